From an optimization exercise on the open Yosys and OpenROAD flow, aimed at small area; shortcuts taken in it are not production practice.
In this exercise RTL edits were held to simulation tests only and were not proved equivalent to the original.
The runs stand in the order in which they began. Some may have run side by side, so a run need not build on the results above it, and the first need not be the original design.
Not every run is shown, and edits may drop behaviour that the tests do not exercise.
Power is estimated from default activity; no workload was simulated.

## flow/config.mk

```make
export PLATFORM = sky130hd
export DESIGN_NAME = arbotix_busctl
export DESIGN_NICKNAME = arbotix_busctl
export VERILOG_FILES = /design/flow/design.v
export SDC_FILE = /design/flow/constraint.sdc
export NUM_CORES = 4
export LEC_CHECK = 0
export CAP_MARGIN = 20
export CORE_MARGIN = 2
export CORE_UTILIZATION = 40
export SLEW_MARGIN = 20
```

## flow/constraint.sdc

```tcl
create_clock -name core_clock -period 10.0 [get_ports {clk}]
set_input_delay 2.0000 -clock core_clock [delete_from_list [all_inputs] [get_ports {clk}]]
set_output_delay 2.0000 -clock core_clock [all_outputs]
set_load 0.01 [all_outputs]
```

## flow/design.v

```verilog
module arbotix_uart_rx (
  input  wire        clk,
  input  wire        rst_n,
  input  wire [15:0] baud_gen,
  input  wire        rxd,
  output reg         byte_valid,
  output reg  [7:0]  byte_data
);
  localparam [1:0] R_IDLE  = 2'd0;
  localparam [1:0] R_START = 2'd1;
  localparam [1:0] R_DATA  = 2'd2;
  localparam [1:0] R_STOP  = 2'd3;
  reg        rxd_s1, rxd_s2;
  reg [1:0]  state;
  reg [18:0] tmr;
  reg [2:0]  bitn;
  reg [7:0]  shreg;
  wire [18:0] bit_period_m1  = {baud_gen, 3'b111};         
  wire [18:0] half_period_m1 = {1'b0, baud_gen, 2'b11};    
  always @(posedge clk) begin
    if (!rst_n) begin
      rxd_s1 <= 1'b1;
      rxd_s2 <= 1'b1;
    end else begin
      rxd_s1 <= rxd;
      rxd_s2 <= rxd_s1;
    end
  end
  always @(posedge clk) begin
    if (!rst_n) begin
      state      <= R_IDLE;
      tmr        <= 19'd0;
      bitn       <= 3'd0;
      shreg      <= 8'd0;
      byte_valid <= 1'b0;
      byte_data  <= 8'd0;
    end else begin
      byte_valid <= 1'b0;
      case (state)
        R_IDLE: begin
          if (!rxd_s2) begin
            tmr   <= half_period_m1;
            state <= R_START;
          end
        end
        R_START: begin
          if (tmr == 19'd0) begin
            if (!rxd_s2) begin
              tmr   <= bit_period_m1;
              bitn  <= 3'd0;
              state <= R_DATA;
            end else begin
              state <= R_IDLE;         
            end
          end else begin
            tmr <= tmr - 19'd1;
          end
        end
        R_DATA: begin
          if (tmr == 19'd0) begin
            shreg <= {rxd_s2, shreg[7:1]};
            tmr   <= bit_period_m1;
            bitn  <= bitn + 3'd1;
            if (bitn == 3'd7)
              state <= R_STOP;
          end else begin
            tmr <= tmr - 19'd1;
          end
        end
        R_STOP: begin
          if (tmr == 19'd0) begin
            byte_valid <= 1'b1;
            byte_data  <= shreg;
            state      <= R_IDLE;
          end else begin
            tmr <= tmr - 19'd1;
          end
        end
      endcase
    end
  end
endmodule
module arbotix_busctl (
  input  wire       clk,
  input  wire       rst_n,
  input  wire [8:0] h_addr,
  input  wire [7:0] h_wdata,
  input  wire       h_we,
  input  wire       h_re,
  output reg  [7:0] h_rdata,
  output wire       irq,
  output wire       txd,
  input  wire       rxd,
  output wire       tx_en,
  output wire       rx_en,
  output wire       seg_en
);
  localparam [7:0] CAP_DEPTH = 8'd32;
  localparam [7:0] SEG_COUNT = 8'd1;
  localparam [7:0] C_SET_TX     = 8'h01;
  localparam [7:0] C_SET_TX_ALL = 8'h02;
  localparam [7:0] C_SET_RX     = 8'h03;
  localparam [7:0] C_SEND       = 8'h04;
  localparam [7:0] C_RECV       = 8'h05;
  localparam [7:0] C_INIT       = 8'h06;
  localparam [7:0] C_READ       = 8'h10;
  localparam [7:0] C_WRITE      = 8'h11;
  localparam [7:0] C_REG_WRITE  = 8'h12;
  localparam [7:0] C_ACTION     = 8'h13;
  localparam [7:0] C_PING       = 8'h14;
  localparam [7:0] C_DEV_RESET  = 8'h15;
  localparam [2:0] E_NONE    = 3'd0;
  localparam [2:0] E_BUSY    = 3'd1;
  localparam [2:0] E_BADCMD  = 3'd2;
  localparam [2:0] E_BADID   = 3'd3;
  localparam [2:0] E_BADW    = 3'd4;
  localparam [2:0] E_BADPC   = 3'd5;
  localparam [2:0] E_BADEXP  = 3'd6;
  localparam [2:0] E_NOTTX   = 3'd7;
  localparam [3:0] S_IDLE   = 4'd0;
  localparam [3:0] S_SETTX  = 4'd1;
  localparam [3:0] S_PUT    = 4'd2;
  localparam [3:0] S_RX1    = 4'd3;
  localparam [3:0] S_RX2    = 4'd4;
  localparam [3:0] S_RX3    = 4'd5;
  localparam [3:0] S_RSETUP = 4'd6;
  localparam [3:0] S_POLL   = 4'd7;
  localparam [3:0] S_CHECK  = 4'd8;
  localparam [3:0] S_INIT   = 4'd9;
  reg [7:0]  cmd_code;
  reg        st_done, st_result, st_cmd_err, st_ovf, st_le_valid;
  reg [1:0]  st_rx_cause;
  reg        ctrl_done_ie, ctrl_wr_reply;
  reg [2:0]  err_cause;
  reg [7:0]  op_id, op_addr, op_width, op_val_lo, op_val_hi;
  reg [7:0]  op_instr, op_pcount, op_explen;
  reg [15:0] rval;
  reg [7:0]  last_error;
  reg        line_tx_en, line_rx_en;
  reg        thr_full, tsr_busy;
  reg        seg_en_r;
  reg [7:0]  wr_idx, tx_idx, rx_bcount, rx_offset;
  reg [7:0]  baud_lo, baud_hi, settle_bits, timeout_lo, timeout_hi, poll_div;
  reg [7:0]  param     [0:31];
  reg [7:0]  frame     [0:31];
  reg [2:0]  seg_table [0:254];
  reg [7:0]  cap_buf   [0:31];
  reg [15:0] baud_gen;
  reg [3:0]  seq;
  reg [7:0]  l_cmd, l_id, l_addr, l_width, l_instr, l_pcount, l_explen;
  reg [15:0] l_val;
  reg [7:0]  l_param [0:31];
  reg        l_route, l_wr_reply;
  reg [7:0]  l_settle;
  reg [15:0] l_timeout, l_baud;
  reg [5:0]  put_idx;
  reg [7:0]  tx_cks;
  reg [18:0] settle_tmr;
  reg [7:0]  settle_left;
  reg [7:0]  bcount, offset;
  reg [15:0] polls;
  reg [7:0]  rx_sum;
  reg [7:0]  poll_tmr;
  reg [7:0]  thr;
  reg [8:0]  tx_sh;
  reg [3:0]  tx_bit;
  reg [18:0] tx_tmr;
  reg        txd_r;
  wire       rx_byte_valid;
  wire [7:0] rx_byte;
  wire [18:0] bit_period_m1 = {baud_gen, 3'b111};
  wire busy = (seq != S_IDLE);
  assign irq    = st_done & ctrl_done_ie;
  assign txd    = txd_r;
  assign tx_en  = line_tx_en;
  assign rx_en  = line_rx_en;
  assign seg_en = seg_en_r;
  arbotix_uart_rx u_rx (
    .clk        (clk),
    .rst_n      (rst_n),
    .baud_gen   (baud_gen),
    .rxd        (rxd),
    .byte_valid (rx_byte_valid),
    .byte_data  (rx_byte)
  );
  wire host_cmd_wr = h_we && (h_addr == 9'h000);
  wire [7:0] c = h_wdata;
  wire c_defined = (c >= C_SET_TX && c <= C_INIT) || (c >= C_READ && c <= C_DEV_RESET);
  wire c_uses_id = (c == C_SET_TX) || (c == C_SET_RX) || (c == C_SEND) ||
                   (c >= C_READ && c <= C_DEV_RESET);
  wire c_uses_w  = (c == C_READ) || (c == C_WRITE) || (c == C_REG_WRITE);
  reg [2:0] v_cause;
  always @(*) begin
    if (!c_defined)                                  v_cause = E_BADCMD;
    else if (c_uses_id && op_id == 8'hFF)            v_cause = E_BADID;
    else if (c_uses_w && op_width != 8'd1 && op_width != 8'd2) v_cause = E_BADW;
    else if (c == C_SEND && op_pcount > 8'd32)       v_cause = E_BADPC;
    else if (c == C_RECV && op_explen > CAP_DEPTH)   v_cause = E_BADEXP;
    else if (c == C_SEND && !line_tx_en)             v_cause = E_NOTTX;
    else                                             v_cause = E_NONE;
  end
  wire [2:0] id_seg = (op_id == 8'hFF) ? 3'd0 : seg_table[op_id];
  wire       id_route = ({5'd0, id_seg} < SEG_COUNT);
  reg [3:0] first_step;
  always @(*) begin
    case (c)
      C_SET_TX, C_SET_TX_ALL: first_step = S_SETTX;
      C_SET_RX:               first_step = S_RX1;
      C_SEND:                 first_step = S_PUT;
      C_RECV:                 first_step = S_RSETUP;
      C_INIT:                 first_step = S_INIT;
      default:                first_step = S_SETTX;
    endcase
  end
  wire accept = host_cmd_wr && !busy && (v_cause == E_NONE);
  reg [7:0] wire_op;
  always @(*) begin
    case (l_cmd)
      C_READ:      wire_op = 8'h02;
      C_WRITE:     wire_op = 8'h03;
      C_REG_WRITE: wire_op = 8'h04;
      C_ACTION:    wire_op = 8'h05;
      C_PING:      wire_op = 8'h01;
      C_DEV_RESET: wire_op = 8'h06;
      default:     wire_op = l_instr;    
    endcase
  end
  wire is_send  = (l_cmd == C_SEND);
  wire is_write = (l_cmd == C_WRITE) || (l_cmd == C_REG_WRITE);
  wire is_rxwr  = is_write || (l_cmd == C_ACTION) || (l_cmd == C_DEV_RESET);
  reg [7:0] n_params;
  always @(*) begin
    if (is_send)               n_params = l_pcount;
    else if (l_cmd == C_READ)  n_params = 8'd2;
    else if (is_write)         n_params = 8'd1 + l_width;
    else                       n_params = 8'd0;
  end
  wire [7:0] pidx = {2'b00, put_idx} - 8'd5;
  reg  [7:0] param_byte;
  always @(*) begin
    if (is_send)
      param_byte = l_param[pidx[4:0]];
    else if (pidx == 8'd0)
      param_byte = l_addr;
    else if (pidx == 8'd1)
      param_byte = (l_cmd == C_READ) ? l_width : l_val[7:0];
    else
      param_byte = l_val[15:8];
  end
  wire last_put = ({2'b00, put_idx} == n_params + 8'd5);
  reg  [7:0] put_byte;
  always @(*) begin
    if (put_idx == 6'd0 || put_idx == 6'd1) put_byte = 8'hFF;
    else if (put_idx == 6'd2)               put_byte = l_id;
    else if (put_idx == 6'd3)               put_byte = n_params + 8'd2;
    else if (put_idx == 6'd4)               put_byte = wire_op;
    else if (last_put)                      put_byte = ~tx_cks;
    else                                    put_byte = param_byte;
  end
  reg [7:0] rx_explen;
  always @(*) begin
    if (l_cmd == C_RECV)      rx_explen = l_explen;
    else if (l_cmd == C_READ) rx_explen = 8'd6 + l_width;
    else                      rx_explen = 8'd6;
  end
  wire [7:0]  ppos      = bcount + offset;
  wire        have_byte = (wr_idx > ppos);
  wire [7:0]  pbyte     = cap_buf[ppos[4:0]];
  wire        discard   = ((bcount == 8'd0) && (pbyte != 8'hFF)) ||
                          ((bcount == 8'd2) && (pbyte == 8'hFF));
  wire [16:0] polls_inc = {1'b0, polls} + 17'd1;
  wire [16:0] tmo_lim   = (l_timeout == 16'd0) ? 17'd1 : {1'b0, l_timeout};
  wire        poll_now  = (seq == S_POLL) && (bcount != rx_explen) && (poll_tmr == 8'd0);
  wire        accept_b  = poll_now && have_byte;
  wire        sum_ok    = (rx_sum == 8'hFF);
  wire capture = rx_byte_valid && line_rx_en && seg_en_r;
  always @(posedge clk) begin
    if (!rst_n) begin
      cmd_code      <= 8'h00;
      st_done       <= 1'b0;
      st_result     <= 1'b0;
      st_rx_cause   <= 2'b00;
      st_cmd_err    <= 1'b0;
      st_ovf        <= 1'b0;
      st_le_valid   <= 1'b0;
      ctrl_done_ie  <= 1'b0;
      ctrl_wr_reply <= 1'b0;
      err_cause     <= 3'd0;
      op_id         <= 8'h00;
      op_addr       <= 8'h00;
      op_width      <= 8'h00;
      op_val_lo     <= 8'h00;
      op_val_hi     <= 8'h00;
      op_instr      <= 8'h00;
      op_pcount     <= 8'h00;
      op_explen     <= 8'h00;
      rval          <= 16'h0000;
      line_tx_en    <= 1'b0;
      line_rx_en    <= 1'b0;
      seg_en_r      <= 1'b0;
      wr_idx        <= 8'd0;
      tx_idx        <= 8'd0;
      rx_bcount     <= 8'd0;
      rx_offset     <= 8'd0;
      baud_lo       <= 8'h00;
      baud_hi       <= 8'h00;
      settle_bits   <= 8'd20;
      timeout_lo    <= 8'hE8;
      timeout_hi    <= 8'h03;
      poll_div      <= 8'd15;
      baud_gen      <= 16'h0000;
      seq           <= S_IDLE;
      thr_full      <= 1'b0;
    end else begin
      if (h_we) begin
        case (h_addr)
          9'h001: begin
            if (h_wdata[1]) st_done <= 1'b0;
            if (h_wdata[5]) begin st_cmd_err <= 1'b0; err_cause <= 3'd0; end
            if (h_wdata[6]) st_ovf <= 1'b0;
          end
          9'h002: begin ctrl_done_ie <= h_wdata[0]; ctrl_wr_reply <= h_wdata[1]; end
          9'h004: op_id       <= h_wdata;
          9'h005: op_addr     <= h_wdata;
          9'h006: op_width    <= h_wdata;
          9'h007: op_val_lo   <= h_wdata;
          9'h008: op_val_hi   <= h_wdata;
          9'h009: op_instr    <= h_wdata;
          9'h00A: op_pcount   <= h_wdata;
          9'h00B: op_explen   <= h_wdata;
          9'h018: baud_lo     <= h_wdata;
          9'h019: baud_hi     <= h_wdata;
          9'h01A: settle_bits <= h_wdata;
          9'h01B: timeout_lo  <= h_wdata;
          9'h01C: timeout_hi  <= h_wdata;
          9'h01D: poll_div    <= h_wdata;
          default: ;
        endcase
      end
      if (host_cmd_wr) begin
        if (busy) begin
          st_cmd_err <= 1'b1;
          err_cause  <= E_BUSY;
        end else begin
          cmd_code    <= c;
          st_done     <= 1'b0;
          st_result   <= 1'b0;
          st_rx_cause <= 2'b00;
          if (v_cause != E_NONE) begin
            st_cmd_err <= 1'b1;
            err_cause  <= v_cause;
            st_done    <= 1'b1;
            st_result  <= 1'b1;
          end else begin
            seq <= first_step;
          end
        end
      end
      if (capture) begin
        if (wr_idx < CAP_DEPTH)
          wr_idx <= wr_idx + 8'd1;
        else
          st_ovf <= 1'b1;
      end
      if (thr_full && !tsr_busy)
        thr_full <= 1'b0;
      case (seq)
        S_SETTX: begin
          line_rx_en <= 1'b0;
          line_tx_en <= 1'b1;
          seg_en_r   <= (l_cmd == C_SET_TX_ALL) ? 1'b1 : l_route;
          wr_idx     <= 8'd0;
          tx_idx     <= 8'd0;
          if (l_cmd == C_SET_TX || l_cmd == C_SET_TX_ALL) begin
            st_done     <= 1'b1;
            st_result   <= 1'b0;
            st_rx_cause <= 2'b00;
            seq         <= S_IDLE;
          end else begin
            seq <= S_PUT;
          end
        end
        S_PUT: begin
          if (!thr_full) begin
            thr_full <= 1'b1;
            tx_idx   <= tx_idx + 8'd1;
            if (last_put) begin
              if (is_send) begin
                st_done     <= 1'b1;
                st_result   <= 1'b0;
                st_rx_cause <= 2'b00;
                seq         <= S_IDLE;
              end else begin
                seq <= S_RX1;
              end
            end
          end
        end
        S_RX1: begin
          if (!thr_full)
            seq <= S_RX2;
        end
        S_RX2: begin
          if (settle_left == 8'd0)
            seq <= S_RX3;
          else if (settle_tmr == 19'd0 && settle_left == 8'd1)
            seq <= S_RX3;
        end
        S_RX3: begin
          if (l_settle < 8'd10 || !tsr_busy) begin
            line_tx_en <= 1'b0;
            seg_en_r   <= l_route;
            wr_idx     <= 8'd0;
            tx_idx     <= 8'd0;
            line_rx_en <= 1'b1;
            if (l_cmd == C_SET_RX || (is_rxwr && !l_wr_reply)) begin
              st_done     <= 1'b1;
              st_result   <= 1'b0;
              st_rx_cause <= 2'b00;
              seq         <= S_IDLE;
            end else begin
              seq <= S_RSETUP;
            end
          end
        end
        S_RSETUP: begin
          seq <= S_POLL;
        end
        S_POLL: begin
          if (bcount == rx_explen) begin
            seq <= S_CHECK;
          end else if (poll_tmr == 8'd0) begin
            if (!have_byte && polls_inc >= tmo_lim) begin
              rx_bcount   <= bcount;
              rx_offset   <= offset;
              if (l_cmd == C_READ) rval <= 16'hFFFF;
              st_done     <= 1'b1;
              st_result   <= 1'b1;
              st_rx_cause <= 2'b01;
              seq         <= S_IDLE;
            end
          end
        end
        S_CHECK: begin
          rx_bcount <= bcount;
          rx_offset <= offset;
          st_done   <= 1'b1;
          seq       <= S_IDLE;
          if (sum_ok) begin
            st_result   <= 1'b0;
            st_rx_cause <= 2'b00;
            if (l_cmd != C_RECV) begin
              last_error  <= frame[4];
              st_le_valid <= 1'b1;
            end
            if (l_cmd == C_READ)
              rval <= (l_width == 8'd1) ? {8'h00, frame[5]} : {frame[6], frame[5]};
          end else begin
            st_result   <= 1'b1;
            st_rx_cause <= 2'b10;
            if (l_cmd == C_READ) rval <= 16'hFFFF;
          end
        end
        S_INIT: begin
          if (!thr_full && !tsr_busy) begin
            baud_gen    <= l_baud;
            line_tx_en  <= 1'b0;
            line_rx_en  <= 1'b1;
            seg_en_r    <= 1'b1;
            wr_idx      <= 8'd0;
            tx_idx      <= 8'd0;
            st_done     <= 1'b1;
            st_result   <= 1'b0;
            st_rx_cause <= 2'b00;
            seq         <= S_IDLE;
          end
        end
        default: ;
      endcase
    end
  end
  integer i;
  always @(posedge clk) begin
    if (accept) begin
      l_cmd      <= c;
      l_id       <= op_id;
      l_addr     <= op_addr;
      l_width    <= op_width;
      l_val      <= {op_val_hi, op_val_lo};
      l_instr    <= op_instr;
      l_pcount   <= op_pcount;
      l_explen   <= op_explen;
      l_route    <= id_route;
      l_wr_reply <= ctrl_wr_reply;
      l_settle   <= settle_bits;
      l_timeout  <= {timeout_hi, timeout_lo};
      l_baud     <= {baud_hi, baud_lo};
      for (i = 0; i < 32; i = i + 1)
        l_param[i] <= param[i];
    end
  end
  always @(posedge clk) begin
    if (accept || seq == S_SETTX) begin
      put_idx <= 6'd0;
      tx_cks  <= 8'd0;
    end else if (seq == S_PUT && !thr_full) begin
      put_idx <= put_idx + 6'd1;
      if (put_idx >= 6'd2)
        tx_cks <= tx_cks + put_byte;
    end
  end
  always @(posedge clk) begin
    if (seq == S_RX1) begin
      settle_left <= l_settle;
      settle_tmr  <= bit_period_m1;
    end else if (seq == S_RX2) begin
      if (settle_tmr == 19'd0) begin
        settle_tmr  <= bit_period_m1;
        settle_left <= settle_left - 8'd1;
      end else begin
        settle_tmr <= settle_tmr - 19'd1;
      end
    end
  end
  always @(posedge clk) begin
    if (seq == S_RSETUP) begin
      bcount   <= 8'd0;
      offset   <= 8'd0;
      polls    <= 16'd0;
      rx_sum   <= 8'd0;
      poll_tmr <= poll_div;
    end else if (seq == S_POLL && bcount != rx_explen) begin
      if (poll_tmr != 8'd0) begin
        poll_tmr <= poll_tmr - 8'd1;
      end else begin
        poll_tmr <= poll_div;
        if (have_byte) begin
          polls <= 16'd0;
          if (discard) begin
            offset <= offset + 8'd1;
          end else begin
            bcount <= bcount + 8'd1;
            if (bcount >= 8'd2)
              rx_sum <= rx_sum + pbyte;
          end
        end else begin
          polls <= polls_inc[15:0];
        end
      end
    end
  end
  always @(posedge clk) begin
    if (accept_b)
      frame[bcount[4:0]] <= pbyte;
  end
  always @(posedge clk) begin
    if (rst_n && capture && wr_idx < CAP_DEPTH)
      cap_buf[wr_idx[4:0]] <= rx_byte;
  end
  always @(posedge clk) begin
    if (!rst_n) begin
      for (i = 0; i < 32; i = i + 1)
        param[i] <= 8'h00;
    end else if (h_we && h_addr[8:5] == 4'b0010) begin
      param[h_addr[4:0]] <= h_wdata;
    end
  end
  always @(posedge clk) begin
    if (!rst_n) begin
      for (i = 0; i < 255; i = i + 1)
        seg_table[i] <= 3'd0;
    end else if (h_we && h_addr[8] && h_addr[7:0] != 8'hFF) begin
      seg_table[h_addr[7:0]] <= h_wdata[2:0];
    end
  end
  always @(posedge clk) begin
    if (seq == S_PUT && !thr_full)
      thr <= put_byte;
  end
  always @(posedge clk) begin
    if (!rst_n) begin
      tsr_busy <= 1'b0;
      txd_r    <= 1'b1;
      tx_sh    <= 9'h1FF;
      tx_bit   <= 4'd0;
      tx_tmr   <= 19'd0;
    end else if (!tsr_busy) begin
      if (thr_full) begin
        tsr_busy <= 1'b1;
        txd_r    <= 1'b0;               
        tx_sh    <= {1'b1, thr};        
        tx_bit   <= 4'd0;
        tx_tmr   <= bit_period_m1;
      end
    end else begin
      if (tx_tmr == 19'd0) begin
        tx_tmr <= bit_period_m1;
        if (tx_bit == 4'd9) begin
          tsr_busy <= 1'b0;             
          txd_r    <= 1'b1;
        end else begin
          txd_r  <= tx_sh[0];
          tx_sh  <= {1'b1, tx_sh[8:1]};
          tx_bit <= tx_bit + 4'd1;
        end
      end else begin
        tx_tmr <= tx_tmr - 19'd1;
      end
    end
  end
  reg [7:0] rd;
  always @(*) begin
    rd = 8'h00;
    if (h_addr[8]) begin
      if (h_addr[7:0] != 8'hFF)
        rd = {5'd0, seg_table[h_addr[7:0]]};
    end else if (h_addr[7:5] == 3'b011) begin
      rd = frame[h_addr[4:0]];
    end else if (h_addr[7:5] == 3'b010) begin
      rd = param[h_addr[4:0]];
    end else begin
      case (h_addr[7:0])
        8'h00: rd = cmd_code;
        8'h01: rd = {st_le_valid, st_ovf, st_cmd_err, st_rx_cause, st_result, st_done, busy};
        8'h02: rd = {6'd0, ctrl_wr_reply, ctrl_done_ie};
        8'h03: rd = {5'd0, err_cause};
        8'h04: rd = op_id;
        8'h05: rd = op_addr;
        8'h06: rd = op_width;
        8'h07: rd = op_val_lo;
        8'h08: rd = op_val_hi;
        8'h09: rd = op_instr;
        8'h0A: rd = op_pcount;
        8'h0B: rd = op_explen;
        8'h0C: rd = rval[7:0];
        8'h0D: rd = rval[15:8];
        8'h0E: rd = last_error;
        8'h0F: rd = {4'd0, tsr_busy, thr_full, line_rx_en, line_tx_en};
        8'h10: rd = {7'd0, seg_en_r};
        8'h11: rd = wr_idx;
        8'h12: rd = tx_idx;
        8'h13: rd = rx_bcount;
        8'h14: rd = rx_offset;
        8'h15: rd = CAP_DEPTH;
        8'h16: rd = SEG_COUNT;
        8'h18: rd = baud_lo;
        8'h19: rd = baud_hi;
        8'h1A: rd = settle_bits;
        8'h1B: rd = timeout_lo;
        8'h1C: rd = timeout_hi;
        8'h1D: rd = poll_div;
        default: rd = 8'h00;
      endcase
    end
  end
  always @(posedge clk) begin
    if (h_re)
      h_rdata <= rd;
  end
endmodule
```

## flow/run.sh

```bash
#!/bin/bash
# synth_recipe.tcl (not shown) runs the flow's synth.tcl, then flattens the netlist and writes it again
# the make line also repeats each setting of config.mk as NAME=value (left out here)
make -C /OpenROAD-flow-scripts/flow DESIGN_CONFIG=/design/flow/config.mk WORK_HOME=/design/flow/orfs CLKGATE_MAP_FILE= SYNTH_SCRIPT=/design/flow/synth_recipe.tcl finish
```

==> results of run 1 <==
through the flow:
step | area, um^2 | cells
floorplan | 106000 | 8155
global placement | 110000 | 11300
detailed placement | 110000 | 11300
CTS | 118000 | 11700
global route | 118000 | 11700
finish | 118000 | 11700
power by group through the flow:
stage / combinational [W] / clock, W / sequential, W
finish: 0.00323 / 0.00932 / 0.0109
global placement: 0.00313 / 0 / 0.0111
global route: 0.00343 / 0.00980 / 0.0110
detailed placement: 0.00316 / 0 / 0.0111
CTS: 0.00318 / 0.00943 / 0.0109
floorplan: 0.00218 / 0 / 0.0110
flip-flops by register name, indices dropped and copies added (netlist names), 19 cells and up, named ones only:
name / count
u_rx.tmr: 19
cap_buf: 256
param: 256
seg_table: 768
frame: 256
tx_tmr: 19
settle_tmr: 19
l_param: 256
critical path: cells and delay by family, from the launching register on:
kind / cells / cell delay (ns)
DFF: 1 / 0.65
and+or+nand+nor: 7 / 1.93
muxes: 1 / 0.38
adders and majority gates: 2 / 0.78
AOI/OAI and AO/OA: 14 / 3.43
buffers and inverters: 1 / 0.23
cell usage in the layout (no fill, tap or decap), types with 25 or more instances in the layout:
| master | n |
|---|---|
| edfxtp_1 | 1962 |
| nor2_1 | 1223 |
| nand2_1 | 604 |
| mux4_2 | 546 |
| a21oi_1 | 435 |
| o21ai_0 | 406 |
| dfxtp_1 | 337 |
| and2_1 | 284 |
| clkbuf_16 | 251 |
| nor3_1 | 216 |
| nand3_1 | 162 |
| buf_4 | 156 |
| a211oi_1 | 101 |
| ha_1 | 82 |
| xnor2_1 | 80 |
| nor4_1 | 77 |
| a22oi_1 | 77 |
| inv_1 | 73 |
| mux2i_1 | 71 |
| clkinv_2 | 62 |
| a221oi_1 | 52 |
| xor2_1 | 51 |
| a22o_1 | 50 |
| clkinv_1 | 49 |
| nand4_1 | 47 |
| nand2b_1 | 44 |
| and3_1 | 38 |
| nor2b_1 | 35 |
| a31oi_1 | 34 |
| bufinv_16 | 32 |
| clkbuf_1 | 25 |
cell families (layout without fill, tap and decap cells):
kind of cell / after synthesis / after routing / share of synthesized area
AO/OA/AOI/OAI: 1413 / 1413 / 0.0832
XOR/XNOR: 133 / 133 / 0.0110
adder cells (fa/ha/maj): 87 / 87 / 0.0105
buffers and inverters: 704 / 730 / 0.0263
flip-flops: 2307 / 2307 / 0.621
multiplexers: 638 / 638 / 0.125
other: 1 / 9 / 0.0000354
AND/OR/NAND/NOR: 2870 / 2870 / 0.123
final cells by class:
| class | count | area, um^2 |
|---|---|---|
| fillers | 23700 | 146000 |
| clock inverters | 173 | 1760 |
| inverters | 78 | 298 |
| diodes | 6 | 15.0 |
| flip-flops and latches | 2307 | 65800 |
| repair buffers | 198 | 1700 |
| multi-input cells | 5144 | 37700 |
| clock buffers | 281 | 6440 |
| well taps | 3533 | 4420 |
worst max-delay path by stage:
stage | slack [ns] | end | start | cells after the start
floorplan | 0.79 | tx_cks[7]$_SDFFE_PP0P_ | h_addr[1] | 13
global placement | 2.40 | tx_cks[7]$_SDFFE_PP0P_ | put_idx[1]$_SDFFE_PP0P_ | 25
detailed placement | 2.55 | tx_cks[7]$_SDFFE_PP0P_ | put_idx[1]$_SDFFE_PP0P_ | 25
CTS | 2.53 | tx_cks[7]$_SDFFE_PP0P_ | put_idx[1]$_SDFFE_PP0P_ | 25
global route | 1.89 | tx_cks[7]$_SDFFE_PP0P_ | put_idx[1]$_SDFFE_PP0P_ | 25
finish | 2.44 | tx_cks[7]$_SDFFE_PP0P_ | put_idx[1]$_SDFFE_PP0P_ | 25
per-layer routing:
layer	routed length [um]	part of all wire	track usage	vias to the layer above
li1	-	-	-	30600
met1	134000	0.41	0.334	36100
met2	151000	0.46	0.374	3725
met3	31200	0.095	0.0462	659
met4	13100	0.040	0.0829	8
met5	55	0.00017	0	-
==> summary.txt, run 1 <==
Pwr
  • Total power: 0.0235 W
  • Leakage: 37.2 nW
  • Reg power frac: 0.466
  • Combinational power share: 0.138
  • Psw: 0.00621 W
  • VDD IR max: 0.150 mV
  • Net Sw Frac: 0.264
  • Pint: 0.0173 W
  • Pwr/cell area: 199 nW/um^2
  • Clock share of power: 0.397

Worst hold path
  • Hold endpoint: u_rx.shreg[6]$_SDFFE_PN0P_
  • Hold Crit Class: flop to flop
  • Hold Path Stages: 2
  • Hold wc startpoint: u_rx.shreg[7]$_SDFFE_PN0P_

Setup path
  • Worst path slowest cell: nor2b_1
  • R2R Setup Slk: 2.44 ns
  • Crit-path max FO: 21
  • Reg2reg path depth: 25
  • Critical path type: flop to flop
  • WP data required: 10.72 ns
  • Worst r2r dst: tx_cks[7]$_SDFFE_PP0P_
  • Arrival @ worst endpoint: 8.28 ns
  • CP peak stage delay: 0.80 ns
  • Critical Path Sink Type: flop
  • CP startpoint kind: flop
  • R2R Path Start: put_idx[1]$_SDFFE_PP0P_

Synth
  • Dominant synthesized flop cell: edfxtp_1
  • Synth top area share: 0.555
  • Post-Syn Instances: 8153
  • Most common cell in the netlist: edfxtp_1
  • Syn Area/Cell: 13.0 um^2
  • Yosys reg bits: 2307
  • Async SR Flop Fraction: 0
  • Cell area after synthesis: 106000 um^2
  • Cell variety after synth: 98
  • Dominant cell type by area after synthesis: edfxtp_1
  • EDFF count, synth: 1962
  • Sequential area share after synthesis: 0.621
  • Main area contributors after synthesis: edfxtp_1, mux4_2, dfxtp_1
  • YS warnings: 3
  • Most frequent cells after synthesis: edfxtp_1, nor2_1, nand2_1

Clock tree
  • Clock tree root driver cell: clkbuf_16
  • Clock Tree Buf Depth: 4
  • CTS buffer count: 247
  • Post-CTS resize count: 0
  • Post-cts hold buffer count: 0
  • Clk Latency, worst-skew pair: 0.95 ns
  • CTS tree: built
  • Post-CTS Repair Setup Buffers: 0
  • CTS Sinks: 2307
  • Htree depth: 4
  • Clock transition at the registers of the reported paths: 0.06 ns

Floorplanning
  • Core ar.: 264000 um^2
  • Core Rows: 189
  • Starting Density: 0.401
  • Die width: 519 um
  • Die area: 269000 um^2
  • Chip height: 519 um
  • I/O Pins: 35

Timing
  • Fin worst setup slack: 2.44 ns
  • Slew HR: 0.226
  • Fin crit share: 0.756
  • Slew of the pin with the lowest slew margin: 1.15 ns
  • Max-slew violations: 0
  • Tmin final: 7.56 ns
  • Hold WS: 0.373 ns
  • Final hold vios: 0
  • Fmax: 0.132 GHz
  • Setup_tns: 0 ns
  • Final setup fails: 0
  • Final worst clock skew: 0.133 ns
  • RSZ-0062 raised after global routing: false

GRT
  • Remaining Overflow, GRT: 0
  • Initial antenna violation count: 10
  • Global-route wire length before repair: 480000 um
  • GRT Overall Usage: 0.239
  • Vias in the first global route: 68800
  • Largest net degree at the start of global routing: 181

Detailed routing
  • Post-route ant nets: 0
  • # DRC: 0
  • DR pass1 iterations: 7
  • DR iter-0 viols: 10100
  • Final WL: 330000 um
  • Drt wl/cell: 28.2 um
  • Vias: 71100
  • Vias per inst: 6.06

Placement
  • Port-buffer cells: 34
  • HPWL Detailed: 221000 um
  • Pre-CTS WS: 2.55 ns
  • Final Wtd Congestion: 0.970

Cells and area
  • Area Growth Syn to Fin: 11.4%
  • NumNets Final: 8085
  • Share of cells above drive strength 1: 0.149
  • Final Core Density: 0.447

Job
  • Max-cap violations: 0

Outcome
  • Status: no timing/DRC/antenna violations
==> run 2, diff against run 1 <==
==> flow/design.v (replaced) <==
module arbotix_uart_rx (
  input  wire        clk,
  input  wire        rst_n,
  input  wire [15:0] baud_gen,
  input  wire        rxd,
  output reg         byte_valid,
  output wire [7:0]  byte_data
);
  localparam [1:0] R_IDLE  = 2'd0;
  localparam [1:0] R_START = 2'd1;
  localparam [1:0] R_DATA  = 2'd3;
  localparam [1:0] R_STOP  = 2'd2;
  reg        rxd_s1, rxd_s2;
  reg [1:0]  state;
  reg [18:0] tmr;
  reg [8:0]  shreg;
  wire tz = (tmr == 19'd0);
  assign byte_data = shreg[8:1];
  always @(posedge clk) begin
    if (!rst_n) begin
      rxd_s1 <= 1'b1;
      rxd_s2 <= 1'b1;
    end else begin
      rxd_s1 <= rxd;
      rxd_s2 <= rxd_s1;
    end
  end
  always @(posedge clk) begin
    if (state == R_IDLE)
      tmr <= {1'b0, baud_gen, 2'b11};
    else if (tz)
      tmr <= {baud_gen, 3'b111};
    else
      tmr <= tmr - 19'd1;
  end
  always @(posedge clk) begin
    if (state == R_START)
      shreg <= 9'h100;
    else if (state == R_DATA && tz)
      shreg <= {rxd_s2, shreg[8:1]};
  end
  always @(posedge clk) begin
    if (!rst_n) begin
      state      <= R_IDLE;
      byte_valid <= 1'b0;
    end else begin
      byte_valid <= (state == R_STOP) && tz;
      case (state)
        R_IDLE:  if (!rxd_s2) state <= R_START;
        R_START: if (tz) state <= rxd_s2 ? R_IDLE : R_DATA;
        R_DATA:  if (tz && shreg[1]) state <= R_STOP;
        default: if (tz) state <= R_IDLE;
      endcase
    end
  end
endmodule
module arbotix_busctl (
  input  wire       clk,
  input  wire       rst_n,
  input  wire [8:0] h_addr,
  input  wire [7:0] h_wdata,
  input  wire       h_we,
  input  wire       h_re,
  output reg  [7:0] h_rdata,
  output wire       irq,
  output wire       txd,
  input  wire       rxd,
  output wire       tx_en,
  output wire       rx_en,
  output wire       seg_en
);
  localparam [7:0] C_SET_TX     = 8'h01;
  localparam [7:0] C_SET_TX_ALL = 8'h02;
  localparam [7:0] C_SET_RX     = 8'h03;
  localparam [7:0] C_SEND       = 8'h04;
  localparam [7:0] C_RECV       = 8'h05;
  localparam [7:0] C_INIT       = 8'h06;
  localparam [7:0] C_READ       = 8'h10;
  localparam [7:0] C_WRITE      = 8'h11;
  localparam [7:0] C_REG_WRITE  = 8'h12;
  localparam [7:0] C_ACTION     = 8'h13;
  localparam [7:0] C_PING       = 8'h14;
  localparam [7:0] C_DEV_RESET  = 8'h15;
  localparam [2:0] E_NONE    = 3'd0;
  localparam [2:0] E_BUSY    = 3'd1;
  localparam [2:0] E_BADCMD  = 3'd2;
  localparam [2:0] E_BADID   = 3'd3;
  localparam [2:0] E_BADW    = 3'd4;
  localparam [2:0] E_BADPC   = 3'd5;
  localparam [2:0] E_BADEXP  = 3'd6;
  localparam [2:0] E_NOTTX   = 3'd7;
  localparam [3:0] S_IDLE   = 4'd0;
  localparam [3:0] S_SETTX  = 4'd1;
  localparam [3:0] S_PUT    = 4'd2;
  localparam [3:0] S_RX1    = 4'd3;
  localparam [3:0] S_RX2    = 4'd4;
  localparam [3:0] S_RX3    = 4'd5;
  localparam [3:0] S_RSETUP = 4'd6;
  localparam [3:0] S_POLL   = 4'd7;
  localparam [3:0] S_CHECK  = 4'd8;
  localparam [3:0] S_INIT   = 4'd9;
  reg [7:0]  cmd_code;
  reg        st_done, st_result, st_cmd_err, st_ovf, st_le_valid;
  reg [1:0]  st_rx_cause;
  reg        ctrl_done_ie, ctrl_wr_reply;
  reg [2:0]  err_cause;
  reg [7:0]  op_id, op_addr, op_width, op_val_lo, op_val_hi;
  reg [7:0]  op_instr, op_pcount, op_explen;
  reg [15:0] rval;
  reg [7:0]  last_error;
  reg        line_tx_en, line_rx_en;
  reg        thr_full, tsr_busy;
  reg        seg_en_r;
  reg [5:0]  wr_idx;
  reg [7:0]  tx_idx;
  reg [5:0]  rx_bcount, rx_offset;
  reg [7:0]  baud_lo, baud_hi, settle_bits, timeout_lo, timeout_hi, poll_div;
  reg [7:0]  param     [0:31];
  reg [7:0]  frame     [1:31];     
  reg [2:0]  seg_table [0:254];
  reg [7:0]  cap_buf   [0:31];
  reg [15:0] baud_gen;
  reg [3:0]  seq;
  reg        l_settx_done;         
  reg        l_is_send;
  reg        l_rx3_done;           
  reg        l_is_read;
  reg        l_is_recv;
  reg        l_route;              
  reg        l_sge10;              
  reg [7:0]  l_id;
  reg [7:0]  l_op;                 
  reg [5:0]  l_np;                 
  reg [5:0]  l_ex;                 
  reg [15:0] l_t;                  
  reg [7:0]  l_param [0:31];       
  reg [5:0]  q;
  reg [7:0]  tx_cks;
  reg [18:0] ca;
  reg [7:0]  cb;
  reg [5:0]  bcount, ppos;
  reg [7:0]  rx_sum;
  reg [7:0]  thr;
  reg [8:0]  tsh;
  reg [3:0]  tx_bit;
  reg [18:0] tx_tmr;
  reg [7:0]  pbyte_r, lparam_q, param_h, frame_h;
  reg [31:0] bc_dec, wr_dec, pp_dec, q_dec, ha_dec;
  wire       rx_byte_valid;
  wire [7:0] rx_byte;
  wire [18:0] bit_period_m1 = {baud_gen, 3'b111};
  wire busy = (seq != S_IDLE);
  assign irq    = st_done & ctrl_done_ie;
  assign txd    = tsh[0];
  assign tx_en  = line_tx_en;
  assign rx_en  = line_rx_en;
  assign seg_en = seg_en_r;
  arbotix_uart_rx u_rx (
    .clk        (clk),
    .rst_n      (rst_n),
    .baud_gen   (baud_gen),
    .rxd        (rxd),
    .byte_valid (rx_byte_valid),
    .byte_data  (rx_byte)
  );
  wire [7:0] seg_idx = (h_re || h_addr[8]) ? h_addr[7:0] : op_id;
  reg  [15:0] seg_hi, seg_lo;
  reg  [2:0]  seg_val;
  integer i;
  always @(*) begin
    for (i = 0; i < 16; i = i + 1) begin
      seg_hi[i] = (seg_idx[7:4] == i);
      seg_lo[i] = (seg_idx[3:0] == i);
    end
    seg_val = 3'd0;
    for (i = 0; i < 255; i = i + 1)
      seg_val = seg_val | (seg_table[i] & {3{seg_hi[i / 16] && seg_lo[i % 16]}});
  end
  wire host_cmd_wr = h_we && (h_addr == 9'h000);
  wire [7:0] c = h_wdata;
  wire c_defined = (c >= C_SET_TX && c <= C_INIT) || (c >= C_READ && c <= C_DEV_RESET);
  wire c_uses_id = (c == C_SET_TX) || (c == C_SET_RX) || (c == C_SEND) ||
                   (c >= C_READ && c <= C_DEV_RESET);
  wire c_uses_w  = (c == C_READ) || (c == C_WRITE) || (c == C_REG_WRITE);
  wire c_send    = (c == C_SEND);
  wire c_read    = (c == C_READ);
  reg [2:0] v_cause;
  always @(*) begin
    if (!c_defined)                                  v_cause = E_BADCMD;
    else if (c_uses_id && op_id == 8'hFF)            v_cause = E_BADID;
    else if (c_uses_w && op_width != 8'd1 && op_width != 8'd2) v_cause = E_BADW;
    else if (c_send && op_pcount > 8'd32)            v_cause = E_BADPC;
    else if (c == C_RECV && op_explen > 8'd32)       v_cause = E_BADEXP;
    else if (c_send && !line_tx_en)                  v_cause = E_NOTTX;
    else                                             v_cause = E_NONE;
  end
  reg [3:0] first_step;
  always @(*) begin
    case (c)
      C_SET_RX: first_step = S_RX1;
      C_SEND:   first_step = S_PUT;
      C_RECV:   first_step = S_RSETUP;
      C_INIT:   first_step = S_INIT;
      default:  first_step = S_SETTX;
    endcase
  end
  wire accept = host_cmd_wr && !busy && (v_cause == E_NONE);
  reg [7:0] c_op;
  always @(*) begin
    case (c[2:0])
      3'd0:    c_op = 8'h02;     
      3'd1:    c_op = 8'h03;     
      3'd2:    c_op = 8'h04;     
      3'd3:    c_op = 8'h05;     
      3'd4:    c_op = 8'h01;     
      default: c_op = 8'h06;     
    endcase
  end
  wire c_write = (c == C_WRITE) || (c == C_REG_WRITE);
  wire [15:0] timeout = {timeout_hi, timeout_lo};
  wire last_put = (q == l_np);
  reg  [7:0] put_byte;
  always @(*) begin
    case (q)
      6'd59, 6'd60: put_byte = 8'hFF;
      6'd61:        put_byte = l_id;
      6'd62:        put_byte = {2'b00, l_np} + 8'd2;
      6'd63:        put_byte = l_op;
      default:      put_byte = last_put ? ~tx_cks : lparam_q;
    endcase
  end
  wire put_fire = (seq == S_PUT) && !thr_full;
  wire        have_byte = (wr_idx != ppos);
  wire [7:0]  pbyte     = pbyte_r;
  wire        discard   = ((bcount == 6'd0) && (pbyte != 8'hFF)) ||
                          ((bcount == 6'd2) && (pbyte == 8'hFF));
  wire        frame_end = (bcount == l_ex);
  wire        cb_zero   = (cb == 8'd0);
  wire        ca_hz     = (ca[18:1] == 18'd0);
  wire        ca_zero   = ca_hz && !ca[0];
  wire        ca_one    = ca_hz && ca[0];
  wire        poll_now  = (seq == S_POLL) && !frame_end && cb_zero;
  wire        accept_b  = poll_now && have_byte;
  wire        sum_ok    = (rx_sum == 8'hFF);
  wire [5:0]  cur_off   = ppos - bcount;
  wire capture = rx_byte_valid && line_rx_en && seg_en_r;
  always @(posedge clk) begin
    if (!rst_n) begin
      cmd_code      <= 8'h00;
      st_done       <= 1'b0;
      st_result     <= 1'b0;
      st_rx_cause   <= 2'b00;
      st_cmd_err    <= 1'b0;
      st_ovf        <= 1'b0;
      st_le_valid   <= 1'b0;
      err_cause     <= 3'd0;
      rval          <= 16'h0000;
      line_tx_en    <= 1'b0;
      line_rx_en    <= 1'b0;
      seg_en_r      <= 1'b0;
      wr_idx        <= 6'd0;
      tx_idx        <= 8'd0;
      rx_bcount     <= 6'd0;
      rx_offset     <= 6'd0;
      baud_gen      <= 16'h0000;
      seq           <= S_IDLE;
      thr_full      <= 1'b0;
    end else begin
      if (h_we) begin
        case (h_addr)
          9'h001: begin
            if (h_wdata[1]) st_done <= 1'b0;
            if (h_wdata[5]) begin st_cmd_err <= 1'b0; err_cause <= 3'd0; end
            if (h_wdata[6]) st_ovf <= 1'b0;
          end
          default: ;
        endcase
      end
      if (host_cmd_wr) begin
        if (busy) begin
          st_cmd_err <= 1'b1;
          err_cause  <= E_BUSY;
        end else begin
          cmd_code    <= c;
          st_done     <= 1'b0;
          st_result   <= 1'b0;
          st_rx_cause <= 2'b00;
          if (v_cause != E_NONE) begin
            st_cmd_err <= 1'b1;
            err_cause  <= v_cause;
            st_done    <= 1'b1;
            st_result  <= 1'b1;
          end else begin
            seq <= first_step;
          end
        end
      end
      if (capture) begin
        if (!wr_idx[5])
          wr_idx <= wr_idx + 6'd1;
        else
          st_ovf <= 1'b1;
      end
      if (thr_full && !tsr_busy)
        thr_full <= 1'b0;
      case (seq)
        S_SETTX: begin
          line_rx_en <= 1'b0;
          line_tx_en <= 1'b1;
          seg_en_r   <= l_route;
          wr_idx     <= 6'd0;
          tx_idx     <= 8'd0;
          if (l_settx_done) begin
            st_done     <= 1'b1;
            st_result   <= 1'b0;
            st_rx_cause <= 2'b00;
            seq         <= S_IDLE;
          end else begin
            seq <= S_PUT;
          end
        end
        S_PUT: begin
          if (!thr_full) begin
            thr_full <= 1'b1;
            tx_idx   <= tx_idx + 8'd1;
            if (last_put) begin
              if (l_is_send) begin
                st_done     <= 1'b1;
                st_result   <= 1'b0;
                st_rx_cause <= 2'b00;
                seq         <= S_IDLE;
              end else begin
                seq <= S_RX1;
              end
            end
          end
        end
        S_RX1: begin
          if (!thr_full)
            seq <= S_RX2;
        end
        S_RX2: begin
          if (cb_zero)
            seq <= S_RX3;
          else if (ca_zero && cb == 8'd1)
            seq <= S_RX3;
        end
        S_RX3: begin
          if (!l_sge10 || !tsr_busy) begin
            line_tx_en <= 1'b0;
            seg_en_r   <= l_route;
            wr_idx     <= 6'd0;
            tx_idx     <= 8'd0;
            line_rx_en <= 1'b1;
            if (l_rx3_done) begin
              st_done     <= 1'b1;
              st_result   <= 1'b0;
              st_rx_cause <= 2'b00;
              seq         <= S_IDLE;
            end else begin
              seq <= S_RSETUP;
            end
          end
        end
        S_RSETUP: begin
          seq <= S_POLL;
        end
        S_POLL: begin
          if (frame_end) begin
            seq <= S_CHECK;
          end else if (cb_zero) begin
            if (!have_byte && ca_one) begin
              rx_bcount   <= bcount;
              rx_offset   <= cur_off;
              if (l_is_read) rval <= 16'hFFFF;
              st_done     <= 1'b1;
              st_result   <= 1'b1;
              st_rx_cause <= 2'b01;
              seq         <= S_IDLE;
            end
          end
        end
        S_CHECK: begin
          rx_bcount <= bcount;
          rx_offset <= cur_off;
          st_done   <= 1'b1;
          seq       <= S_IDLE;
          if (sum_ok) begin
            st_result   <= 1'b0;
            st_rx_cause <= 2'b00;
            if (!l_is_recv)
              st_le_valid <= 1'b1;
            if (l_is_read)
              rval <= l_ex[3] ? {frame[6], frame[5]} : {8'h00, frame[5]};
          end else begin
            st_result   <= 1'b1;
            st_rx_cause <= 2'b10;
            if (l_is_read) rval <= 16'hFFFF;
          end
        end
        S_INIT: begin
          if (!thr_full && !tsr_busy) begin
            baud_gen    <= l_t;
            line_tx_en  <= 1'b0;
            line_rx_en  <= 1'b1;
            seg_en_r    <= 1'b1;
            wr_idx      <= 6'd0;
            tx_idx      <= 8'd0;
            st_done     <= 1'b1;
            st_result   <= 1'b0;
            st_rx_cause <= 2'b00;
            seq         <= S_IDLE;
          end
        end
        default: ;
      endcase
    end
  end
  wire h_lo = h_we && (h_addr[8:5] == 4'd0);
  wire [7:0] wd_rst0 = rst_n ? h_wdata : 8'h00;
  always @(posedge clk) begin
    if (!rst_n || (h_lo && h_addr[4:0] == 5'h02)) begin
      ctrl_done_ie  <= wd_rst0[0];
      ctrl_wr_reply <= wd_rst0[1];
    end
    if (!rst_n || (h_lo && h_addr[4:0] == 5'h04)) op_id     <= wd_rst0;
    if (!rst_n || (h_lo && h_addr[4:0] == 5'h05)) op_addr   <= wd_rst0;
    if (!rst_n || (h_lo && h_addr[4:0] == 5'h06)) op_width  <= wd_rst0;
    if (!rst_n || (h_lo && h_addr[4:0] == 5'h07)) op_val_lo <= wd_rst0;
    if (!rst_n || (h_lo && h_addr[4:0] == 5'h08)) op_val_hi <= wd_rst0;
    if (!rst_n || (h_lo && h_addr[4:0] == 5'h09)) op_instr  <= wd_rst0;
    if (!rst_n || (h_lo && h_addr[4:0] == 5'h0A)) op_pcount <= wd_rst0;
    if (!rst_n || (h_lo && h_addr[4:0] == 5'h0B)) op_explen <= wd_rst0;
    if (!rst_n || (h_lo && h_addr[4:0] == 5'h18)) baud_lo   <= wd_rst0;
    if (!rst_n || (h_lo && h_addr[4:0] == 5'h19)) baud_hi   <= wd_rst0;
    if (!rst_n || (h_lo && h_addr[4:0] == 5'h1A)) settle_bits <= rst_n ? h_wdata : 8'd20;
    if (!rst_n || (h_lo && h_addr[4:0] == 5'h1B)) timeout_lo  <= rst_n ? h_wdata : 8'hE8;
    if (!rst_n || (h_lo && h_addr[4:0] == 5'h1C)) timeout_hi  <= rst_n ? h_wdata : 8'h03;
    if (!rst_n || (h_lo && h_addr[4:0] == 5'h1D)) poll_div    <= rst_n ? h_wdata : 8'd15;
  end
  always @(posedge clk) begin
    if (seq == S_CHECK && sum_ok && !l_is_recv)
      last_error <= frame[4];
  end
  always @(posedge clk) begin
    if (accept) begin
      l_settx_done <= (c == C_SET_TX) || (c == C_SET_TX_ALL);
      l_is_send    <= c_send;
      l_rx3_done   <= (c == C_SET_RX) ||
                      (((c == C_WRITE) || (c == C_REG_WRITE) || (c == C_ACTION) ||
                        (c == C_DEV_RESET)) && !ctrl_wr_reply);
      l_is_read    <= c_read;
      l_is_recv    <= (c == C_RECV);
      l_route      <= (c == C_SET_TX_ALL) || (seg_val == 3'd0);
      l_sge10      <= (settle_bits >= 8'd10);
      l_id         <= op_id;
      l_op         <= c_send ? op_instr : c_op;
      l_np         <= c_send ? op_pcount[5:0] :
                      c_read ? 6'd2 :
                      c_write ? {5'd1, op_width[1]} : 6'd0;
      l_ex         <= (c == C_RECV) ? op_explen[5:0] :
                      c_read ? (op_width[1] ? 6'd8 : 6'd7) : 6'd6;
      l_t          <= (c == C_INIT) ? {baud_hi, baud_lo} :
                      (timeout == 16'd0) ? 16'd1 : timeout;
      l_param[0]   <= c_send ? param[0] : op_addr;
      l_param[1]   <= c_send ? param[1] : (c_read ? op_width : op_val_lo);
      l_param[2]   <= c_send ? param[2] : op_val_hi;
      for (i = 3; i < 32; i = i + 1)
        l_param[i] <= param[i];
    end
  end
  always @(posedge clk) begin
    if (accept) begin
      q      <= 6'd59;
      tx_cks <= 8'h02;             
    end else if (put_fire) begin
      q      <= q + 6'd1;
      tx_cks <= tx_cks + put_byte;
    end
  end
  always @(posedge clk) begin
    if (seq == S_RSETUP || (poll_now && have_byte))
      ca <= {3'd0, l_t};
    else if (seq == S_RX1 || (seq == S_RX2 && ca_zero))
      ca <= bit_period_m1;
    else if (seq == S_RX2 || poll_now)
      ca <= ca - 19'd1;
  end
  always @(posedge clk) begin
    if (accept)
      cb <= settle_bits;
    else if (seq == S_RSETUP || poll_now)
      cb <= poll_div;
    else if ((seq == S_RX2 && ca_zero) || (seq == S_POLL && !frame_end))
      cb <= cb - 8'd1;
  end
  always @(posedge clk) begin
    if (seq == S_RSETUP) begin
      bcount <= 6'd0;
      ppos   <= 6'd0;
      rx_sum <= 8'd0;
    end else if (accept_b) begin
      ppos <= ppos + 6'd1;
      if (!discard) begin
        bcount <= bcount + 6'd1;
        if (bcount[5:1] != 5'd0)
          rx_sum <= rx_sum + pbyte;
      end
    end
  end
  always @(*) begin
    for (i = 0; i < 32; i = i + 1) begin
      bc_dec[i] = (bcount[4:0] == i);
      wr_dec[i] = (wr_idx[4:0] == i);
      pp_dec[i] = (ppos[4:0] == i);
      q_dec[i]  = (q[4:0] == i);
      ha_dec[i] = (h_addr[4:0] == i);
    end
  end
  always @(posedge clk) begin
    for (i = 1; i < 32; i = i + 1)
      if (accept_b && bc_dec[i])
        frame[i] <= pbyte;
  end
  always @(posedge clk) begin
    for (i = 0; i < 32; i = i + 1)
      if (capture && !wr_idx[5] && wr_dec[i])
        cap_buf[i] <= rx_byte;
  end
  wire [7:0] wd0 = rst_n ? h_wdata : 8'h00;
  wire wr_param = h_we && (h_addr[8:5] == 4'b0010);
  wire wr_seg   = h_we && h_addr[8];
  always @(posedge clk) begin
    for (i = 0; i < 32; i = i + 1)
      if (!rst_n || (wr_param && ha_dec[i]))
        param[i] <= wd0;
  end
  always @(posedge clk) begin
    for (i = 0; i < 255; i = i + 1)
      if (!rst_n || (wr_seg && seg_hi[i / 16] && seg_lo[i % 16]))
        seg_table[i] <= wd0[2:0];
  end
  always @(*) begin
    pbyte_r  = 8'h00;
    lparam_q = 8'h00;
    param_h  = 8'h00;
    frame_h  = {8{ha_dec[0]}};
    for (i = 0; i < 32; i = i + 1) begin
      pbyte_r  = pbyte_r  | (cap_buf[i] & {8{pp_dec[i]}});
      lparam_q = lparam_q | (l_param[i] & {8{q_dec[i]}});
      param_h  = param_h  | (param[i]   & {8{ha_dec[i]}});
    end
    for (i = 1; i < 32; i = i + 1)
      frame_h  = frame_h  | (frame[i]   & {8{ha_dec[i]}});
  end
  always @(posedge clk) begin
    if (put_fire)
      thr <= put_byte;
  end
  wire tx_tick = tsr_busy && (tx_tmr == 19'd0);
  always @(posedge clk) begin
    if (!tsr_busy || tx_tick)
      tx_tmr <= bit_period_m1;
    else
      tx_tmr <= tx_tmr - 19'd1;
  end
  always @(posedge clk) begin
    if (!tsr_busy)
      tx_bit <= 4'd0;
    else if (tx_tick)
      tx_bit <= tx_bit + 4'd1;
  end
  always @(posedge clk) begin
    if (!rst_n) begin
      tsr_busy <= 1'b0;
      tsh[0]   <= 1'b1;
    end else if (!tsr_busy) begin
      if (thr_full) begin
        tsr_busy <= 1'b1;
        tsh      <= {thr, 1'b0};    
      end
    end else if (tx_tick) begin
      tsh <= {1'b1, tsh[8:1]};
      if (tx_bit == 4'd9)
        tsr_busy <= 1'b0;           
    end
  end
  reg [7:0] rd;
  always @(*) begin
    rd = 8'h00;
    if (h_addr[8]) begin
      rd = {5'd0, seg_val};
    end else if (h_addr[7:5] == 3'b011) begin
      rd = frame_h;
    end else if (h_addr[7:5] == 3'b010) begin
      rd = param_h;
    end else begin
      case (h_addr[7:0])
        8'h00: rd = cmd_code;
        8'h01: rd = {st_le_valid, st_ovf, st_cmd_err, st_rx_cause, st_result, st_done, busy};
        8'h02: rd = {6'd0, ctrl_wr_reply, ctrl_done_ie};
        8'h03: rd = {5'd0, err_cause};
        8'h04: rd = op_id;
        8'h05: rd = op_addr;
        8'h06: rd = op_width;
        8'h07: rd = op_val_lo;
        8'h08: rd = op_val_hi;
        8'h09: rd = op_instr;
        8'h0A: rd = op_pcount;
        8'h0B: rd = op_explen;
        8'h0C: rd = rval[7:0];
        8'h0D: rd = rval[15:8];
        8'h0E: rd = last_error;
        8'h0F: rd = {4'd0, tsr_busy, thr_full, line_rx_en, line_tx_en};
        8'h10: rd = {7'd0, seg_en_r};
        8'h11: rd = {2'd0, wr_idx};
        8'h12: rd = tx_idx;
        8'h13: rd = {2'd0, rx_bcount};
        8'h14: rd = {2'd0, rx_offset};
        8'h15: rd = 8'd32;
        8'h16: rd = 8'd1;
        8'h18: rd = baud_lo;
        8'h19: rd = baud_hi;
        8'h1A: rd = settle_bits;
        8'h1B: rd = timeout_lo;
        8'h1C: rd = timeout_hi;
        8'h1D: rd = poll_div;
        default: rd = 8'h00;
      endcase
    end
  end
  always @(posedge clk) begin
    if (h_re)
      h_rdata <= rd;
  end
endmodule
==> run 2 against run 1 <==
Compared with the run above:
- count of clock-buffer cells in the layout up 20
- critical path type is now input port to flop
- global-route usage up 8.5 points
- via count fell by 10%
- largest power group unchanged
- synthesized area fell by 16%
- synthesized cell count is 23% lower
- clock skew down 0.056 ns
- combinational power is 51% lower
- sequential share of layout area rose by 7.1 points
==> summary.txt, run 2 <==
Outcome
  • Status: no timing/DRC/antenna violations (unchanged)

Timing
  • Tmin final: 6.67 ns (was 7.56 ns)
  • Slew of the pin with the lowest slew margin: 1.27 ns (was 1.15 ns)
  • Final worst clock skew: 0.0774 ns (was 0.133 ns)
  • Setup_tns: 0 ns (unchanged)
  • Final setup fails: 0 (unchanged)
  • Slew HR: 0.143 (was 0.226)
  • Fin crit share: 0.667 (was 0.756)
  • RSZ-0062 raised after global routing: false (unchanged)
  • Fmax: 0.150 GHz (was 0.132 GHz)
  • Max-slew violations: 0 (unchanged)
  • Final hold vios: 0 (unchanged)

Floorplanning
  • Starting Density: 0.403 (was 0.401)
  • Core ar.: 220000 um^2 (was 264000 um^2)
  • Die width: 475 um (was 519 um)
  • I/O Pins: 35 (unchanged)
  • Die area: 226000 um^2 (was 269000 um^2)
  • Core Rows: 172 (was 189)
  • Chip height: 475 um (was 519 um)

Synth
  • Largest family of logic cells by synthesized area: compound AO/OA/AOI/OAI gates (was multiplexers)
  • Synth top area share: 0.677 (was 0.555)
  • Compound-Gate Fraction of Synth Area: 0.139 (was 0.0832)
  • Post-synthesis xor/xnor area fraction: 0.0108 (was 0.0110)
  • Most frequent cells after synthesis: edfxtp_1, a22oi_1, o21ai_0 (was edfxtp_1, nor2_1, nand2_1)
  • Async SR Flop Fraction: 0 (unchanged)
  • Cell area after synthesis: 88800 um^2 (was 106000 um^2)
  • Dominant cell type by area after synthesis: edfxtp_1 (unchanged)
  • Yosys reg bits: 2180 (was 2307)
  • Post-Syn Instances: 6281 (was 8153)
  • Sequential area share after synthesis: 0.717 (was 0.621)
  • Post-synthesis simple-gate area fraction: 0.0852 (was 0.123)
  • Dominant synthesized flop cell: edfxtp_1 (unchanged)
  • Cell variety after synth: 91 (was 98)
  • EDFF count, synth: 2002 (was 1962)
  • Most common cell in the netlist: edfxtp_1 (unchanged)
  • Post-synthesis mux area share: 0.0168 (was 0.125)
  • Syn Area/Cell: 14.1 um^2 (was 13.0 um^2)
  • YS warnings: 7 (was 3)
  • Main area contributors after synthesis: edfxtp_1, a22oi_1, dfxtp_1 (was edfxtp_1, mux4_2, dfxtp_1)
  • Adder-Cell Fraction of Synth Area: 0.00857 (was 0.0105)

Worst hold path
  • Hold Crit Class: flop to flop (unchanged)

Setup path
  • Most used cell, CP: buf_4
  • Bufs and invs on worst path: 4 (was 1)
  • Crit-path max FO: 37 (was 21)
  • Critical path type: input port to flop (was flop to flop)
  • CP cell instances: clkdlybuf4s50_1 > buf_4 > nor2_4 > buf_4 > mux2_2 > buf_4 > a22oi_1 > a21oi_1 > nor4_1 > or4b_1 > nor4_1 > nand4_1 > mux2_2
  • CP peak stage delay: 0.64 ns (was 0.80 ns)
  • Worst path slowest cell: nor4_1 (was nor2b_1)
  • Arrival @ worst endpoint: 7.28 ns (was 8.28 ns)
  • Largest delay contributor family on the critical path: simple AND/OR/NAND/NOR gates (was compound AO/OA/AOI/OAI gates)
  • Critical Path Sink Type: flop (unchanged)
  • WP data required: 10.61 ns (was 10.72 ns)
  • CP startpoint kind: input port (was flop)

Cells and area
  • Max FFs per register: 765 (was 768)
  • Area Growth Syn to Fin: 14.2% (was 11.4%)
  • Commonest non-fill, non-tap cell in the layout: edfxtp_1 (unchanged)
  • Final cell count without fillers: 9511 (was 11700)
  • NumNets Final: 6430 (was 8085)
  • Fillers: 19200 (was 23700)
  • Reg with most FFs: seg_table (unchanged)
  • Commonest cells after routing, fill and taps aside: edfxtp_1, a22oi_1, o21ai_0 (was edfxtp_1, nor2_1, nand2_1)
  • Final instance area: 101000 um^2 (was 118000 um^2)
  • Share of cells above drive strength 1: 0.125 (was 0.149)

GRT
  • Initial antenna violation count: 14 (was 10)
  • Global-route wire length before repair: 504000 um (was 480000 um)
  • Largest net degree at the start of global routing: 198 (was 181)
  • Remaining Overflow, GRT: 0 (unchanged)
  • GRT Overall Usage: 0.324 (was 0.239)
  • Vias in the first global route: 59800 (was 68800)

Clock tree
  • Post-CTS resize count: 0 (unchanged)
  • CTS tree: built (unchanged)
  • Htree depth: 4 (unchanged)
  • Clock Tree Buf Depth: 3 (was 4)
  • CTS buffer count: 223 (was 247)
  • Post-cts hold buffer count: 0 (unchanged)
  • Clk Latency, worst-skew pair: 0.91 ns (was 0.95 ns)
  • CTS Sinks: 2180 (was 2307)
  • Clock transition at the registers of the reported paths: 0.07 ns (was 0.06 ns)
  • Post-CTS Repair Setup Buffers: 0 (unchanged)
  • Clock tree root driver cell: clkbuf_16 (unchanged)

Placement
  • Final Wtd Congestion: 1.00 (was 0.970)
  • Cells after DPL: 9078 (was 11300)
  • Cell Area, Placed: 93800 um^2 (was 110000 um^2)
  • Port-buffer cells: 34 (unchanged)
  • HPWL Detailed: 247000 um (was 221000 um)

Detailed routing
  • Drt wl/cell: 39.2 um (was 28.2 um)
  • Final WL: 373000 um (was 330000 um)
  • DR pass1 iterations: 12 (was 7)
  • # DRC: 0 (unchanged)
  • Vias: 63600 (was 71100)
  • DR iter-0 viols: 12100 (was 10100)
  • Post-route ant nets: 0 (unchanged)
  • Vias per inst: 6.69 (was 6.06)

Pwr
  • VDD IR max: 0.180 mV (was 0.150 mV)
  • Pwr/cell area: 206 nW/um^2 (was 199 nW/um^2)
  • Leakage: 32.3 nW (was 37.2 nW)

Job
  • Max-cap violations: 0 (unchanged)
run 2: worst register-to-register path: stages, from the launching register on:
cell and delay [ns]:
dfxtp_2 0.69, buf_4 0.54, and4b_1 0.51, a22o_1 0.30, a221oi_1 0.23, nand4_1 0.16, nor4_2 0.97, nand2_1 0.17
o211ai_1 0.14, o2111ai_1 0.24, ha_1 0.37, a21o_1 0.19, a21oi_1 0.23, o21bai_1 0.10, a21oi_1 0.25, o21bai_1 0.10
a21oi_1 0.20, xnor2_1 0.11, or3_1 0.32, a21oi_1 0.12
run 2: final timing paths:
| path | endpoint | slack, ns | from | depth (start not counted) |
|---|---|---|---|---|
| setup / recovery | h_rdata[0]$_DFFE_PP_ | 3.33 | h_re | 13 |
| setup reg to reg | tx_cks[7]$_SDFFE_PP0P_ | 4.00 | q[4]$_SDFFE_PP1P_ | 19 |
| hold / removal | u_rx.tmr[0]$_SDFF_PP1_ | 0.40 | u_rx.tmr[0]$_SDFF_PP1_ | 1 |
| hold reg to reg | u_rx.tmr[0]$_SDFF_PP1_ | 0.40 | u_rx.tmr[0]$_SDFF_PP1_ | 1 |
run 2: metal layers:
metal,global-route usage,share of wire,wire length (um)
met1,0.419,0.36,135000
met2,0.484,0.44,163000
met3,0.0887,0.12,46600
met4,0.200,0.076,28200
met5,0,0.000078,29
run 2: cell type report:
class | instances | area, um^2 | area share
diodes | 5 | 12.5 | 0.000123
clock buffers | 301 | 6030 | 0.0595
well taps | 2958 | 3700 | 0.0365
multi-input cells | 3586 | 23900 | 0.236
inverters | 71 | 274 | 0.00270
repair buffers | 287 | 2320 | 0.0229
clock inverters | 123 | 1400 | 0.0138
flip-flops and latches | 2180 | 63700 | 0.628
run 2: kinds of logic (layout without fill, tap and decap cells):
family / count (synthesis) / in the layout
mux: 136 / 136
simple gates: 1494 / 1494
buf+inv: 515 / 782
flops: 2180 / 2180
compound gates: 1788 / 1788
other cells: 0 / 5
fa+ha+maj: 59 / 59
xor+xnor: 109 / 109
run 2: metrics by stage:
stage,total power (W),hold WS (ns),setup slack (ns),util
2_1_floorplan,0.0115,0.366,1.64,-
3_3_place_gp,0.0124,0.375,2.70,0.426
3_5_place_dp,0.0124,0.389,2.66,0.426
4_1_cts,0.0208,0.403,3.55,0.460
5_1_grt,0.0212,0.425,3.33,0.460
6_report,0.0208,0.398,3.33,0.460
run 2: power by group:
group          switching, W  internal (W)  total (W)
clock               0.00374       0.00480    0.00855
combinational       0.00116      0.000415    0.00158
sequential         0.000328        0.0104     0.0107
total               0.00523        0.0156     0.0208
==> run 3, diff against run 2 <==
--- a/flow/design.v
+++ b/flow/design.v
@@ -134,18 +134,17 @@
   reg [5:0]  l_ex;                 
   reg [15:0] l_t;                  
   reg [7:0]  l_param [0:31];       
-  reg [5:0]  q;
-  reg [7:0]  tx_cks;
+  reg [5:0]  pc;
+  reg [7:0]  acc;
   reg [18:0] ca;
   reg [7:0]  cb;
-  reg [5:0]  bcount, ppos;
-  reg [7:0]  rx_sum;
+  reg [5:0]  ppos;
   reg [7:0]  thr;
   reg [8:0]  tsh;
   reg [3:0]  tx_bit;
   reg [18:0] tx_tmr;
   reg [7:0]  pbyte_r, lparam_q, param_h, frame_h;
-  reg [31:0] bc_dec, wr_dec, pp_dec, q_dec, ha_dec;
+  reg [31:0] pc_dec, wr_dec, ha_dec;
   wire       rx_byte_valid;
   wire [7:0] rx_byte;
   wire [18:0] bit_period_m1 = {baud_gen, 3'b111};
@@ -218,31 +217,31 @@
   end
   wire c_write = (c == C_WRITE) || (c == C_REG_WRITE);
   wire [15:0] timeout = {timeout_hi, timeout_lo};
-  wire last_put = (q == l_np);
+  wire last_put = (pc == l_np);
   reg  [7:0] put_byte;
   always @(*) begin
-    case (q)
+    case (pc)
       6'd59, 6'd60: put_byte = 8'hFF;
       6'd61:        put_byte = l_id;
       6'd62:        put_byte = {2'b00, l_np} + 8'd2;
       6'd63:        put_byte = l_op;
-      default:      put_byte = last_put ? ~tx_cks : lparam_q;
+      default:      put_byte = last_put ? ~acc : lparam_q;
     endcase
   end
   wire put_fire = (seq == S_PUT) && !thr_full;
   wire        have_byte = (wr_idx != ppos);
   wire [7:0]  pbyte     = pbyte_r;
-  wire        discard   = ((bcount == 6'd0) && (pbyte != 8'hFF)) ||
-                          ((bcount == 6'd2) && (pbyte == 8'hFF));
-  wire        frame_end = (bcount == l_ex);
+  wire        discard   = ((pc == 6'd0) && (pbyte != 8'hFF)) ||
+                          ((pc == 6'd2) && (pbyte == 8'hFF));
+  wire        frame_end = (pc == l_ex);
   wire        cb_zero   = (cb == 8'd0);
   wire        ca_hz     = (ca[18:1] == 18'd0);
   wire        ca_zero   = ca_hz && !ca[0];
   wire        ca_one    = ca_hz && ca[0];
   wire        poll_now  = (seq == S_POLL) && !frame_end && cb_zero;
   wire        accept_b  = poll_now && have_byte;
-  wire        sum_ok    = (rx_sum == 8'hFF);
-  wire [5:0]  cur_off   = ppos - bcount;
+  wire        sum_ok    = (acc == 8'hFF);
+  wire [5:0]  cur_off   = ppos - pc;
   wire capture = rx_byte_valid && line_rx_en && seg_en_r;
   always @(posedge clk) begin
     if (!rst_n) begin
@@ -370,7 +369,7 @@
             seq <= S_CHECK;
           end else if (cb_zero) begin
             if (!have_byte && ca_one) begin
-              rx_bcount   <= bcount;
+              rx_bcount   <= pc;
               rx_offset   <= cur_off;
               if (l_is_read) rval <= 16'hFFFF;
               st_done     <= 1'b1;
@@ -381,7 +380,7 @@
           end
         end
         S_CHECK: begin
-          rx_bcount <= bcount;
+          rx_bcount <= pc;
           rx_offset <= cur_off;
           st_done   <= 1'b1;
           seq       <= S_IDLE;
@@ -471,11 +470,15 @@
   end
   always @(posedge clk) begin
     if (accept) begin
-      q      <= 6'd59;
-      tx_cks <= 8'h02;             
-    end else if (put_fire) begin
-      q      <= q + 6'd1;
-      tx_cks <= tx_cks + put_byte;
+      pc  <= 6'd59;
+      acc <= 8'h02;                
+    end else if (seq == S_RSETUP) begin
+      pc  <= 6'd0;
+      acc <= 8'd0;
+    end else if (put_fire || (accept_b && !discard)) begin
+      pc  <= pc + 6'd1;
+      if (put_fire || pc[5:1] != 5'd0)
+        acc <= acc + (put_fire ? put_byte : pbyte);
     end
   end
   always @(posedge clk) begin
@@ -495,31 +498,21 @@
       cb <= cb - 8'd1;
   end
   always @(posedge clk) begin
-    if (seq == S_RSETUP) begin
-      bcount <= 6'd0;
-      ppos   <= 6'd0;
-      rx_sum <= 8'd0;
-    end else if (accept_b) begin
+    if (seq == S_RSETUP)
+      ppos <= 6'd0;
+    else if (accept_b)
       ppos <= ppos + 6'd1;
-      if (!discard) begin
-        bcount <= bcount + 6'd1;
-        if (bcount[5:1] != 5'd0)
-          rx_sum <= rx_sum + pbyte;
-      end
-    end
   end
   always @(*) begin
     for (i = 0; i < 32; i = i + 1) begin
-      bc_dec[i] = (bcount[4:0] == i);
+      pc_dec[i] = (pc[4:0] == i);
       wr_dec[i] = (wr_idx[4:0] == i);
-      pp_dec[i] = (ppos[4:0] == i);
-      q_dec[i]  = (q[4:0] == i);
       ha_dec[i] = (h_addr[4:0] == i);
     end
   end
   always @(posedge clk) begin
     for (i = 1; i < 32; i = i + 1)
-      if (accept_b && bc_dec[i])
+      if (accept_b && pc_dec[i])
         frame[i] <= pbyte;
   end
   always @(posedge clk) begin
@@ -541,13 +534,11 @@
         seg_table[i] <= wd0[2:0];
   end
   always @(*) begin
-    pbyte_r  = 8'h00;
-    lparam_q = 8'h00;
+    pbyte_r  = cap_buf[ppos[4:0]];
+    lparam_q = l_param[pc[4:0]];
     param_h  = 8'h00;
     frame_h  = {8{ha_dec[0]}};
     for (i = 0; i < 32; i = i + 1) begin
-      pbyte_r  = pbyte_r  | (cap_buf[i] & {8{pp_dec[i]}});
-      lparam_q = lparam_q | (l_param[i] & {8{q_dec[i]}});
       param_h  = param_h  | (param[i]   & {8{ha_dec[i]}});
     end
     for (i = 1; i < 32; i = i + 1)
@@ -630,7 +621,6 @@
     end
   end
   always @(posedge clk) begin
-    if (h_re)
-      h_rdata <= rd;
+    h_rdata <= rd;
   end
 endmodule
==> flow/flow/run.sh (new file) <==
#!/bin/bash
# Standard ORFS layout; clock tree synthesis uses larger sink clusters and
# adds no dummy loads. Each tool's output goes to standard.log.
set -o pipefail
export CTS_ARGS="-sink_clustering_enable -repair_clock_nets -dont_use_dummy_load -buf_list sky130_fd_sc_hd__clkbuf_16 -sink_clustering_size 25 -sink_clustering_max_diameter 100"
bash standard.sh > standard.log 2>&1
==> flow/standard.sh (new file) <==
#!/bin/bash
# synth_recipe.tcl (not shown) runs the flow's synth.tcl, then flattens the netlist and writes it again
# the make line also repeats each setting of config.mk as NAME=value (left out here)
make -C /OpenROAD-flow-scripts/flow DESIGN_CONFIG=/design/flow/config.mk WORK_HOME=/design/flow/orfs CLKGATE_MAP_FILE= SYNTH_SCRIPT=/design/flow/synth_recipe.tcl "${@:-finish}"
removed: flow/run.sh
==> run 3 against run 2 <==
Compared with the run above:
- critical endpoint is now acc[7]$_SDFFE_PP0P_
- count of clock-buffer cells in the layout shrank 198
- cell area fell by 5.8%
- synthesized cell count is 1.3% lower
- fmax fell by 2.0%
- worst hold slack gained 0.021 ns
- wire length barely moved
- first-iteration DRC count rose by 15%
- die area decreased by 1.1%
- worst setup slack worse by 0.13 ns
- utilization fell by 2.2 points
- largest power group unchanged
- highest routed layer unchanged
- critical path depth up 7
- register-to-register slack got worse by 0.81 ns
==> summary.txt, run 3 <==
Floorplanning
  • Die width: 473 um (was 475 um)
  • Core ar.: 218000 um^2 (was 220000 um^2)
  • Starting Density: 0.404 (was 0.403)
  • Die area: 223000 um^2 (was 226000 um^2)
  • I/O Pins: 35 (unchanged)
  • Core Rows: 171 (was 172)
  • Chip height: 473 um (was 475 um)

Cells and area
  • Final Core Density: 0.439 (was 0.460)
  • Max FFs per register: 765 (unchanged)
  • Commonest non-fill, non-tap cell in the layout: edfxtp_1 (unchanged)
  • Share of cells above drive strength 1: 0.0952 (was 0.125)
  • Area Growth Syn to Fin: 8.72% (was 14.2%)
  • Final instance area: 95500 um^2 (was 101000 um^2)
  • Reg with most FFs: seg_table (unchanged)
  • NumNets Final: 6268 (was 6430)
  • Commonest cells after routing, fill and taps aside: edfxtp_1, o21ai_0, a22oi_1 (was edfxtp_1, a22oi_1, o21ai_0)

Synth
  • EDFF count, synth: 1994 (was 2002)
  • Sequential area share after synthesis: 0.721 (was 0.717)
  • Dominant synthesized flop cell: edfxtp_1 (unchanged)
  • Most common cell in the netlist: edfxtp_1 (unchanged)
  • Dominant cell type by area after synthesis: edfxtp_1 (unchanged)
  • Post-Syn Instances: 6201 (was 6281)
  • Cell variety after synth: 91 (unchanged)
  • Most frequent cells after synthesis: edfxtp_1, o21ai_0, a22oi_1 (was edfxtp_1, a22oi_1, o21ai_0)
  • Async SR Flop Fraction: 0 (unchanged)
  • Syn Area/Cell: 14.2 um^2 (was 14.1 um^2)
  • Synth top area share: 0.682 (was 0.677)
  • Cell area after synthesis: 87800 um^2 (was 88800 um^2)
  • YS warnings: 7 (unchanged)
  • Yosys reg bits: 2166 (was 2180)
  • Main area contributors after synthesis: edfxtp_1, dfxtp_1, a22oi_1 (was edfxtp_1, a22oi_1, dfxtp_1)

Detailed routing
  • DR WL met3: 55600 um (was 46600 um)
  • Routed metal-1 wirelength: 137000 um (was 135000 um)
  • Drt wl/cell: 41.1 um (was 39.2 um)
  • DR top layer: met5 (unchanged)
  • Met2 routed WL: 155000 um (was 163000 um)
  • Post-route ant nets: 0 (unchanged)
  • DR iter-0 viols: 13800 (was 12100)
  • # DRC: 0 (unchanged)
  • Vias per inst: 6.99 (was 6.69)
  • Vias: 63400 (was 63600)
  • DR pass1 iterations: 7 (was 12)
  • Final WL: 372000 um (was 373000 um)

GRT
  • Remaining Overflow, GRT: 0 (unchanged)
  • Global-route wire length before repair: 498000 um (was 504000 um)
  • GRT Overall Usage: 0.324 (about the same)
  • Initial antenna violation count: 44 (was 14)
  • Vias in the first global route: 57500 (was 59800)
  • Largest net degree at the start of global routing: 168 (was 198)

Setup path
  • R2R Path Start: pc[1]$_SDFFE_PP1P_ (was q[4]$_SDFFE_PP1P_)
  • Worst r2r dst: acc[7]$_SDFFE_PP0P_ (was tx_cks[7]$_SDFFE_PP0P_)
  • Worst path slowest cell: nor4_1 (unchanged)
  • Most used cell, CP: a21oi_1 (was buf_4)
  • Crit-path max FO: 15 (was 37)
  • CP peak stage delay: 0.99 ns (was 0.64 ns)
  • Arrival @ worst endpoint: 7.49 ns (was 7.28 ns)
  • CP startpoint kind: flop (was input port)
  • Reg2reg path depth: 20 (was 19)
  • Critical Path Sink Type: flop (unchanged)
  • WP data required: 10.68 ns (was 10.61 ns)
  • R2R Setup Slk: 3.19 ns (was 4.00 ns)
  • Critical path type: flop to flop (was input port to flop)
  • CP cell instances: inv_1 > ha_1 > nand2_1 > nor3_1 > buf_4 > a21oi_1 > nand4_1 > nor4_1 > nand2_1 > o211ai_1 > o21ai_0 > a221o_1 > mux2_2 > ha_1 > a21oi_1 > o21bai_1 > a21oi_1 > xnor2_1 > or3_1 > a21oi_1 (was clkdlybuf4s50_1 > buf_4 > nor2_4 > buf_4 > mux2_2 > buf_4 > a22oi_1 > a21oi_1 > nor4_1 > or4b_1 > nor4_1 > nand4_1 > mux2_2)

Worst hold path
  • Hold endpoint: tx_tmr[0]$_SDFF_PP1_ (was u_rx.tmr[0]$_SDFF_PP1_)
  • Hold Crit Class: flop to flop (unchanged)
  • Hold wc startpoint: tx_tmr[0]$_SDFF_PP1_ (was u_rx.tmr[0]$_SDFF_PP1_)
  • Hold Path Stages: 1 (unchanged)

Timing
  • Slew of the pin with the lowest slew margin: 1.26 ns (was 1.27 ns)
  • Fin crit share: 0.681 (was 0.667)
  • Tmin final: 6.81 ns (was 6.67 ns)
  • Final hold vios: 0 (unchanged)
  • Fmax: 0.147 GHz (was 0.150 GHz)
  • Max-slew violations: 0 (unchanged)
  • RSZ-0062 raised after global routing: false (unchanged)
  • Final setup fails: 0 (unchanged)
  • Setup_tns: 0 ns (unchanged)
  • Final worst clock skew: 0.0956 ns (was 0.0774 ns)
  • Slew HR: 0.157 (was 0.143)

Pwr
  • VDD IR max: 0.128 mV (was 0.180 mV)
  • Leakage: 30.2 nW (was 32.3 nW)
  • Pwr/cell area: 181 nW/um^2 (was 206 nW/um^2)

Clock tree
  • Clock transition at the registers of the reported paths: 0.10 ns (was 0.07 ns)
  • CTS Sinks: 2166 (was 2180)
  • Post-CTS resize count: 0 (unchanged)
  • Post-cts hold buffer count: 0 (unchanged)
  • Htree depth: 3 (was 4)
  • Post-CTS Repair Setup Buffers: 0 (unchanged)
  • Clk Latency, worst-skew pair: 0.82 ns (was 0.91 ns)
  • Clock tree root driver cell: clkbuf_16 (unchanged)
  • Clock Tree Buf Depth: 3 (unchanged)
  • CTS tree: built (unchanged)
  • CTS buffer count: 103 (was 223)

Placement
  • Cell Area, Placed: 92800 um^2 (was 93800 um^2)
  • HPWL Detailed: 252000 um (was 247000 um)
  • Port-buffer cells: 34 (unchanged)
  • Final Wtd Congestion: 1.08 (was 1.00)

Job
  • Max-cap violations: 0 (unchanged)

Outcome
  • Status: no timing/DRC/antenna violations (unchanged)
[run 3: layer usage]
| layer | vias up | track usage |
|---|---|---|
| met5 | - | 0 |
| li1 | 24600 | - |
| met4 | 22 | 0.170 |
| met2 | 5738 | 0.464 |
| met1 | 31900 | 0.437 |
| met3 | 1173 | 0.105 |
[run 3: cell type report]
| type | instances | area [um^2] |
|---|---|---|
| tap | 2854 | 3570 |
| multi-input combinational | 3575 | 23300 |
| fill | 19200 | 122000 |
| sequential | 2166 | 63300 |
| antenna | 16 | 40.0 |
| inverter | 52 | 203 |
| timing repair buffer | 302 | 2420 |
| clock buffer | 103 | 2580 |
[run 3: worst max-delay path by stage]
stage                             startpoint  slack [ns]                    end
after floorplan                    h_addr[4]        1.36        cb[4]$_DFFE_PP_
after global placement             h_addr[3]        3.10  h_rdata[5]$_SDFF_PP0_
after detailed placement                h_re        3.06      l_route$_DFFE_PP_
after CTS                 pc[1]$_SDFFE_PP1P_        3.41    acc[7]$_SDFFE_PP0P_
after global routing      pc[1]$_SDFFE_PP1P_        3.04    acc[7]$_SDFFE_PP0P_
final                     pc[1]$_SDFFE_PP1P_        3.19    acc[7]$_SDFFE_PP0P_
[run 3: cell families after synthesis]
kind of cell	synth area share
flops	0.721
fa+ha+maj	0.00673
simple gates	0.0908
compound gates	0.134
xor+xnor	0.00938
mux	0.0174
buf+inv	0.0205
[run 3: report_power, final]
part	internal, W	switching, W
Combinational	0.000487	0.00147
Clock	0.00184	0.00283
Sequential	0.0103	0.000365
[run 3: metrics by stage]
step / hold WS [ns] / setup slack, ns / cells / total power, W
2_1_floorplan: 0.371 / 1.36 / 6201 / 0.0116
3_3_place_gp: 0.381 / 3.10 / 8942 / 0.0127
3_5_place_dp: 0.403 / 3.06 / 8945 / 0.0127
4_1_cts: 0.421 / 3.41 / 9048 / 0.0172
5_1_grt: 0.449 / 3.04 / 9057 / 0.0176
6_report: 0.419 / 3.19 / 9068 / 0.0173
[run 3: worst max-delay path: cells and delay by family, from the launching register on]
family                     cells  cell delay (ns)
AOI/OAI and AO/OA              8             1.55
xor gates and xnor gates       1             0.11
adders and majority gates      2             0.92
buffers and inverters          2             0.68
DFF                            1             0.83
muxes                          1             0.28
and+or+nand+nor                6             2.32
==> run 4, diff against run 3 <==
--- a/flow/design.v
+++ b/flow/design.v
@@ -237,7 +237,6 @@
   wire        cb_zero   = (cb == 8'd0);
   wire        ca_hz     = (ca[18:1] == 18'd0);
   wire        ca_zero   = ca_hz && !ca[0];
-  wire        ca_one    = ca_hz && ca[0];
   wire        poll_now  = (seq == S_POLL) && !frame_end && cb_zero;
   wire        accept_b  = poll_now && have_byte;
   wire        sum_ok    = (acc == 8'hFF);
@@ -368,7 +367,7 @@
           if (frame_end) begin
             seq <= S_CHECK;
           end else if (cb_zero) begin
-            if (!have_byte && ca_one) begin
+            if (!have_byte && ca_hz) begin
               rx_bcount   <= pc;
               rx_offset   <= cur_off;
               if (l_is_read) rval <= 16'hFFFF;
@@ -459,8 +458,7 @@
                       c_write ? {5'd1, op_width[1]} : 6'd0;
       l_ex         <= (c == C_RECV) ? op_explen[5:0] :
                       c_read ? (op_width[1] ? 6'd8 : 6'd7) : 6'd6;
-      l_t          <= (c == C_INIT) ? {baud_hi, baud_lo} :
-                      (timeout == 16'd0) ? 16'd1 : timeout;
+      l_t          <= (c == C_INIT) ? {baud_hi, baud_lo} : timeout;
       l_param[0]   <= c_send ? param[0] : op_addr;
       l_param[1]   <= c_send ? param[1] : (c_read ? op_width : op_val_lo);
       l_param[2]   <= c_send ? param[2] : op_val_hi;
==> flow/flow/run.sh (replaced) <==
#!/bin/bash
# Standard ORFS layout; clock tree synthesis uses larger sink clusters and
# adds no dummy loads. Each tool's output goes to standard.log.
set -o pipefail
export CTS_ARGS="-sink_clustering_enable -repair_clock_nets -dont_use_dummy_load -buf_list sky130_fd_sc_hd__clkbuf_16 -sink_clustering_size 22 -sink_clustering_max_diameter 90"
bash standard.sh > standard.log 2>&1
--- a/flow/config.mk
+++ b/flow/config.mk
@@ -8,4 +8,5 @@
 export CAP_MARGIN = 20
 export CORE_MARGIN = 2
 export CORE_UTILIZATION = 40
+export GPL_TIMING_DRIVEN = 0
 export SLEW_MARGIN = 20
==> run 4 against run 3 <==
Compared with the run above:
- still clean
- sequential power barely moved
- sequential cell count did not move
- wire length rose by 28%
- total power rose by 0.35%
- non-clock buffer count rose by 331
- sequential share of layout area fell by 2.4 points
- critical path depth fell by 6
- critical path type is now input port to flop
- critical endpoint is now l_route$_DFFE_PP_
- largest power group unchanged
- highest routed layer unchanged
==> summary.txt, run 4 <==
Outcome
  • Status: no timing/DRC/antenna violations (unchanged)

Floorplanning
  • Core ar.: 220000 um^2 (was 218000 um^2)
  • Chip height: 474 um (was 473 um)
  • Core Rows: 172 (was 171)
  • Die area: 225000 um^2 (was 223000 um^2)
  • Die width: 474 um (was 473 um)
  • Starting Density: 0.402 (was 0.404)
  • I/O Pins: 35 (unchanged)

Detailed routing
  • Vias: 68000 (was 63400)
  • Final WL: 475000 um (was 372000 um)
  • DR iter-0 viols: 14900 (was 13800)
  • Post-route ant nets: 0 (unchanged)
  • Drt wl/cell: 49.7 um (was 41.1 um)
  • DR pass1 iterations: 10 (was 7)
  • Vias per inst: 7.11 (was 6.99)
  • # DRC: 0 (unchanged)

Setup path
  • Worst path slowest cell: nand4_1 (was nor4_1)
  • R2R Setup Slk: 1.24 ns (was 3.19 ns)
  • Crit path from: h_addr[8] (was pc[1]$_SDFFE_PP1P_)
  • Critical Path Sink Type: flop (unchanged)
  • Crit-path max FO: 10 (was 15)
  • CP cell instances: clkdlybuf4s50_1 > nor2_1 > buf_2 > mux2i_1 > clkbuf_2 > clkbuf_2 > clkbuf_2 > nand3_1 > nand4_1 > nor4_1 > nand4_1 > nor3_1 > nand4_1 > o22ai_1 (was inv_1 > ha_1 > nand2_1 > nor3_1 > buf_4 > a21oi_1 > nand4_1 > nor4_1 > nand2_1 > o211ai_1 > o21ai_0 > a221o_1 > mux2_2 > ha_1 > a21oi_1 > o21bai_1 > a21oi_1 > xnor2_1 > or3_1 > a21oi_1)
  • Bufs and invs on worst path: 5 (was 2)
  • Critical path type: input port to flop (was flop to flop)
  • Reg2reg path depth: 24 (was 20)
  • R2R Path Start: pc[1]$_SDFFE_PP1P_ (unchanged)
  • Worst r2r dst: acc[7]$_SDFFE_PP0P_ (unchanged)
  • WP data required: 10.57 ns (was 10.68 ns)
  • CP peak stage delay: 0.78 ns (was 0.99 ns)
  • CP startpoint kind: input port (was flop)
  • Arrival @ worst endpoint: 9.83 ns (was 7.49 ns)
  • Largest delay contributor family on the critical path: simple AND/OR/NAND/NOR gates (unchanged)

Synth
  • YS warnings: 7 (unchanged)
  • Most common cell in the netlist: edfxtp_1 (unchanged)
  • Yosys reg bits: 2166 (unchanged)
  • Syn Area/Cell: 14.1 um^2 (was 14.2 um^2)
  • Dominant synthesized flop cell: edfxtp_1 (unchanged)
  • Sequential area share after synthesis: 0.716 (was 0.721)
  • Cell area after synthesis: 88400 um^2 (was 87800 um^2)
  • Most frequent cells after synthesis: edfxtp_1, o21ai_0, a22oi_1 (unchanged)
  • Async SR Flop Fraction: 0 (unchanged)
  • EDFF count, synth: 1994 (unchanged)
  • Synth top area share: 0.677 (was 0.682)
  • Main area contributors after synthesis: edfxtp_1, dfxtp_1, a22oi_1 (unchanged)
  • Post-Syn Instances: 6252 (was 6201)
  • Cell variety after synth: 94 (was 91)
  • Dominant cell type by area after synthesis: edfxtp_1 (unchanged)

Clock tree
  • CTS Sinks: 2166 (unchanged)
  • Clock transition at the registers of the reported paths: 0.09 ns (was 0.10 ns)
  • Htree depth: 4 (was 3)
  • Post-CTS Repair Setup Buffers: 0 (unchanged)
  • Post-cts hold buffer count: 0 (unchanged)
  • CTS buffer count: 132 (was 103)
  • Clk Latency, worst-skew pair: 0.86 ns (was 0.82 ns)
  • Clock Tree Buf Depth: 3 (unchanged)
  • Clock tree root driver cell: clkbuf_16 (unchanged)
  • CTS tree: built (unchanged)
  • Post-CTS resize count: 0 (unchanged)

GRT
  • Met2 Use GR: 0.550 (was 0.464)
  • Global-route wire length before repair: 607000 um (was 498000 um)
  • Met1 Usage GRT: 0.589 (was 0.437)
  • Remaining Overflow, GRT: 0 (unchanged)
  • Initial antenna violation count: 74 (was 44)
  • Vias in the first global route: 60400 (was 57500)
  • Global route hottest layer: met1 (was met2)
  • Met3 Use GR: 0.185 (was 0.105)
  • Largest net degree at the start of global routing: 93 (was 168)
  • GRT Overall Usage: 0.413 (was 0.324)

Timing
  • Final hold vios: 0 (unchanged)
  • Max-slew violations: 0 (unchanged)
  • Fin crit share: 0.926 (was 0.681)
  • Final worst clock skew: 0.0911 ns (was 0.0956 ns)
  • Slew of the pin with the lowest slew margin: 1.40 ns (was 1.26 ns)
  • Setup_tns: 0 ns (unchanged)
  • Fin worst setup slack: 0.741 ns (was 3.19 ns)
  • Tmin final: 9.26 ns (was 6.81 ns)
  • Fmax: 0.108 GHz (was 0.147 GHz)
  • Slew HR: 0.0684 (was 0.157)
  • Final setup fails: 0 (unchanged)
  • RSZ-0062 raised after global routing: false (unchanged)

Worst hold path
  • Hold endpoint: tx_tmr[0]$_SDFF_PP1_ (unchanged)
  • Hold Crit Class: flop to flop (unchanged)
  • Hold wc startpoint: tx_tmr[0]$_SDFF_PP1_ (unchanged)
  • Hold Path Stages: 1 (unchanged)

Placement
  • Cell Area, Placed: 95700 um^2 (was 92800 um^2)
  • HPWL Detailed: 355000 um (was 252000 um)
  • Cells after DPL: 9400 (was 8945)
  • Final Wtd Congestion: 1.06 (was 1.08)
  • Pre-CTS WS: 0.598 ns (was 3.06 ns)
  • Port-buffer cells: 30 (was 34)

Cells and area
  • Final instance area: 99100 um^2 (was 95500 um^2)
  • Share of cells above drive strength 1: 0.107 (was 0.0952)
  • Reg with most FFs: seg_table (unchanged)
  • Commonest non-fill, non-tap cell in the layout: edfxtp_1 (unchanged)
  • Commonest cells after routing, fill and taps aside: edfxtp_1, a22oi_1, nand2_1 (was edfxtp_1, o21ai_0, a22oi_1)
  • Max FFs per register: 765 (unchanged)
  • NumNets Final: 6647 (was 6268)
  • Final Core Density: 0.451 (was 0.439)
  • Area Growth Syn to Fin: 12.1% (was 8.72%)
  • Fillers: 19600 (was 19200)
  • Multi-input gate area: 23900 um^2 (was 23300 um^2)
  • Sequential cell area: 63300 um^2 (unchanged)
  • Final cell count without fillers: 9565 (was 9068)

Pwr
  • VDD IR max: 0.204 mV (was 0.128 mV)
  • Leakage: 32.0 nW (was 30.2 nW)
  • Pwr/cell area: 175 nW/um^2 (was 181 nW/um^2)

Job
  • Max-cap violations: 0 (unchanged)
run 4: final cells by class:
type | instances | area share
antenna | 30 | 0.000758
inverter | 53 | 0.00201
multi-input combinational | 3593 | 0.241
timing repair buffer | 193 | 0.0271
clock buffer | 132 | 0.0333
tap | 2958 | 0.0373
buffer | 440 | 0.0190
sequential | 2166 | 0.639
run 4: routing by layer:
layer / part of all wire / vias to the layer above
met2: 0.39 / 6186
met4: 0.043 / 32
met5: 0.00054 / -
met1: 0.40 / 35300
li1: - / 25500
met3: 0.16 / 1010
run 4: power breakdown:
group / internal [W] / total [W] / switching (W)
Combinational: 0.000294 / 0.00143 / 0.00113
Clock: 0.00235 / 0.00541 / 0.00306
Sequential: 0.0103 / 0.0105 / 0.000274
Total: 0.0129 / 0.0174 / 0.00446
run 4: logic make-up (layout without fill, tap and decap cells):
family          after synthesis  after routing  synth area share
compound gates             1720           1720             0.135
xor+xnor                     96             96           0.00951
fa+ha+maj                    46             46           0.00668
buf+inv                     493            818            0.0219
flops                      2166           2166             0.716
mux                         160            160            0.0194
other cells                   0             30                 0
simple gates               1571           1571            0.0915
run 4: metrics by stage:
stage                     hold WS, ns  power, W
after floorplan                 0.371    0.0111
after global placement          0.384    0.0120
after detailed placement        0.392    0.0120
after CTS                       0.415    0.0172
after global routing            0.430    0.0176
final                           0.408    0.0174
run 4: how the worst max path moves through the flow:
stage | to | slack (ns) | cells after the start
after CTS | l_route$_DFFE_PP_ | 1.44 | 14
after detailed placement | l_route$_DFFE_PP_ | 0.60 | 14
after global placement | seg_table[142][0]$_DFFE_PP_ | -4.72 | 3
final | l_route$_DFFE_PP_ | 0.74 | 14
after global routing | acc[7]$_SDFFE_PP0P_ | 1.13 | 24
after floorplan | cb[6]$_DFFE_PP_ | 1.56 | 11
==> run 5, diff against run 4 <==
--- a/flow/design.v
+++ b/flow/design.v
@@ -532,12 +532,14 @@
         seg_table[i] <= wd0[2:0];
   end
   always @(*) begin
-    pbyte_r  = cap_buf[ppos[4:0]];
-    lparam_q = l_param[pc[4:0]];
+    pbyte_r  = 8'h00;
+    lparam_q = 8'h00;
     param_h  = 8'h00;
     frame_h  = {8{ha_dec[0]}};
     for (i = 0; i < 32; i = i + 1) begin
       param_h  = param_h  | (param[i]   & {8{ha_dec[i]}});
+      pbyte_r  = pbyte_r  | (cap_buf[i] & {8{ppos[4:0] == i}});
+      lparam_q = lparam_q | (l_param[i] & {8{pc_dec[i]}});
     end
     for (i = 1; i < 32; i = i + 1)
       frame_h  = frame_h  | (frame[i]   & {8{ha_dec[i]}});
--- a/flow/config.mk
+++ b/flow/config.mk
@@ -8,5 +8,4 @@
 export CAP_MARGIN = 20
 export CORE_MARGIN = 2
 export CORE_UTILIZATION = 40
-export GPL_TIMING_DRIVEN = 0
 export SLEW_MARGIN = 20
==> run 5 against run 4 <==
Compared with the run above:
- now fails the layout checks on slew limit
- worst setup slack gained 2.0 ns
- register-to-register slack gained 2.5 ns
- cell area shrank 3.1%
- fmax grew 28%
- critical path depth shrank 3
- largest cell class unchanged
- largest power group unchanged
==> summary.txt, run 5 <==
Clock tree
  • Clock tree root driver cell: clkbuf_16 (unchanged)
  • Post-cts hold buffer count: 0 (unchanged)
  • Clock Tree Buf Depth: 3 (unchanged)
  • Clock transition at the registers of the reported paths: 0.09 ns (about the same)
  • CTS Sinks: 2166 (unchanged)
  • Post-CTS Repair Setup Buffers: 0 (unchanged)
  • CTS tree: built (unchanged)
  • Htree depth: 3 (was 4)
  • Post-CTS resize count: 0 (unchanged)
  • CTS buffer count: 116 (was 132)
  • Clk Latency, worst-skew pair: 0.81 ns (was 0.86 ns)

Cells and area
  • Final instance area: 96000 um^2 (was 99100 um^2)
  • Multi-input gate area: 23500 um^2 (was 23900 um^2)
  • Commonest cells after routing, fill and taps aside: edfxtp_1, a22oi_1, nand2_1 (unchanged)
  • Final Core Density: 0.438 (was 0.451)
  • Share of cells above drive strength 1: 0.0971 (was 0.107)
  • NumNets Final: 6292 (was 6647)
  • Reg with most FFs: seg_table (unchanged)
  • Commonest non-fill, non-tap cell in the layout: edfxtp_1 (unchanged)
  • Sequential cell area: 63300 um^2 (about the same)
  • Fillers: 19600 (about the same)
  • Max FFs per register: 765 (unchanged)
  • Area Growth Syn to Fin: 9.05% (was 12.1%)

Synth
  • Async SR Flop Fraction: 0 (unchanged)
  • Syn Area/Cell: 14.1 um^2 (about the same)
  • Cell variety after synth: 92 (was 94)
  • Post-Syn Instances: 6260 (was 6252)
  • Sequential area share after synthesis: 0.719 (was 0.716)
  • Dominant cell type by area after synthesis: edfxtp_1 (unchanged)
  • Dominant synthesized flop cell: edfxtp_1 (unchanged)
  • Cell area after synthesis: 88000 um^2 (was 88400 um^2)
  • EDFF count, synth: 1994 (unchanged)
  • Yosys reg bits: 2166 (unchanged)
  • Most common cell in the netlist: edfxtp_1 (unchanged)
  • YS warnings: 7 (unchanged)
  • Most frequent cells after synthesis: edfxtp_1, a22oi_1, o21ai_0 (was edfxtp_1, o21ai_0, a22oi_1)
  • Main area contributors after synthesis: edfxtp_1, dfxtp_1, a22oi_1 (unchanged)
  • Synth top area share: 0.680 (was 0.677)

Setup path
  • CP cell instances: clkdlybuf4s50_1 > nor2_2 > o21ai_4 > buf_4 > nand2_1 > o21ai_0 > nor4_1 > o2111ai_1 > or4_1 > or4_1 > o32ai_1 (was clkdlybuf4s50_1 > nor2_1 > buf_2 > mux2i_1 > clkbuf_2 > clkbuf_2 > clkbuf_2 > nand3_1 > nand4_1 > nor4_1 > nand4_1 > nor3_1 > nand4_1 > o22ai_1)
  • Arrival @ worst endpoint: 7.72 ns (was 9.83 ns)
  • CP peak stage delay: 0.87 ns (was 0.78 ns)
  • Bufs and invs on worst path: 2 (was 5)
  • Most used cell, CP: or4_1
  • Critical path type: input port to flop (unchanged)
  • WP data required: 10.50 ns (was 10.57 ns)
  • Worst path slowest cell: nor2_2 (was nand4_1)
  • Critical Path Sink Type: flop (unchanged)
  • CP startpoint kind: input port (unchanged)
  • Largest delay contributor family on the critical path: simple AND/OR/NAND/NOR gates (unchanged)
  • Crit-path max FO: 24 (was 10)

GRT
  • Remaining Overflow, GRT: 0 (unchanged)
  • GRT Overall Usage: 0.324 (was 0.413)
  • Largest net degree at the start of global routing: 187 (was 93)
  • Global-route wire length before repair: 501000 um (was 607000 um)
  • Initial antenna violation count: 37 (was 74)
  • Vias in the first global route: 58300 (was 60400)

Placement
  • Port-buffer cells: 34 (was 30)
  • HPWL Detailed: 251000 um (was 355000 um)
  • Cell Area, Placed: 93000 um^2 (was 95700 um^2)
  • Final Wtd Congestion: 1.02 (was 1.06)
  • Pre-CTS WS: 2.29 ns (was 0.598 ns)

Detailed routing
  • Post-route ant nets: 0 (unchanged)
  • # DRC: 0 (unchanged)
  • DR pass1 iterations: 8 (was 10)
  • Drt wl/cell: 40.9 um (was 49.7 um)
  • Vias per inst: 6.95 (was 7.11)
  • Vias: 63300 (was 68000)
  • Final WL: 372000 um (was 475000 um)
  • DR iter-0 viols: 12200 (was 14900)

Timing
  • Max-slew violations: 65 (was 0)
  • Fmax: 0.139 GHz (was 0.108 GHz)
  • Slew of the pin with the lowest slew margin: 1.59 ns (was 1.40 ns)
  • Hold WS: 0.405 ns (was 0.408 ns)
  • Slew HR: -0.0623 (was 0.0684)
  • Final setup fails: 0 (unchanged)
  • Fin crit share: 0.722 (was 0.926)
  • Final hold vios: 0 (unchanged)
  • RSZ-0062 raised after global routing: false (unchanged)
  • Fin worst setup slack: 2.78 ns (was 0.741 ns)
  • Setup_tns: 0 ns (unchanged)
  • Final worst clock skew: 0.0997 ns (was 0.0911 ns)
  • Tmin final: 7.22 ns (was 9.26 ns)

Floorplanning
  • I/O Pins: 35 (unchanged)
  • Chip height: 473 um (was 474 um)
  • Core ar.: 219000 um^2 (was 220000 um^2)
  • Die width: 473 um (was 474 um)
  • Die area: 224000 um^2 (was 225000 um^2)
  • Core Rows: 172 (unchanged)
  • Starting Density: 0.401 (was 0.402)

Pwr
  • Pwr/cell area: 175 nW/um^2 (about the same)
  • Leakage: 30.6 nW (was 32.0 nW)
  • VDD IR max: 0.155 mV (was 0.204 mV)

Worst hold path
  • Hold Crit Class: flop to flop (unchanged)

Outcome
  • Status: failed layout checks (was no timing/DRC/antenna violations)
  • Fail Reasons: slew limit

Job
  • Max-cap violations: 0 (unchanged)
-- run 5: metrics by stage --
stage | instances | power [W]
final | 9111 | 0.0168
after global routing | 9099 | 0.0171
after CTS | 9091 | 0.0167
after detailed placement | 8975 | 0.0120
after global placement | 8973 | 0.0120
after floorplan | 6260 | 0.0112
-- run 5: logic make-up (layout without fill, tap and decap cells) --
group           count (synthesis)  in the layout  synth area share
buf+inv                       517            480            0.0227
mux                           111            111            0.0140
other cells                     0             17                 0
xor+xnor                       96             96           0.00955
compound gates               1727           1727             0.135
flops                        2166           2166             0.719
fa+ha+maj                      45             45           0.00657
simple gates                 1598           1598            0.0927
-- run 5: area by class of cell --
cell class,instances,share of cell area
clock buffers,116,0.0302
multi-input cells,3577,0.244
repair buffers,300,0.0254
inverters,64,0.00258
diodes,17,0.000443
well taps,2871,0.0374
flip-flops and latches,2166,0.660
-- run 5: routing by layer --
metal / global-route usage / vias up / routed length, um
li1: - / 24700 / -
met1: 0.439 / 32200 / 140000
met2: 0.464 / 5278 / 157000
met3: 0.109 / 1021 / 53700
met4: 0.159 / 34 / 22100
met5: 0.00324 / - / 348
-- run 5: report_power, final --
group | switching, W | internal, W | leakage, nW | total (W)
registers | 0.000316 | 0.0103 | 20.8 | 0.0106
clock network | 0.00286 | 0.00205 | 1.43 | 0.00492
logic | 0.000985 | 0.000286 | 8.37 | 0.00127
-- run 5: worst paths after layout --
check,slack [ns],to,cells past startpoint,startpoint
worst max-delay path,2.78,l_route$_DFFE_PP_,11,h_re
worst min-delay path,0.40,l_param[8][7]$_DFFE_PP_,0,param[8][7]$_DFFE_PP_
worst max register to register,3.71,acc[7]$_SDFFE_PP0P_,18,pc[4]$_SDFFE_PP1P_
worst min register to register,0.40,l_param[8][7]$_DFFE_PP_,0,param[8][7]$_DFFE_PP_
==> run 6, diff against run 5 <==
--- a/flow/config.mk
+++ b/flow/config.mk
@@ -7,5 +7,5 @@
 export LEC_CHECK = 0
 export CAP_MARGIN = 20
 export CORE_MARGIN = 2
-export CORE_UTILIZATION = 40
+export CORE_UTILIZATION = 50
 export SLEW_MARGIN = 20
==> run 6 against run 5 <==
Compared with the run above:
- the run now finishes clean
- fmax is 2.1% lower
- first-iteration DRC count is 0.71% higher
- wire length is 2.1% higher
- final cell count is 5.9% lower
- sequential share of layout area is 0.58 points higher
- combinational power hardly changed
- count of clock-buffer cells in the layout is 4 lower
- critical path depth is 1 higher
- die area is 20% lower
- register-to-register slack worse by 0.03 ns
- synthesized area stayed put
==> summary.txt, run 6 <==
Clock tree
  • Post-cts hold buffer count: 0 (unchanged)
  • CTS Sinks: 2166 (unchanged)
  • CTS buffer count: 112 (was 116)
  • CTS tree: built (unchanged)
  • Htree depth: 3 (unchanged)
  • Clock tree root driver cell: clkbuf_16 (unchanged)
  • Post-CTS Repair Setup Buffers: 0 (unchanged)
  • Clk Latency, worst-skew pair: 0.82 ns (was 0.81 ns)
  • Clock Tree Buf Depth: 3 (unchanged)
  • Post-CTS resize count: 0 (unchanged)
  • Clock transition at the registers of the reported paths: 0.09 ns (about the same)

Pwr
  • VDD IR max: 0.173 mV (was 0.155 mV)
  • Leakage: 30.5 nW (was 30.6 nW)
  • Total power: 0.0167 W (was 0.0168 W)
  • Pwr/cell area: 176 nW/um^2 (was 175 nW/um^2)

Timing
  • Final worst clock skew: 0.0677 ns (was 0.0997 ns)
  • Tmin final: 7.37 ns (was 7.22 ns)
  • Fin crit share: 0.737 (was 0.722)
  • Max-slew violations: 0 (was 65)
  • Hold WS: 0.408 ns (was 0.405 ns)
  • Final hold vios: 0 (unchanged)
  • Slew of the pin with the lowest slew margin: 1.37 ns (was 1.59 ns)
  • RSZ-0062 raised after global routing: false (unchanged)
  • Final setup fails: 0 (unchanged)
  • Fmax: 0.136 GHz (was 0.139 GHz)
  • Slew HR: 0.0848 (was -0.0623)
  • Fin worst setup slack: 2.63 ns (was 2.78 ns)

Placement
  • Final Wtd Congestion: 1.07 (was 1.02)
  • Port-buffer cells: 34 (unchanged)
  • Cell Area, Placed: 92300 um^2 (was 93000 um^2)
  • Pre-CTS WS: 2.35 ns (was 2.29 ns)
  • HPWL Detailed: 261000 um (was 251000 um)
  • Cells after DPL: 8452 (was 8975)

Worst hold path
  • Hold Crit Class: flop to flop (unchanged)

Synth
  • Sequential area share after synthesis: 0.719 (unchanged)
  • Synth top area share: 0.680 (unchanged)
  • Post-synthesis simple-gate area fraction: 0.0927 (unchanged)
  • Post-synthesis xor/xnor area fraction: 0.00955 (unchanged)
  • Adder-Cell Fraction of Synth Area: 0.00657 (unchanged)
  • Dominant cell type by area after synthesis: edfxtp_1 (unchanged)
  • Most common cell in the netlist: edfxtp_1 (unchanged)
  • Compound-Gate Fraction of Synth Area: 0.135 (unchanged)
  • Most frequent cells after synthesis: edfxtp_1, a22oi_1, o21ai_0 (unchanged)
  • YS warnings: 7 (unchanged)
  • Post-synthesis mux area share: 0.0140 (unchanged)
  • Main area contributors after synthesis: edfxtp_1, dfxtp_1, a22oi_1 (unchanged)
  • Yosys reg bits: 2166 (unchanged)
  • Post-Syn Instances: 6260 (unchanged)
  • Cell area after synthesis: 88000 um^2 (unchanged)
  • Async SR Flop Fraction: 0 (unchanged)
  • Largest family of logic cells by synthesized area: compound AO/OA/AOI/OAI gates (unchanged)
  • Dominant synthesized flop cell: edfxtp_1 (unchanged)
  • Syn Area/Cell: 14.1 um^2 (unchanged)
  • Cell variety after synth: 92 (unchanged)
  • EDFF count, synth: 1994 (unchanged)

Floorplanning
  • Die width: 424 um (was 473 um)
  • I/O Pins: 35 (unchanged)
  • Starting Density: 0.502 (was 0.401)
  • Chip height: 424 um (was 473 um)
  • Die area: 179000 um^2 (was 224000 um^2)
  • Core Rows: 154 (was 172)
  • Core ar.: 176000 um^2 (was 219000 um^2)

Cells and area
  • Max FFs per register: 765 (unchanged)
  • Final cell count without fillers: 8578 (was 9111)
  • Commonest non-fill, non-tap cell in the layout: edfxtp_1 (unchanged)
  • NumNets Final: 6295 (was 6292)
  • Reg with most FFs: seg_table (unchanged)
  • Share of cells above drive strength 1: 0.0973 (was 0.0971)
  • Area Growth Syn to Fin: 8.09% (was 9.05%)
  • Commonest cells after routing, fill and taps aside: edfxtp_1, a22oi_1, nand2_1 (unchanged)
  • Final instance area: 95200 um^2 (was 96000 um^2)

Setup path
  • Most used cell, CP: buf_4 (was or4_1)
  • Critical Path Sink Type: flop (unchanged)
  • Crit-path max FO: 37 (was 24)
  • CP peak stage delay: 1.05 ns (was 0.87 ns)
  • CP startpoint kind: input port (unchanged)
  • Critical path type: input port to flop (unchanged)
  • CP cell instances: clkdlybuf4s50_1 > or2_1 > buf_4 > mux2_2 > buf_4 > a22o_1 > a221oi_1 > o22ai_1 > or4_1 > nor4_1 > nand4_1 > o32ai_1 (was clkdlybuf4s50_1 > nor2_2 > o21ai_4 > buf_4 > nand2_1 > o21ai_0 > nor4_1 > o2111ai_1 > or4_1 > or4_1 > o32ai_1)
  • WP data required: 10.62 ns (was 10.50 ns)
  • Arrival @ worst endpoint: 7.99 ns (was 7.72 ns)
  • Largest delay contributor family on the critical path: compound AO/OA/AOI/OAI gates (was simple AND/OR/NAND/NOR gates)
  • Bufs and invs on worst path: 3 (was 2)
  • Worst path slowest cell: clkdlybuf4s50_1 (was nor2_2)

Detailed routing
  • Drt wl/cell: 44.4 um (was 40.9 um)
  • Vias per inst: 7.39 (was 6.95)
  • Final WL: 380000 um (was 372000 um)
  • # DRC: 0 (unchanged)
  • Vias: 63400 (was 63300)
  • Post-route ant nets: 0 (unchanged)
  • DR iter-0 viols: 12300 (was 12200)
  • DR pass1 iterations: 6 (was 8)

Outcome
  • Status: no timing/DRC/antenna violations (was failed layout checks)

GRT
  • Vias in the first global route: 58100 (was 58300)
  • Remaining Overflow, GRT: 0 (unchanged)
  • Initial antenna violation count: 28 (was 37)
  • GRT Overall Usage: 0.416 (was 0.324)
  • Largest net degree at the start of global routing: 184 (was 187)
  • Global-route wire length before repair: 507000 um (was 501000 um)

Job
  • Max-cap violations: 0 (unchanged)
run 6: final timing paths:
| check | from | slack [ns] | cells after the start | end |
|---|---|---|---|---|
| worst max-delay path | h_addr[8] | 2.63 | 12 | l_route$_DFFE_PP_ |
| worst min-delay path | u_rx.tmr[0]$_SDFF_PP1_ | 0.41 | 1 | u_rx.tmr[0]$_SDFF_PP1_ |
| worst max register to register | ppos[4]$_SDFFE_PP0P_ | 3.68 | 16 | acc[7]$_SDFFE_PP0P_ |
| worst min register to register | u_rx.tmr[0]$_SDFF_PP1_ | 0.41 | 1 | u_rx.tmr[0]$_SDFF_PP1_ |
run 6: final cells by class:
cell class                      count  area [um^2]
Timing Repair Buffer              307         2420
Fill cell                       14400        80400
Inverter                           64          248
Antenna cell                       12         30.0
Clock buffer                      112         2800
Multi-Input combinational cell   3577        23400
Sequential cell                  2166        63300
Tap cell                         2340         2930
run 6: metal layers:
metal  routed length, um  up-vias  GRT usage
li1                    -    24700          -
met1              131000    31900      0.525
met2              167000     5455      0.628
met5                 144        -          0
met4               32800       20      0.283
met3               49400     1258      0.116
run 6: kinds of logic after synthesis:
logic type / after synthesis
AOI/OAI and AO/OA: 1727
xor gates and xnor gates: 96
adders and majority gates: 45
buffers and inverters: 517
DFF: 2166
muxes: 111
and+or+nand+nor: 1598
run 6: stage by stage:
| stage | util | TNS, ns |
|---|---|---|
| after global routing | 0.542 | 0 |
| final | 0.542 | 0 |
| after global placement | 0.525 | 0 |
| after detailed placement | 0.526 | 0 |
| after CTS | 0.542 | 0 |
| after floorplan | - | -1044.17 |
run 6: where the power goes:
part,switching [W],leakage (nW),total (W),internal (W)
sequential,0.000325,20.8,0.0106,0.0103
clock,0.00286,1.38,0.00484,0.00199
combinational,0.000961,8.38,0.00125,0.000286
total,0.00414,30.5,0.0167,0.0126
run 6: worst reg2reg max path: stages, from the launching register on:
cell	delay (ns)
dfxtp_4	0.72
inv_1	0.51
ha_1	0.46
a222oi_1	0.88
o31ai_1	0.21
or4_1	0.63
or2_2	0.64
mux2_2	0.42
ha_1	0.20
a21o_1	0.15
a21o_1	0.19
a21o_1	0.18
a21oi_1	0.22
o21ai_0	0.17
xor2_1	0.19
or3_1	0.35
a21oi_1	0.13
==> run 7, diff against run 6 <==
--- a/flow/design.v
+++ b/flow/design.v
@@ -237,6 +237,7 @@
   wire        cb_zero   = (cb == 8'd0);
   wire        ca_hz     = (ca[18:1] == 18'd0);
   wire        ca_zero   = ca_hz && !ca[0];
+  wire        ca_one    = ca_hz && ca[0];
   wire        poll_now  = (seq == S_POLL) && !frame_end && cb_zero;
   wire        accept_b  = poll_now && have_byte;
   wire        sum_ok    = (acc == 8'hFF);
@@ -367,7 +368,7 @@
           if (frame_end) begin
             seq <= S_CHECK;
           end else if (cb_zero) begin
-            if (!have_byte && ca_hz) begin
+            if (!have_byte && ca_one) begin
               rx_bcount   <= pc;
               rx_offset   <= cur_off;
               if (l_is_read) rval <= 16'hFFFF;
@@ -458,7 +459,8 @@
                       c_write ? {5'd1, op_width[1]} : 6'd0;
       l_ex         <= (c == C_RECV) ? op_explen[5:0] :
                       c_read ? (op_width[1] ? 6'd8 : 6'd7) : 6'd6;
-      l_t          <= (c == C_INIT) ? {baud_hi, baud_lo} : timeout;
+      l_t          <= (c == C_INIT) ? {baud_hi, baud_lo} :
+                      (timeout == 16'd0) ? 16'd1 : timeout;
       l_param[0]   <= c_send ? param[0] : op_addr;
       l_param[1]   <= c_send ? param[1] : (c_read ? op_width : op_val_lo);
       l_param[2]   <= c_send ? param[2] : op_val_hi;
@@ -532,14 +534,12 @@
         seg_table[i] <= wd0[2:0];
   end
   always @(*) begin
-    pbyte_r  = 8'h00;
-    lparam_q = 8'h00;
+    pbyte_r  = cap_buf[ppos[4:0]];
+    lparam_q = l_param[pc[4:0]];
     param_h  = 8'h00;
     frame_h  = {8{ha_dec[0]}};
     for (i = 0; i < 32; i = i + 1) begin
       param_h  = param_h  | (param[i]   & {8{ha_dec[i]}});
-      pbyte_r  = pbyte_r  | (cap_buf[i] & {8{ppos[4:0] == i}});
-      lparam_q = lparam_q | (l_param[i] & {8{pc_dec[i]}});
     end
     for (i = 1; i < 32; i = i + 1)
       frame_h  = frame_h  | (frame[i]   & {8{ha_dec[i]}});
==> flow/flow/run.sh (replaced) <==
#!/bin/bash
# Standard ORFS layout; clock tree synthesis uses larger sink clusters and
# adds no dummy loads; port buffers use buf_2. Each tool's output goes to
# standard.log.
set -o pipefail
export CTS_ARGS="-sink_clustering_enable -repair_clock_nets -dont_use_dummy_load -buf_list sky130_fd_sc_hd__clkbuf_16 -sink_clustering_size 25 -sink_clustering_max_diameter 100"
export BUFFER_PORTS_ARGS="-buffer_cell sky130_fd_sc_hd__buf_2"
bash standard.sh > standard.log 2>&1
==> run 7 against run 6 <==
Compared with the run above:
- register-to-register slack worse by 0.06 ns
- total power increased by 2.6%
- sequential power hardly changed
- via count grew 0.43%
- still clean
- synthesized cell count decreased by 0.94%
- worst setup slack improved by 0.95 ns
- utilization up 0.052 points
- largest power group unchanged
- sequential share of layout area up 0.45 points
- final cell count shrank 0.52%
- worst hold slack better by 0.0060 ns
==> summary.txt, run 7 <==
Setup path
  • R2R Path Start: pc[1]$_SDFFE_PP1P_ (was ppos[4]$_SDFFE_PP0P_)
  • CP startpoint kind: input port (unchanged)
  • Crit-path max FO: 32 (was 37)
  • WP data required: 10.62 ns (about the same)
  • Arrival @ worst endpoint: 7.04 ns (was 7.99 ns)
  • Critical path type: input port to flop (unchanged)
  • Reg2reg path depth: 22 (was 16)
  • Critical Path Sink Type: flop (unchanged)
  • R2R Setup Slk: 3.62 ns (was 3.68 ns)
  • Worst r2r dst: acc[7]$_SDFFE_PP0P_ (unchanged)

Pwr
  • Net Sw Frac: 0.267 (was 0.248)
  • Reg power frac: 0.622 (was 0.635)
  • Psw: 0.00457 W (was 0.00414 W)
  • Combinational power share: 0.112 (was 0.075)
  • Pint: 0.0126 W (about the same)
  • VDD IR max: 0.153 mV (was 0.173 mV)
  • Leakage: 30.2 nW (was 30.5 nW)
  • Clock share of power: 0.266 (was 0.290)
  • Pwr/cell area: 181 nW/um^2 (was 176 nW/um^2)

Floorplanning
  • I/O Pins: 35 (unchanged)
  • Die width: 423 um (was 424 um)
  • Core ar.: 174000 um^2 (was 176000 um^2)
  • Die area: 179000 um^2 (about the same)
  • Chip height: 423 um (was 424 um)
  • Core Rows: 153 (was 154)
  • Starting Density: 0.504 (was 0.502)

Outcome
  • Status: no timing/DRC/antenna violations (unchanged)

Cells and area
  • Fillers: 14200 (was 14400)
  • Commonest non-fill, non-tap cell in the layout: edfxtp_1 (unchanged)
  • Max FFs per register: 765 (unchanged)
  • Reg with most FFs: seg_table (unchanged)
  • Commonest cells after routing, fill and taps aside: edfxtp_1, o21ai_0, a22oi_1 (was edfxtp_1, a22oi_1, nand2_1)
  • Final Core Density: 0.543 (was 0.542)
  • NumNets Final: 6257 (was 6295)
  • Area Growth Syn to Fin: 7.65% (was 8.09%)
  • Share of cells above drive strength 1: 0.0999 (was 0.0973)
  • Final instance area: 94500 um^2 (was 95200 um^2)

Clock tree
  • CTS buffer count: 98 (was 112)
  • Clock transition at the registers of the reported paths: 0.11 ns (was 0.09 ns)
  • Clock Tree Buf Depth: 3 (unchanged)
  • Post-cts hold buffer count: 0 (unchanged)
  • Post-CTS Repair Setup Buffers: 0 (unchanged)
  • Post-CTS resize count: 0 (unchanged)
  • CTS Sinks: 2166 (unchanged)
  • Htree depth: 3 (unchanged)
  • Clock tree root driver cell: clkbuf_16 (unchanged)
  • Clk Latency, worst-skew pair: 0.82 ns (about the same)
  • CTS tree: built (unchanged)

Timing
  • Slew of the pin with the lowest slew margin: 1.27 ns (was 1.37 ns)
  • Final hold vios: 0 (unchanged)
  • Hold WS: 0.414 ns (was 0.408 ns)
  • Setup_tns: 0 ns (unchanged)
  • Fmax: 0.156 GHz (was 0.136 GHz)
  • Final setup fails: 0 (unchanged)
  • Final worst clock skew: 0.0701 ns (was 0.0677 ns)
  • Slew HR: 0.152 (was 0.0848)
  • Tmin final: 6.42 ns (was 7.37 ns)
  • RSZ-0062 raised after global routing: false (unchanged)
  • Max-slew violations: 0 (unchanged)
  • Fin crit share: 0.642 (was 0.737)

Worst hold path
  • Hold endpoint: tx_tmr[0]$_SDFF_PP1_ (was u_rx.tmr[0]$_SDFF_PP1_)
  • Hold Path Stages: 1 (unchanged)
  • Hold Crit Class: flop to flop (unchanged)
  • Hold wc startpoint: tx_tmr[0]$_SDFF_PP1_ (was u_rx.tmr[0]$_SDFF_PP1_)

Detailed routing
  • Drt wl/cell: 44.0 um (was 44.4 um)
  • Post-route ant nets: 0 (unchanged)
  • DR iter-0 viols: 13700 (was 12300)
  • Final WL: 375000 um (was 380000 um)
  • DR pass1 iterations: 7 (was 6)
  • # DRC: 0 (unchanged)
  • Vias per inst: 7.46 (was 7.39)
  • Vias: 63600 (was 63400)

Synth
  • Synth top area share: 0.682 (was 0.680)
  • Sequential area share after synthesis: 0.721 (was 0.719)
  • EDFF count, synth: 1994 (unchanged)
  • YS warnings: 7 (unchanged)
  • Main area contributors after synthesis: edfxtp_1, dfxtp_1, a22oi_1 (unchanged)
  • Syn Area/Cell: 14.2 um^2 (was 14.1 um^2)
  • Most frequent cells after synthesis: edfxtp_1, o21ai_0, a22oi_1 (was edfxtp_1, a22oi_1, o21ai_0)
  • Yosys reg bits: 2166 (unchanged)
  • Dominant cell type by area after synthesis: edfxtp_1 (unchanged)
  • Dominant synthesized flop cell: edfxtp_1 (unchanged)
  • Cell variety after synth: 91 (was 92)
  • Async SR Flop Fraction: 0 (unchanged)
  • Most common cell in the netlist: edfxtp_1 (unchanged)
  • Post-Syn Instances: 6201 (was 6260)
  • Cell area after synthesis: 87800 um^2 (was 88000 um^2)

GRT
  • Remaining Overflow, GRT: 0 (unchanged)
  • Global-route wire length before repair: 505000 um (was 507000 um)
  • Largest net degree at the start of global routing: 195 (was 184)
  • Vias in the first global route: 58500 (was 58100)
  • GRT Overall Usage: 0.412 (was 0.416)
  • Initial antenna violation count: 35 (was 28)

Placement
  • Final Wtd Congestion: 1.05 (was 1.07)
  • Cell Area, Placed: 91900 um^2 (was 92300 um^2)
  • Port-buffer cells: 34 (unchanged)
  • HPWL Detailed: 253000 um (was 261000 um)

Job
  • Max-cap violations: 0 (unchanged)
[run 7: per-layer routing]
layer	part of all wire	wire [um]	vias up	track usage
met5	0.00033	125	-	0
met4	0.098	36700	16	0.304
met3	0.13	48300	1478	0.105
met2	0.43	161000	5784	0.605
met1	0.34	129000	31700	0.530
li1	-	-	24600	-
[run 7: area by class of cell]
type | count | area [um^2] | share of cell area
sequential | 2166 | 63300 | 0.670
multi-input combinational | 3575 | 23400 | 0.247
tap | 2325 | 2910 | 0.0308
clock buffer | 98 | 2450 | 0.0259
timing repair buffer | 296 | 2210 | 0.0234
inverter | 52 | 203 | 0.00214
antenna | 21 | 52.6 | 0.000556
[run 7: cells by family after synthesis]
kind of cell | synth area share
mux | 0.0174
fa+ha+maj | 0.00673
simple gates | 0.0908
compound gates | 0.134
xor+xnor | 0.00938
flops | 0.721
buf+inv | 0.0205
[run 7: per-stage QoR]
step	total power [W]	worst slack [ns]	instances
2_1_floorplan	0.0116	1.36	6201
6_report	0.0171	3.58	8533
4_1_cts	0.0170	3.77	8509
3_5_place_dp	0.0127	3.08	8411
3_3_place_gp	0.0127	3.16	8406
5_1_grt	0.0174	3.39	8523
[run 7: critical path: stages]
cell and delay (ns):
buf_2 0.55, or2_1 0.55, o21ai_0 0.30, nand2_1 0.68, nor2_1 0.20, a32oi_1 0.21, nand3_1 0.22, nor4_1 1.05
nand4_1 0.27, or4_1 0.68, o31ai_2 0.28
[run 7: worst max path at each step]
stage | cells after the start | endpoint | slack (ns) | from
2_1_floorplan | 11 | cb[4]$_DFFE_PP_ | 1.36 | h_addr[4]
3_3_place_gp | 11 | l_route$_DFFE_PP_ | 3.16 | h_addr[8]
3_5_place_dp | 12 | l_param[21][3]$_DFFE_PP_ | 3.08 | h_addr[4]
4_1_cts | 24 | acc[7]$_SDFFE_PP0P_ | 3.77 | pc[1]$_SDFFE_PP1P_
5_1_grt | 24 | acc[7]$_SDFFE_PP0P_ | 3.39 | pc[1]$_SDFFE_PP1P_
6_report | 11 | l_route$_DFFE_PP_ | 3.58 | h_addr[8]
[run 7: power by group through the flow]
stage               clock [W]  combinational (W)  sequential (W)
floorplan                   0           0.000952          0.0106
global placement            0            0.00181          0.0108
detailed placement          0            0.00182          0.0108
CTS                   0.00455            0.00183          0.0106
global route          0.00482            0.00194          0.0107
finish                0.00456            0.00191          0.0107

## afterwards: timing with drivers on the ports
In the flow no input, the clock included, has a driving cell. The finished layouts below were timed again as built, in two steps.
Step 1: set_driving_cell puts a clkbuf_16 on clk and a buf_2 on each other input, an assumption about the parent block.
Step 2 times the ports against the registers' clock, not the clock port: input delays grow and output delays shrink by t, the midpoint of the rising clock arrivals with the driver on.
Slacks: no drivers / after step 1 / after step 2; pairs: no drivers / after step 1.
run | t, ns | slack for setup (ns) | worst hold slack (ns) | slew at the worst register clock pin (ns) | pins driven straight from the clock port
run 1 | 0.968 | 2.443 / 2.443 / 2.443 | 0.373 / 0.373 / 0.373 | 0.07 / 0.07 | 1
run 2 | 0.957 | 3.325 / 3.389 / 2.433 | 0.398 / 0.398 / 0.398 | 0.07 / 0.07 | 1
run 3 | 0.861 | 3.192 / 3.192 / 2.409 | 0.419 / 0.419 / 0.419 | 0.11 / 0.11 | 1
run 4 | 0.899 | 0.741 / 0.803 / -0.097 | 0.408 / 0.408 / 0.408 | 0.10 / 0.10 | 1
run 5 | 0.873 | 2.783 / 2.746 / 1.873 | 0.405 / 0.405 / 0.405 | 0.10 / 0.10 | 1
run 6 | 0.883 | 2.626 / 2.691 / 1.808 | 0.408 / 0.408 / 0.408 | 0.10 / 0.10 | 1
run 7 | 0.865 | 3.577 / 3.556 / 2.690 | 0.414 / 0.414 / 0.414 | 0.12 / 0.12 | 1
With both steps, setup timing fails in run 4, where it was met with ideal ports. The setup slack of run 5, which loses most, moves by -0.037 ns with the drivers and by -0.910 ns with both steps.
